Context: an optimization exercise on an open-source flow, tuned for small area, a short achievable clock period and few clock cycles per item. The choices shown serve that exercise and are no tape-out recipe. RTL that was checked went through simulation tests only; none was proved equivalent to the original. Order is by start time. A run may have started before the one above it ended, and the first run may already hold edits. Some runs may be left out. An edit can pass the tests and still lose a function that they never use. For run 2, only the layout was checked, not whether the RTL still works. Power and IR drop assume default switching activity.

File: flow/design.v
module direct_engine (
    input  wire        clk,
    input  wire        rst,
    input  wire        start,
    input  wire [15:0] raw,
    input  wire [15:0] coef_m,
    input  wire [15:0] coef_b,
    input  wire [7:0]  coef_r,
    output reg         done,
    output reg  [63:0] value
);
    localparam [2:0] S_IDLE  = 3'd0,
                     S_SCALE = 3'd1,
                     S_DIV   = 3'd2,
                     S_SUB   = 3'd3,
                     S_FINAL = 3'd4,
                     S_PACK  = 3'd5,
                     S_MDIV  = 3'd6;
    localparam integer QBITS = 56;    
    reg [2:0]  state;
    reg        x_s;
    reg        x_z;
    reg signed [13:0] x_e;
    reg [52:0] x_m;
    reg [15:0] m_q;
    reg [15:0] b_q;
    reg [7:0]  steps;       
    reg        scale_up;    
    reg        div_final;   
    reg        d_s;
    reg signed [13:0] d_e;
    reg [52:0] d_m;
    reg [54:0] rem;
    reg [QBITS-1:0] quo;
    reg [5:0]  div_cnt;
    function [4:0] msb17;
        input [16:0] v;
        integer i;
        begin
            msb17 = 5'd0;
            for (i = 0; i < 17; i = i + 1)
                if (v[i]) msb17 = i[4:0];
        end
    endfunction
    wire        raw_s   = raw[15];
    wire [16:0] raw_mag = raw_s ? (17'd0 - {raw[15], raw}) : {1'b0, raw};
    wire [4:0]  raw_p   = msb17(raw_mag);
    wire [52:0] raw_mn  = {36'd0, raw_mag} << (6'd52 - {1'b0, raw_p});
    wire        m_s   = m_q[15];
    wire [16:0] m_mag = m_s ? (17'd0 - {m_q[15], m_q}) : {1'b0, m_q};
    wire [4:0]  m_p   = msb17(m_mag);
    wire [52:0] m_mn  = {36'd0, m_mag} << (6'd52 - {1'b0, m_p});
    wire        nb_s   = ~b_q[15];
    wire [16:0] b_mag  = b_q[15] ? (17'd0 - {b_q[15], b_q}) : {1'b0, b_q};
    wire        b_zero = (b_q == 16'd0);
    wire [4:0]  b_p    = msb17(b_mag);
    wire [52:0] b_mn   = {36'd0, b_mag} << (6'd52 - {1'b0, b_p});
    wire [56:0] p10 = {x_m, 3'b000} + {2'b00, x_m, 1'b0};
    reg  [52:0] mul_m;
    reg         mul_g, mul_st;
    reg  [53:0] mul_r;
    reg  signed [13:0] mul_e;
    always @(*) begin
        if (p10[56]) begin
            mul_m  = p10[56:4];
            mul_g  = p10[3];
            mul_st = |p10[2:0];
            mul_e  = x_e + 14'sd4;
        end else begin
            mul_m  = p10[55:3];
            mul_g  = p10[2];
            mul_st = |p10[1:0];
            mul_e  = x_e + 14'sd3;
        end
        mul_r = {1'b0, mul_m} + {53'd0, mul_g & (mul_st | mul_m[0])};
        if (mul_r[53]) begin
            mul_r = {1'b0, 1'b1, 52'd0};
            mul_e = mul_e + 14'sd1;
        end
    end
    reg  [52:0] q_m;
    reg         q_g, q_st;
    reg  [53:0] q_r;
    reg  signed [13:0] q_e;
    always @(*) begin
        if (quo[QBITS-1]) begin
            q_m  = quo[55:3];
            q_g  = quo[2];
            q_st = (|quo[1:0]) | (|rem);
            q_e  = x_e - d_e;
        end else begin
            q_m  = quo[54:2];
            q_g  = quo[1];
            q_st = quo[0] | (|rem);
            q_e  = x_e - d_e - 14'sd1;
        end
        q_r = {1'b0, q_m} + {53'd0, q_g & (q_st | q_m[0])};
        if (q_r[53]) begin
            q_r = {1'b0, 1'b1, 52'd0};
            q_e = q_e + 14'sd1;
        end
    end
    reg         a_big;             
    reg         big_s, sml_s;
    reg signed [13:0] big_e, sml_e;
    reg  [52:0] big_m, sml_m;
    reg  [13:0] dexp;
    reg  [115:0] sml_sh;
    reg  [55:0] sml_al;
    reg  [56:0] sum;
    reg  [55:0] nrm;
    reg  [5:0]  lz;
    reg         add_z;
    reg         add_s;
    reg signed [13:0] add_e;
    reg  [53:0] add_r;
    integer k;
    always @(*) begin
        a_big = (x_e > $signed({9'd0, b_p})) ||
                ((x_e == $signed({9'd0, b_p})) && (x_m >= b_mn));
        if (a_big) begin
            big_s = x_s;  big_e = x_e;                   big_m = x_m;
            sml_s = nb_s; sml_e = $signed({9'd0, b_p});  sml_m = b_mn;
        end else begin
            big_s = nb_s; big_e = $signed({9'd0, b_p});  big_m = b_mn;
            sml_s = x_s;  sml_e = x_e;                   sml_m = x_m;
        end
        dexp = big_e - sml_e;
        sml_sh = {sml_m, 3'b000, 60'd0} >> dexp[5:0];
        if (dexp >= 14'd60) begin
            sml_al = 56'd1;
        end else begin
            sml_al = {sml_sh[115:61], sml_sh[60] | (|sml_sh[59:0])};
        end
        add_s = big_s;
        add_e = big_e;
        if (big_s == sml_s)
            sum = {1'b0, big_m, 3'b000} + {1'b0, sml_al};
        else
            sum = {1'b0, big_m, 3'b000} - {1'b0, sml_al};
        add_z = (sum == 57'd0);
        lz    = 6'd0;
        if (sum[56]) begin
            nrm   = {sum[56:2], sum[1] | sum[0]};
            add_e = add_e + 14'sd1;
        end else begin
            for (k = 0; k < 56; k = k + 1)
                if (sum[k]) lz = 6'd55 - k[5:0];
            nrm   = sum[55:0] << lz;
            add_e = add_e - $signed({8'd0, lz});
        end
        add_r = {1'b0, nrm[55:3]} + {53'd0, nrm[2] & ((nrm[1] | nrm[0]) | nrm[3])};
        if (add_r[53]) begin
            add_r = {1'b0, 1'b1, 52'd0};
            add_e = add_e + 14'sd1;
        end
    end
    wire [54:0] rem_sub = rem - {2'b00, d_m};
    wire        rem_ge  = (rem >= {2'b00, d_m});
    wire [10:0] pack_e  = x_e[10:0] + 11'd1023;
    always @(posedge clk) begin
        if (rst) begin
            state <= S_IDLE;
            done  <= 1'b0;
        end else begin
            done <= 1'b0;
            case (state)
                S_IDLE: begin
                    if (start) begin
                        x_s      <= raw_s;
                        x_z      <= (raw == 16'd0);
                        x_e      <= $signed({9'd0, raw_p});
                        x_m      <= raw_mn;
                        m_q      <= coef_m;
                        b_q      <= coef_b;
                        scale_up <= coef_r[7];
                        steps    <= coef_r[7] ? (8'd0 - coef_r) : coef_r;
                        state    <= S_SCALE;
                    end
                end
                S_SCALE: begin
                    if (steps == 8'd0) begin
                        state <= S_SUB;
                    end else if (x_z) begin
                        steps <= steps - 8'd1;
                    end else if (scale_up) begin
                        x_m   <= mul_r[52:0];
                        x_e   <= mul_e;
                        steps <= steps - 8'd1;
                    end else begin
                        div_final <= 1'b0;
                        d_s       <= 1'b0;
                        d_e       <= 14'sd3;
                        d_m       <= {3'b101, 50'd0};
                        rem       <= {2'b00, x_m};
                        quo       <= {QBITS{1'b0}};
                        div_cnt   <= 6'd0;
                        steps     <= steps - 8'd1;
                        state     <= S_DIV;
                    end
                end
                S_DIV: begin
                    quo <= {quo[QBITS-2:0], rem_ge};
                    rem <= (rem_ge ? rem_sub : rem) << 1;
                    if (div_cnt == QBITS - 1)
                        state <= S_FINAL;
                    div_cnt <= div_cnt + 6'd1;
                end
                S_FINAL: begin
                    x_s <= x_s ^ d_s;
                    x_m <= q_r[52:0];
                    x_e <= q_e;
                    state <= div_final ? S_PACK : S_SCALE;
                end
                S_SUB: begin
                    if (!b_zero) begin
                        if (x_z) begin
                            x_s <= nb_s;
                            x_z <= 1'b0;
                            x_e <= $signed({9'd0, b_p});
                            x_m <= b_mn;
                        end else if (add_z) begin
                            x_s <= 1'b0;
                            x_z <= 1'b1;
                        end else begin
                            x_s <= add_s;
                            x_e <= add_e;
                            x_m <= add_r[52:0];
                        end
                    end
                    state <= S_MDIV;
                end
                S_MDIV: begin
                    if (x_z) begin
                        x_s   <= m_s;
                        state <= S_PACK;
                    end else begin
                        div_final <= 1'b1;
                        d_s       <= m_s;
                        d_e       <= $signed({9'd0, m_p});
                        d_m       <= m_mn;
                        rem       <= {2'b00, x_m};
                        quo       <= {QBITS{1'b0}};
                        div_cnt   <= 6'd0;
                        state     <= S_DIV;
                    end
                end
                S_PACK: begin
                    value <= x_z ? {x_s, 63'd0} : {x_s, pack_e, x_m[51:0]};
                    done  <= 1'b1;
                    state <= S_IDLE;
                end
                default: state <= S_IDLE;
            endcase
        end
    end
endmodule
module pmbus_codec (
    input  wire        clk,
    input  wire        rst,
    input  wire        req_valid,
    output wire        req_ready,
    input  wire [2:0]  req_op,
    input  wire [15:0] req_raw,
    input  wire        req_cmd_ext,
    input  wire        ctx_cat_bitmap,
    input  wire        ctx_cat_voutrel,
    input  wire        ctx_slot_resolved,
    input  wire [2:0]  ctx_qfmt,
    input  wire        ctx_coef_valid,
    input  wire [15:0] ctx_coef_m,
    input  wire [15:0] ctx_coef_b,
    input  wire [7:0]  ctx_coef_r,
    input  wire        vout_valid,
    input  wire [7:0]  vout_mode,
    output reg         resp_valid,
    output reg  [3:0]  resp_status,
    output reg         resp_wr_result,
    output reg  [4:0]  resp_result,
    output reg         resp_wr_value,
    output reg  [1:0]  resp_kind,
    output reg  [63:0] resp_value
);
    localparam [2:0] OP_CLASSIFY = 3'd0,
                     OP_DECODE   = 3'd1,
                     OP_LINEAR11 = 3'd2,
                     OP_DIRECT   = 3'd3,
                     OP_VOUT     = 3'd4,
                     OP_BITMAP   = 3'd5;
    localparam [3:0] ST_OK          = 4'd0,
                     ST_NOT_IMPL    = 4'd4,
                     ST_ILLEGAL_OP  = 4'd7;
    localparam [4:0] C_BITMAP  = 5'd0,
                     C_VOUTREL = 5'd1,
                     C_LINEAR  = 5'd2,
                     C_UINT16  = 5'd3,
                     C_DIRECT  = 5'd4,
                     C_UINT8   = 5'd5,
                     C_VID     = 5'd6,
                     C_MFR     = 5'd7,
                     C_UNKNOWN = 5'd8;
    localparam [1:0] K_RAW  = 2'd0,
                     K_REAL = 2'd1,
                     K_UINT = 2'd2,
                     K_BITS = 2'd3;
    function [3:0] msb16;
        input [15:0] v;
        integer i;
        begin
            msb16 = 4'd0;
            for (i = 0; i < 16; i = i + 1)
                if (v[i]) msb16 = i[3:0];
        end
    endfunction
    function [63:0] to_f64;
        input        sgn;
        input [15:0] mag;
        input signed [5:0] exp2;
        reg   [3:0]  p;
        reg   [51:0] frac;
        reg   [10:0] bexp;
        begin
            p    = msb16(mag);
            frac = {36'd0, mag} << (6'd52 - {2'b00, p});
            bexp = 11'd1023 + {7'd0, p} + {{5{exp2[5]}}, exp2};
            if (mag == 16'd0)
                to_f64 = 64'd0;
            else
                to_f64 = {sgn, bexp, frac};
        end
    endfunction
    wire        vout_linear = vout_valid && (vout_mode[7:5] == 3'b000);
    wire        lin_s   = req_raw[10];
    wire [10:0] lin_mag = lin_s ? (11'd0 - req_raw[10:0]) : req_raw[10:0];
    wire [63:0] lin_val = to_f64(lin_s, {5'd0, lin_mag},
                                 {req_raw[15], req_raw[15:11]});
    wire [63:0] vout_val = to_f64(1'b0, req_raw,
                                  {vout_mode[4], vout_mode[4:0]});
    wire [63:0] raw_val = {48'd0, req_raw};
    reg  [4:0]  pop;
    integer j;
    always @(*) begin
        pop = 5'd0;
        for (j = 0; j < 16; j = j + 1)
            pop = pop + {4'd0, req_raw[j]};
    end
    reg  [4:0]  cls;
    always @(*) begin
        if (ctx_cat_bitmap)
            cls = C_BITMAP;
        else if (ctx_cat_voutrel && vout_linear)
            cls = C_VOUTREL;
        else if (!ctx_slot_resolved)
            cls = C_UNKNOWN;
        else begin
            case (ctx_qfmt)
                3'd0:    cls = C_LINEAR;
                3'd1:    cls = C_UINT16;
                3'd3:    cls = C_DIRECT;
                3'd4:    cls = C_UINT8;
                3'd5:    cls = C_VID;
                3'd6:    cls = C_MFR;
                default: cls = C_UNKNOWN;
            endcase
        end
    end
    wire direct_ok = ctx_coef_valid && (ctx_coef_m != 16'd0);
    reg        n_wr_result, n_wr_value, n_direct;
    reg [3:0]  n_status;
    reg [4:0]  n_result;
    reg [1:0]  n_kind;
    reg [63:0] n_value;
    always @(*) begin
        n_status    = ST_OK;
        n_wr_result = 1'b0;
        n_result    = 5'd0;
        n_wr_value  = 1'b0;
        n_kind      = K_RAW;
        n_value     = raw_val;
        n_direct    = 1'b0;
        case (req_op)
            OP_CLASSIFY: begin
                if (req_cmd_ext) begin
                    n_status = ST_NOT_IMPL;
                end else begin
                    n_wr_result = 1'b1;
                    n_result    = cls;
                end
            end
            OP_DECODE: begin
                if (req_cmd_ext) begin
                    n_status = ST_NOT_IMPL;
                end else begin
                    n_wr_result = 1'b1;
                    n_result    = cls;
                    n_wr_value  = 1'b1;
                    case (cls)
                        C_BITMAP:  n_kind = K_BITS;
                        C_VOUTREL: begin n_kind = K_REAL; n_value = vout_val; end
                        C_LINEAR:  begin n_kind = K_REAL; n_value = lin_val; end
                        C_UINT16:  n_kind = K_UINT;
                        C_DIRECT:  n_direct = direct_ok;
                        C_UINT8:   begin n_kind = K_UINT; n_value = {56'd0, req_raw[7:0]}; end
                        default:   n_kind = K_RAW;
                    endcase
                end
            end
            OP_LINEAR11: begin
                n_wr_value = 1'b1;
                n_kind     = K_REAL;
                n_value    = lin_val;
            end
            OP_DIRECT: begin
                if (req_cmd_ext) begin
                    n_status = ST_NOT_IMPL;
                end else begin
                    n_wr_value = 1'b1;
                    n_direct   = direct_ok;
                end
            end
            OP_VOUT: begin
                n_wr_value = 1'b1;
                if (vout_linear) begin
                    n_kind  = K_REAL;
                    n_value = vout_val;
                end
            end
            OP_BITMAP: begin
                n_wr_result = 1'b1;
                n_result    = pop;
                n_wr_value  = 1'b1;
                n_kind      = K_BITS;
            end
            default: n_status = ST_ILLEGAL_OP;
        endcase
    end
    reg         busy;
    wire        accept = req_valid && req_ready;
    wire        eng_done;
    wire [63:0] eng_value;
    direct_engine u_direct (
        .clk    (clk),
        .rst    (rst),
        .start  (accept && n_direct),
        .raw    (req_raw),
        .coef_m (ctx_coef_m),
        .coef_b (ctx_coef_b),
        .coef_r (ctx_coef_r),
        .done   (eng_done),
        .value  (eng_value)
    );
    assign req_ready = !busy;
    always @(posedge clk) begin
        if (rst) begin
            busy           <= 1'b0;
            resp_valid     <= 1'b0;
            resp_status    <= 4'd0;
            resp_wr_result <= 1'b0;
            resp_result    <= 5'd0;
            resp_wr_value  <= 1'b0;
            resp_kind      <= 2'd0;
            resp_value     <= 64'd0;
        end else begin
            resp_valid <= 1'b0;
            if (accept) begin
                resp_status    <= n_status;
                resp_wr_result <= n_wr_result;
                resp_result    <= n_result;
                resp_wr_value  <= n_wr_value;
                resp_kind      <= n_direct ? K_REAL : n_kind;
                resp_value     <= n_value;
                if (n_direct)
                    busy <= 1'b1;
                else
                    resp_valid <= 1'b1;
            end else if (busy && eng_done) begin
                busy       <= 1'b0;
                resp_valid <= 1'b1;
                resp_value <= eng_value;
            end
        end
    end
endmodule
File: flow/run.sh
#!/bin/bash
# synth_recipe.tcl (not shown) runs the flow's synth.tcl, then flattens the netlist and writes it again
# the make line also repeats each setting of config.mk as NAME=value (left out here)
make -C /OpenROAD-flow-scripts/flow DESIGN_CONFIG=/design/flow/config.mk WORK_HOME=/design/flow/orfs CLKGATE_MAP_FILE= SYNTH_SCRIPT=/design/flow/synth_recipe.tcl finish
File: flow/config.mk
export PLATFORM = sky130hd
export DESIGN_NAME = pmbus_codec
export DESIGN_NICKNAME = pmbus_codec
export VERILOG_FILES = /design/flow/design.v
export SDC_FILE = /design/flow/constraint.sdc
export NUM_CORES = 4
export LEC_CHECK = 0
export CAP_MARGIN = 20
export CORE_MARGIN = 2
export CORE_UTILIZATION = 40
export PLACE_DENSITY = 0.6
export SLEW_MARGIN = 20
File: flow/constraint.sdc
create_clock -name core_clock -period 24.0 [get_ports {clk}]
set_input_delay 4.8000 -clock core_clock [delete_from_list [all_inputs] [get_ports {clk}]]
set_output_delay 4.8000 -clock core_clock [all_outputs]
set_load 0.01 [all_outputs]
==> flow_summary.yaml, run 1 <==
run_status:
  status: "complete, no violations"
route:
  ant_nets: 0
  finalWirelength_um: 322000
  vias: 69900
  drt_pre_antenna_iters: 8
  viasPerCell: 6.50
  route.detailed.drc: 0
  wire_per_inst_um: 29.9
  drt_iter0_drc: 8829
hold_path:
  holdPathStages: 2
  hp-class: "flip-flop to flip-flop"
cts:
  cts_buffer_depth: 3
  ctsHoldBuffers: 0
  cts.htree.levels: 2
  cts_setup_buffers: 0
  tritoncts: "done"
  clockRootBuffer: "clkbuf_16"
  numCtsBuffers: 54
  clk_latency_ps: 710
  clock_sinks: 432
  clk_pin_slew_worst_paths_ps: 70
  ctsResizeCount: 0
logic_synthesis:
  syn_inst: 8173
  ys_types: 138
  ys.flop_type: "edfxtp_1"
  yosys_warnings: 2
  synth_top_area_frac: 0.175
  synth_area_leaders: "edfxtp_1 17%, ha_1 7.0%, a21oi_1 5.7%"
  yosysSeqAreaShare: 0.202
  synthArstFlopShare: 0
  ys_ff_latch: 432
  syn_area_per_cell_um2: 7.37
  syn_area_um2: 60300
  synth_top_area_cell: "edfxtp_1"
  synthTopCellsByCount: "871 x nand2_1, 837 x nor2_1, 688 x a21oi_1"
  synth_most_common_cell: "nand2_1"
  synth_edf_count: 351
layout:
  finish.utilization: 0.469
  fin_area_um2: 70300
  drive_gt1_frac: 0.128
  fin_nets: 9115
  syn_to_final_growth_pct: 16.6
  stdcell_count: 10800
sta:
  tns_ps: 0
  final.period_utilization: 0.942
  finClkSkew_ps: 69.6
  setup_viol: 0
  hold_violations: 0
  relSlewSlack: 0.158
  drv_slew: 0
  tightest_slew_ps: 1250
  period_needed_ps: 22610
  whs_ps: 447
  setup_ws_ps: 1390
  fmax_mhz: 44.2
  rsz0062_at_grt: "no"
floorplan:
  core_um2: 150000
  io_pins: 158
  start_util: 0.402
  rows: 142
  die_w_um: 392
  die_area_um2: 154000
  fp.dieH_um: 392
worst_setup_path:
  crit_slowest_cell: "nor3_1"
  required_ps: 24460
  cp_top_family: "compound AO/OA/AOI/OAI gates"
  critPathCaptureType: "flip-flop"
  critPathKind: "flip-flop to flip-flop"
  crit_fanout: 49
  cpPeakStageDelay_ps: 820
  worstPathArrival_ps: 23070
  rr_worst_depth: 79
  critPathLaunchType: "flip-flop"
  path_buf_inv: 12
  crit_cells: 79
job:
  maxCapViolCount: 0
power_and_ir_drop:
  cellLeakagePower_nw: 27.8
  powerDensity_nw_per_um2: 54.3
  p_total_mw: 3.82
  max-vdd-ir-drop_uv: 56.5
global_route:
  grt_start_max_net_pins: 129
  grt_antenna_before_repair: 25
  grt_util_all_layers: 0.403
  grt_pass1_wl_um: 457000
  gr-total-overflow: 0
  grt_pass1_vias: 64300
place:
  dpl_worst_slack_ps: 2260
  portBuffers: 156
  place_hpwl_um: 255000
  dpl.cell_count: 10600
  gp_congestion: 1.10
  postPlaceCellArea_um2: 68400
==> worst paths after layout <==
| path | from | endpoint | slack (ps) |
|---|---|---|---|
| worst max-delay path | u_direct.b_q[0] | u_direct.x_e[2] | 1390 |
| worst min-delay path | resp_result[4] | resp_result[4] | 450 |
| worst max register to register | u_direct.b_q[0] | u_direct.x_e[2] | 1390 |
| worst min register to register | resp_result[4] | resp_result[4] | 450 |
==> power by group <==
part,leakage [nW],internal [mW],total [mW],switching (mW)
clock network,0.877,0.483,0.854,0.370
logic,23.1,0.761,2.09,1.33
registers,3.86,0.843,0.877,0.0340
total,27.8,2.09,3.82,1.73
==> sequential cells by signal, indices dropped and copies added, names as in the netlist, 3 cells and up <==
register / flops
u_direct.quo: 56
u_direct.d_m: 53
u_direct.m_q: 16
u_direct.x_m: 53
u_direct.state: 3
u_direct.div_cnt: 6
resp_value: 64
u_direct.value: 64
u_direct.b_q: 16
u_direct.steps: 8
u_direct.d_e: 5
u_direct.rem: 55
u_direct.x_e: 14
resp_result: 5
==> area by class of cell <==
type	count	area, um^2
Fill cell	15200	79500
Clock buffer	74	1500
Antenna cell	11	27.5
Inverter	371	1400
Clock inverter	27	322
Timing Repair Buffer	898	7350
Sequential cell	432	12200
Multi-Input combinational cell	6924	45000
Tap cell	2016	2520
==> cells by family (layout without fill, tap and decap cells) <==
| kind of cell | count (synthesis) | count (layout) | share of synthesized area |
|---|---|---|---|
| XOR/XNOR | 462 | 462 | 0.0674 |
| AO/OA/AOI/OAI | 2561 | 2561 | 0.286 |
| other | 2 | 78 | 0.000125 |
| multiplexers | 282 | 282 | 0.0520 |
| adder cells (fa/ha/maj) | 355 | 355 | 0.0761 |
| AND/OR/NAND/NOR | 3197 | 3197 | 0.257 |
| flip-flops | 432 | 432 | 0.202 |
| buffers and inverters | 882 | 1370 | 0.0599 |
==> routing by layer <==
layer / track usage / up-vias / part of all wire
met2: 0.602 / 4238 / 0.42
met3: 0.0945 / 942 / 0.11
met1: 0.515 / 33400 / 0.39
met5: 0 / - / 0.00035
li1: - / 31300 / -
met4: 0.272 / 18 / 0.082
==> layout by cell type (no fill, tap or decap), types with 155 or more instances in the layout <==
cell	count
a21oi_1	686
nand3_1	261
nand2_1	869
buf_4	724
nor3_1	270
nor2_1	832
clkdlybuf4s50_1	155
inv_1	363
a211oi_1	160
ha_1	334
xnor2_1	312
mux2i_1	211
edfxtp_1	351
o21ai_0	453
==> worst register-to-register path: cells and delay by family, from the launching register on <==
| family | cells | cell delay [ps] |
|---|---|---|
| fa+ha+maj | 5 | 1780 |
| buf+inv | 12 | 2760 |
| simple gates | 25 | 6620 |
| flops | 1 | 540 |
| compound gates | 34 | 9920 |
| xor+xnor | 2 | 350 |
| mux | 1 | 430 |
Testbench counts, summed over its fixed seeds: cycles 107,035, items 2,400.
==> run 2, diff against run 1 <==
==> flow/design.v (replaced) <==
module pc_norm16 (
    input  wire [15:0] a,
    output wire [3:0]  p,
    output wire [15:0] n
);
    wire z3 = (a[15:8] == 8'd0);
    wire [15:0] a3 = z3 ? {a[7:0], 8'd0} : a;
    wire z2 = (a3[15:12] == 4'd0);
    wire [15:0] a2 = z2 ? {a3[11:0], 4'd0} : a3;
    wire z1 = (a2[15:14] == 2'd0);
    wire [15:0] a1 = z1 ? {a2[13:0], 2'd0} : a2;
    wire z0 = ~a1[15];
    assign n = z0 ? {a1[14:0], 1'b0} : a1;
    assign p = ~{z3, z2, z1, z0};
endmodule
module pc_div5 (
    input  wire [55:0] n,
    output wire [55:0] q
);
    function [2:0] add5;
        input [2:0] a, b;
        reg [3:0] s;
        begin
            s = a + b;
            add5 = (s >= 4'd5) ? s - 4'd5 : s[2:0];
        end
    endfunction
    function [2:0] mod5;
        input [3:0] d;
        begin
            mod5 = d % 5;
        end
    endfunction
    function [3:0] qdig;
        input [2:0] r;
        input [3:0] d;
        reg [6:0] v;
        begin
            v = {r, 4'd0} + d;
            qdig = v / 5;
        end
    endfunction
    wire [2:0] res [0:13];
    genvar k;
    generate
        for (k = 0; k < 14; k = k + 1) begin : g_res
            assign res[k] = mod5(n[4*k+3:4*k]);
        end
    endgenerate
    wire [2:0] l0 [0:13];
    wire [2:0] l1 [0:13];
    wire [2:0] l2 [0:13];
    wire [2:0] l3 [0:13];
    generate
        for (k = 0; k < 14; k = k + 1) begin : g_pre
            localparam integer t = 13 - k;
            assign l0[k] = res[k];
            if ((t % 2) == 1) begin : a1
                assign l1[k] = add5(l0[k], l0[k+1]);
            end else begin : b1
                assign l1[k] = l0[k];
            end
            if ((t % 4) >= 2) begin : a2
                assign l2[k] = add5(l1[k], l1[k + (t % 4) - 1]);
            end else begin : b2
                assign l2[k] = l1[k];
            end
            if ((t % 8) >= 4) begin : a3
                assign l3[k] = add5(l2[k], l2[k + (t % 8) - 3]);
            end else begin : b3
                assign l3[k] = l2[k];
            end
        end
    endgenerate
    wire [2:0] pre [0:13];
    generate
        for (k = 0; k < 14; k = k + 1) begin : g_pre4
            localparam integer t = 13 - k;
            if (t >= 8) begin : a4
                assign pre[k] = add5(l3[k], l3[6]);
            end else begin : b4
                assign pre[k] = l3[k];
            end
        end
    endgenerate
    generate
        for (k = 0; k < 14; k = k + 1) begin : g_q
            if (k == 13) begin : top
                assign q[4*k+3:4*k] = qdig(3'd0, n[4*k+3:4*k]);
            end else begin : oth
                assign q[4*k+3:4*k] = qdig(pre[k+1], n[4*k+3:4*k]);
            end
        end
    endgenerate
endmodule
module pmbus_codec (
    input  wire        clk,
    input  wire        rst,
    input  wire        req_valid,
    output wire        req_ready,
    input  wire [2:0]  req_op,
    input  wire [15:0] req_raw,
    input  wire        req_cmd_ext,
    input  wire        ctx_cat_bitmap,
    input  wire        ctx_cat_voutrel,
    input  wire        ctx_slot_resolved,
    input  wire [2:0]  ctx_qfmt,
    input  wire        ctx_coef_valid,
    input  wire [15:0] ctx_coef_m,
    input  wire [15:0] ctx_coef_b,
    input  wire [7:0]  ctx_coef_r,
    input  wire        vout_valid,
    input  wire [7:0]  vout_mode,
    output reg         resp_valid,
    output reg  [3:0]  resp_status,
    output reg         resp_wr_result,
    output reg  [4:0]  resp_result,
    output reg         resp_wr_value,
    output reg  [1:0]  resp_kind,
    output wire [63:0] resp_value
);
    localparam [2:0] OP_CLASSIFY = 3'd0,
                     OP_DECODE   = 3'd1,
                     OP_LINEAR11 = 3'd2,
                     OP_DIRECT   = 3'd3,
                     OP_VOUT     = 3'd4,
                     OP_BITMAP   = 3'd5;
    localparam [3:0] ST_OK          = 4'd0,
                     ST_NOT_IMPL    = 4'd4,
                     ST_ILLEGAL_OP  = 4'd7;
    localparam [4:0] C_BITMAP  = 5'd0,
                     C_VOUTREL = 5'd1,
                     C_LINEAR  = 5'd2,
                     C_UINT16  = 5'd3,
                     C_DIRECT  = 5'd4,
                     C_UINT8   = 5'd5,
                     C_VID     = 5'd6,
                     C_MFR     = 5'd7,
                     C_UNKNOWN = 5'd8;
    localparam [1:0] K_RAW  = 2'd0,
                     K_REAL = 2'd1,
                     K_UINT = 2'd2,
                     K_BITS = 2'd3;
    localparam [3:0] S_IDLE  = 4'd0,
                     S_SCALE = 4'd1,    
                     S_MULR  = 4'd2,    
                     S_NEG   = 4'd3,    
                     S_NORM  = 4'd4,    
                     S_PRE   = 4'd5,    
                     S_DIV   = 4'd6,    
                     S_FIN   = 4'd7;    
    reg        ir_v;
    reg [2:0]  i_op;
    reg [15:0] i_raw;
    reg        i_ext, i_cb, i_cv, i_sr, i_cov, i_vv;
    reg [2:0]  i_qf;
    reg [15:0] i_m, i_b;
    reg [7:0]  i_r, i_vm;
    reg        idle;
    reg [3:0]  state;
    assign req_ready = ~ir_v | idle;
    wire take = ir_v & idle;
    always @(posedge clk) begin
        if (rst)
            ir_v <= 1'b0;
        else if (req_ready)
            ir_v <= req_valid;
    end
    always @(posedge clk) begin
        if (req_ready) begin
            i_op  <= req_op;
            i_raw <= req_raw;
            i_ext <= req_cmd_ext;
            i_cb  <= ctx_cat_bitmap;
            i_cv  <= ctx_cat_voutrel;
            i_sr  <= ctx_slot_resolved;
            i_qf  <= ctx_qfmt;
            i_cov <= ctx_coef_valid;
            i_m   <= ctx_coef_m;
            i_b   <= ctx_coef_b;
            i_r   <= ctx_coef_r;
            i_vv  <= vout_valid;
            i_vm  <= vout_mode;
        end
    end
    wire vout_linear = i_vv & (i_vm[7:5] == 3'b000);
    reg [4:0] cls;
    always @(*) begin
        if (i_cb)
            cls = C_BITMAP;
        else if (i_cv & vout_linear)
            cls = C_VOUTREL;
        else if (!i_sr)
            cls = C_UNKNOWN;
        else begin
            case (i_qf)
                3'd0:    cls = C_LINEAR;
                3'd1:    cls = C_UINT16;
                3'd3:    cls = C_DIRECT;
                3'd4:    cls = C_UINT8;
                3'd5:    cls = C_VID;
                3'd6:    cls = C_MFR;
                default: cls = C_UNKNOWN;
            endcase
        end
    end
    wire direct_ok = i_cov & (i_m != 16'd0);
    reg [4:0] pop;
    integer j;
    always @(*) begin
        pop = 5'd0;
        for (j = 0; j < 16; j = j + 1)
            pop = pop + {4'd0, i_raw[j]};
    end
    reg        n_wr_result, n_wr_value, n_direct, n_lin, n_vout, n_u8;
    reg [3:0]  n_status;
    reg [4:0]  n_result;
    reg [1:0]  n_kind;
    always @(*) begin
        n_status    = ST_OK;
        n_wr_result = 1'b0;
        n_result    = 5'd0;
        n_wr_value  = 1'b0;
        n_kind      = K_RAW;
        n_direct    = 1'b0;
        n_lin       = 1'b0;
        n_vout      = 1'b0;
        n_u8        = 1'b0;
        case (i_op)
            OP_CLASSIFY: begin
                if (i_ext) begin
                    n_status = ST_NOT_IMPL;
                end else begin
                    n_wr_result = 1'b1;
                    n_result    = cls;
                end
            end
            OP_DECODE: begin
                if (i_ext) begin
                    n_status = ST_NOT_IMPL;
                end else begin
                    n_wr_result = 1'b1;
                    n_result    = cls;
                    n_wr_value  = 1'b1;
                    case (cls)
                        C_BITMAP:  n_kind = K_BITS;
                        C_VOUTREL: begin n_kind = K_REAL; n_vout = 1'b1; end
                        C_LINEAR:  begin n_kind = K_REAL; n_lin = 1'b1; end
                        C_UINT16:  n_kind = K_UINT;
                        C_DIRECT:  begin
                            n_direct = direct_ok;
                            n_kind   = direct_ok ? K_REAL : K_RAW;
                        end
                        C_UINT8:   begin n_kind = K_UINT; n_u8 = 1'b1; end
                        default:   n_kind = K_RAW;
                    endcase
                end
            end
            OP_LINEAR11: begin
                n_wr_value = 1'b1;
                n_kind     = K_REAL;
                n_lin      = 1'b1;
            end
            OP_DIRECT: begin
                if (i_ext) begin
                    n_status = ST_NOT_IMPL;
                end else begin
                    n_wr_value = 1'b1;
                    n_direct   = direct_ok;
                    n_kind     = direct_ok ? K_REAL : K_RAW;
                end
            end
            OP_VOUT: begin
                n_wr_value = 1'b1;
                if (vout_linear) begin
                    n_kind = K_REAL;
                    n_vout = 1'b1;
                end
            end
            OP_BITMAP: begin
                n_wr_result = 1'b1;
                n_result    = pop;
                n_wr_value  = 1'b1;
                n_kind      = K_BITS;
            end
            default: n_status = ST_ILLEGAL_OP;
        endcase
    end
    wire        a_neg = n_lin ? i_raw[10] : (n_direct & i_raw[15]);
    wire [15:0] a_src = n_lin ? {{5{i_raw[10]}}, i_raw[10:0]} : i_raw;
    wire [15:0] a_mag = a_neg ? (16'd0 - a_src) : a_src;
    wire [4:0]  a_off = n_lin ? i_raw[15:11] : (n_vout ? i_vm[4:0] : 5'd0);
    wire [3:0]  a_p;
    wire [15:0] a_n;
    pc_norm16 u_na (.a(a_mag), .p(a_p), .n(a_n));
    wire        a_real = n_lin | n_vout | n_direct;
    wire        a_z    = ~a_n[15];
    wire [10:0] a_e    = 11'd1023 + {7'd0, a_p} + {{6{a_off[4]}}, a_off};
    wire [15:0] m_mag = i_m[15] ? (16'd0 - i_m) : i_m;
    wire [15:0] b_mag = i_b[15] ? (16'd0 - i_b) : i_b;
    wire [3:0]  m_p, b_p;
    wire [15:0] m_n, b_n;
    pc_norm16 u_nm (.a(m_mag), .p(m_p), .n(m_n));
    pc_norm16 u_nb (.a(b_mag), .p(b_p), .n(b_n));
    wire [7:0]  r_mag = i_r[7] ? (8'd0 - i_r) : i_r;
    reg        S;
    reg [10:0] E;
    reg [55:0] Z;
    reg        zx;             
    reg [7:0]  steps;          
    reg        up;             
    reg [15:0] D;              
    reg [17:0] D3;             
    reg [3:0]  pm;             
    reg        sm;             
    reg [15:0] Bn;             
    reg [3:0]  eb;             
    reg        sb;             
    reg        bz;             
    reg signed [10:0] DX;      
    reg [5:0]  SH;             
    reg        BSEL;           
    reg        rinc;           
    reg [15:0] R;              
    reg [3:0]  cnt;
    assign resp_value = {S, E, Z[51:0]};
    wire [55:0] m5    = {1'b0, Z[52:0], 2'b00} + {3'b000, Z[52:0]};
    wire        m5_hi = m5[55];
    wire [52:0] m10_m = m5_hi ? m5[55:3] : m5[54:2];
    wire        m10_g = m5_hi ? m5[2] : m5[1];
    wire        m10_s = m5_hi ? (m5[1] | m5[0]) : m5[0];
    wire        m10_r = m10_g & (m10_s | m10_m[0]);
    wire        d10_t3 = (Z[51:50] == 2'b00);       
    wire [55:0] d10_n  = d10_t3 ? {Z[52:0], 3'b010} : {1'b0, Z[52:0], 2'b10};
    wire [55:0] d10_q;
    pc_div5 u_d5 (.n(d10_n), .q(d10_q));
    wire signed [10:0] sc_d   = up ? (m5_hi ? 11'sd4 : 11'sd3)
                                   : (d10_t3 ? -11'sd4 : -11'sd3);
    reg  signed [10:0] dx_n;
    reg  signed [10:0] dx_add;
    always @(*) begin
        dx_add = 11'sd0;
        if (state == S_SCALE)
            dx_add = sc_d;
        else if (state == S_MULR)
            dx_add = {10'd0, inc_ov};
        dx_n = DX + dx_add;
    end
    wire [10:0] dx_abs = dx_n[10] ? (11'd0 - dx_n) : dx_n;
    wire [5:0]  sh_n   = (dx_abs[10:6] != 5'd0) ? 6'd63 : dx_abs[5:0];
    wire [56:0] xF = {1'b0, Z[52:0], 3'b000};
    wire [56:0] bF = {1'b0, Bn, 40'd0};
    wire [56:0] bigF = BSEL ? bF : xF;
    wire [56:0] smlI = BSEL ? xF : bF;
    reg  [56:0] sv;
    reg         sst;
    always @(*) begin
        sv  = smlI;
        sst = 1'b0;
        if (SH[0]) begin sst = sst | sv[0];        sv = sv >> 1;  end
        if (SH[1]) begin sst = sst | (|sv[1:0]);   sv = sv >> 2;  end
        if (SH[2]) begin sst = sst | (|sv[3:0]);   sv = sv >> 4;  end
        if (SH[3]) begin sst = sst | (|sv[7:0]);   sv = sv >> 8;  end
        if (SH[4]) begin sst = sst | (|sv[15:0]);  sv = sv >> 16; end
        if (SH[5]) begin sst = sst | (|sv[31:0]);  sv = sv >> 32; end
    end
    wire [56:0] smlF   = {sv[56:1], sv[0] | sst};
    wire        effsub = ~(S ^ sb);
    wire [56:0] sum    = effsub ? (bigF - smlF) : (bigF + smlF);
    wire        sneg   = effsub & sum[56];
    reg  [52:0] sb_m;
    reg         sb_g, sb_s;
    reg  [1:0]  sb_ec;         
    always @(*) begin
        if (sneg) begin
            sb_m = sum[55:3]; sb_g = 1'b0; sb_s = 1'b0; sb_ec = 2'd0;
        end else if (sum[56]) begin
            sb_m = sum[56:4]; sb_g = sum[3]; sb_s = |sum[2:0]; sb_ec = 2'd1;
        end else if (sum[55]) begin
            sb_m = sum[55:3]; sb_g = sum[2]; sb_s = |sum[1:0]; sb_ec = 2'd0;
        end else begin
            sb_m = sum[54:2]; sb_g = sum[1]; sb_s = sum[0];    sb_ec = 2'd2;
        end
    end
    wire        sb_r   = sb_g & (sb_s | sb_m[0]);
    wire [10:0] ebig   = BSEL ? (11'd1023 + {7'd0, eb}) : E;
    wire [10:0] sb_e   = (sb_ec == 2'd1) ? ebig + 11'd1 :
                         (sb_ec == 2'd2) ? ebig - 11'd1 : ebig;
    wire        sb_sg  = BSEL ? ~sb : S;
    wire        q_a   = Z[55];
    reg  [52:0] inc_in;
    reg         inc_c;
    always @(*) begin
        inc_in = Z[52:0];
        inc_c  = rinc;
        if (state == S_NEG) begin
            inc_in = ~Z[52:0];
            inc_c  = 1'b1;
        end else if (state == S_FIN) begin
            inc_in = q_a ? Z[55:3] : Z[54:2];
            inc_c  = (q_a ? Z[2] : Z[1]) &
                     ((q_a ? (Z[1] | Z[0]) : Z[0]) | (R != 16'd0) |
                      (q_a ? Z[3] : Z[2]));
        end
    end
    wire [53:0] inc_o  = {1'b0, inc_in} + {53'd0, inc_c};
    wire        inc_ov = inc_o[53];                  
    wire [52:0] inc_m  = inc_ov ? {1'b1, 52'd0} : inc_o[52:0];
    function [19:0] r4step;          
        input [15:0] r;
        input [1:0]  b;
        input [15:0] d;
        input [17:0] d3;
        reg   [17:0] t;
        reg   [18:0] t1, t2, t3;
        begin
            t  = {r, b};
            t1 = {1'b0, t} - {3'b000, d};
            t2 = {1'b0, t} - {2'b00, d, 1'b0};
            t3 = {1'b0, t} - {1'b0, d3};
            if (!t3[18])
                r4step = {2'd3, t3[17:0]};
            else if (!t2[18])
                r4step = {2'd2, t2[17:0]};
            else if (!t1[18])
                r4step = {2'd1, t1[17:0]};
            else
                r4step = {2'd0, t};
        end
    endfunction
    wire [19:0] dv1 = r4step(R, Z[55:54], D, D3);
    wire [19:0] dv2 = r4step(dv1[15:0], Z[53:52], D, D3);
    always @(posedge clk) begin
        D3 <= {2'b00, D} + {1'b0, D, 1'b0};
    end
    always @(posedge clk) begin
        if (rst) begin
            idle       <= 1'b1;
            state      <= S_IDLE;
            resp_valid <= 1'b0;
        end else begin
            resp_valid <= 1'b0;
            case (state)
                S_IDLE: begin
                    if (take) begin
                        resp_status    <= n_status;
                        resp_wr_result <= n_wr_result;
                        resp_result    <= n_result;
                        resp_wr_value  <= n_wr_value;
                        resp_kind      <= n_kind;
                        S  <= a_real & a_neg;
                        E  <= (a_real & ~a_z) ? a_e : 11'd0;
                        Z  <= a_real ? {3'b000, a_n, 37'd0}
                                     : (n_u8 ? {48'd0, i_raw[7:0]} : {40'd0, i_raw});
                        zx    <= a_z;
                        steps <= r_mag;
                        up    <= i_r[7];
                        D     <= m_n;
                        pm    <= m_p;
                        sm    <= i_m[15];
                        Bn    <= b_n;
                        eb    <= b_p;
                        sb    <= i_b[15];
                        bz    <= ~b_n[15];
                        DX    <= $signed({7'd0, a_p}) - $signed({7'd0, b_p});
                        SH    <= (a_p >= b_p) ? {2'b00, a_p - b_p} : {2'b00, b_p - a_p};
                        BSEL  <= (b_n[15] & (a_z | (a_p < b_p)));
                        rinc  <= 1'b0;
                        if (n_direct) begin
                            idle  <= 1'b0;
                            state <= S_SCALE;
                        end else begin
                            resp_valid <= 1'b1;
                        end
                    end
                end
                S_SCALE: begin
                    if (steps != 8'd0 && !zx) begin
                        steps <= steps - 8'd1;
                        DX    <= dx_n;
                        SH    <= sh_n;
                        BSEL  <= ~bz & dx_n[10];
                        E     <= E + sc_d;
                        if (up) begin
                            Z    <= {3'b000, m10_m};
                            rinc <= m10_r;
                            if (m10_r)
                                state <= S_MULR;
                        end else begin
                            Z <= {3'b000, d10_q[52:0]};
                        end
                    end else begin
                        Z    <= {3'b000, sb_m};
                        E    <= sb_e;
                        S    <= sb_sg;
                        rinc <= sb_r;
                        if (sneg)
                            state <= S_NEG;
                        else if (sb_m[52])
                            state <= S_PRE;
                        else
                            state <= S_NORM;
                    end
                end
                S_MULR: begin
                    Z     <= {3'b000, inc_m};
                    E     <= E + {10'd0, inc_ov};
                    DX    <= dx_n;
                    SH    <= sh_n;
                    BSEL  <= ~bz & dx_n[10];
                    rinc  <= 1'b0;
                    state <= S_SCALE;
                end
                S_NEG: begin
                    Z     <= {3'b000, inc_o[52:0]};
                    S     <= ~S;
                    state <= S_NORM;
                end
                S_NORM: begin
                    if (Z[52:0] == 53'd0) begin
                        S          <= sm;
                        E          <= 11'd0;
                        idle       <= 1'b1;
                        state      <= S_IDLE;
                        resp_valid <= 1'b1;
                    end else if (Z[52]) begin
                        state <= S_PRE;
                    end else if (Z[52:49] == 4'd0) begin
                        Z <= {Z[51:0], 4'd0};
                        E <= E - 11'd4;
                    end else begin
                        Z <= {Z[54:0], 1'b0};
                        E <= E - 11'd1;
                    end
                end
                S_PRE: begin
                    R     <= {1'b0, inc_m[52:38]};
                    Z     <= {inc_m[37:0], 18'd0};
                    E     <= E + {10'd0, inc_ov};
                    rinc  <= 1'b0;
                    cnt   <= 4'd0;
                    state <= S_DIV;
                end
                S_DIV: begin
                    R   <= dv2[15:0];
                    Z   <= {Z[51:0], dv1[19:18], dv2[19:18]};
                    cnt <= cnt + 4'd1;
                    if (cnt == 4'd13)
                        state <= S_FIN;
                end
                S_FIN: begin
                    Z          <= {3'b000, inc_m};
                    E          <= E - {7'd0, pm} - {10'd0, ~q_a} + {10'd0, inc_ov};
                    S          <= S ^ sm;
                    idle       <= 1'b1;
                    state      <= S_IDLE;
                    resp_valid <= 1'b1;
                end
                default: begin
                    idle  <= 1'b1;
                    state <= S_IDLE;
                end
            endcase
        end
    end
endmodule
==> run 2 against run 1 <==
Still clean on timing, DRC and antenna; final cell count shrank 11%; count of clock-buffer cells in the layout is 28 lower; setup slack better by 3500 ps; largest cell class unchanged; highest routed layer unchanged.
==> flow_summary.yaml, run 2 <==
cts:
  clockRootBuffer: "clkbuf_16"
  tritoncts: "done"
  clk_pin_slew_worst_paths_ps: 60
  clock_sinks: 271
  cts_buffer_depth: 3
  ctsResizeCount: 0
  clk_latency_ps: 640
  cts_setup_buffers: 0
  ctsHoldBuffers: 0
  numCtsBuffers: 40
  cts.htree.levels: 2
layout:
  largest_reg_flops: 56
  multi_input_area_um2: 45600
  finish.utilization: 0.436
  drive_gt1_frac: 0.0665
  seqCellArea_um2: 7900
  fin_area_um2: 61800
  top_regs: "Z x56, D3 x18"
  syn_to_final_growth_pct: 8.15
  n_fill_cell: 14400
  final_cell_mix: "854 x nand2_1, 644 x a21oi_1, 641 x nor2_1"
  top_register: "Z"
  mostFrequentLayoutCell: "nand2_1"
  fin_nets: 8364
global_route:
  gr-total-overflow: 0
  grt_pass1_wl_um: 336000
  grt_pass1_vias: 55000
  grt_antenna_before_repair: 11
  grt_start_max_net_pins: 114
  grt_util_all_layers: 0.294
floorplan:
  fp.dieH_um: 382
  core_um2: 142000
  die_w_um: 382
  rows: 138
  io_pins: 158
  die_area_um2: 146000
  start_util: 0.404
place:
  place_hpwl_um: 174000
  gp_congestion: 1.01
  portBuffers: 156
  postPlaceCellArea_um2: 60400
route:
  viasPerCell: 6.19
  ant_nets: 0
  vias: 59300
  drt_pre_antenna_iters: 9
  route.detailed.drc: 0
  wire_per_inst_um: 23.4
  drt_iter0_drc: 5957
  finalWirelength_um: 224000
logic_synthesis:
  syn_area_per_cell_um2: 7.38
  synthArstFlopShare: 0
  yosysSeqAreaShare: 0.138
  ys_ff_latch: 271
  syn_inst: 7742
  synth_area_leaders: "edfxtp_1 13%, ha_1 13%, a21oi_1 5.7%"
  synth_top_area_frac: 0.130
  ys_types: 119
  syn_area_um2: 57100
  yosys_warnings: 2
  ys.flop_type: "edfxtp_1"
  synth_top_area_cell: "edfxtp_1"
  synth_edf_count: 247
  synthTopCellsByCount: "857 x nand2_1, 646 x a21oi_1, 646 x nor2_1"
  synth_most_common_cell: "nand2_1"
worst_setup_path:
  required_ps: 24350
  cpPeakStageDelay_ps: 720
  rr_worst_depth: 67
  reg2reg_to: "Z[0]"
  critPathKind: "flip-flop to flip-flop"
  reg2reg_slack_ps: 4910
  critPathLaunchType: "flip-flop"
  worst_path_most_repeated_cell: "ha_1"
  crit_fanout: 28
  worstReg2RegStart: "Z[51]"
  critPathCaptureType: "flip-flop"
  crit_slowest_cell: "edfxtp_1"
  worstPathArrival_ps: 19440
job:
  maxCapViolCount: 0
sta:
  hold_violations: 0
  tightest_slew_ps: 1290
  finClkSkew_ps: 31.2
  relSlewSlack: 0.141
  rsz0062_at_grt: "no"
  period_needed_ps: 19090
  whs_ps: 530
  drv_slew: 0
  tns_ps: 0
  setup_viol: 0
  fmax_mhz: 52.4
  final.period_utilization: 0.796
run_status:
  status: "complete, no violations"
hold_path:
  hp-class: "flip-flop to flip-flop"
  hold_end: "idle"
  holdPathStages: 2
  min-delay-start: "idle"
==> run 2: metal layers <==
layer / up-vias / wire (um) / track usage
li1: 28200 / - / -
met1: 28200 / 94700 / 0.384
met2: 2425 / 96800 / 0.457
met3: 469 / 19200 / 0.0584
met4: 12 / 13300 / 0.155
met5: - / 84 / 0
==> run 2: worst max-delay path by stage <==
stage | startpoint | end | depth (start not counted)
2_1_floorplan | Z[50] | Z[12] | 79
3_3_place_gp | Z[51] | Z[0] | 65
3_5_place_dp | Z[51] | Z[0] | 67
4_1_cts | Z[51] | Z[0] | 67
5_1_grt | Z[51] | Z[0] | 67
6_report | Z[51] | Z[0] | 67
==> run 2: kinds of logic (layout without fill, tap and decap cells) <==
group	Yosys count	in the layout	share of synthesized area
compound gates	2425	2425	0.277
xor+xnor	516	516	0.0796
fa+ha+maj	642	642	0.146
buf+inv	961	905	0.0675
flops	271	271	0.138
mux	336	336	0.0775
other cells	1	8	0.0000656
simple gates	2590	2590	0.214
==> run 2: through the flow <==
stage          std cells  worst slack (ps)
3_3_place_gp        9502              5730
2_1_floorplan       7744              7010
5_1_grt             9579              3380
3_5_place_dp        9503              5180
4_1_cts             9576              5100
6_report            9583              4910
==> run 2: cell type report <==
type                            count  area share
Clock inverter                     27     0.00488
Clock buffer                       46      0.0166
Tap cell                         1890      0.0383
Antenna cell                        5    0.000202
Sequential cell                   271       0.128
Multi-Input combinational cell   6512       0.737
Inverter                          541      0.0329
Timing Repair Buffer              291      0.0421
==> run 2: worst max-delay path: cells and delay by family, from the launching register on <==
kind,cells,cell delay [ps]
AND/OR/NAND/NOR,15,3510
AO/OA/AOI/OAI,22,5860
flip-flops,1,720
buffers and inverters,10,2110
XOR/XNOR,3,700
multiplexers,2,770
adder cells (fa/ha/maj),15,5000
Power of run 2 is left out: the tool's default activity adds up to more than one toggle a clock period on the data nets, which glitch-free logic cannot reach.
==> run 3, diff against run 2 <==
--- a/flow/design.v
+++ b/flow/design.v
@@ -1,32 +1,62 @@
-module pc_norm16 (
-    input  wire [15:0] a,
-    output wire [3:0]  p,
-    output wire [15:0] n
-);
-    wire z3 = (a[15:8] == 8'd0);
-    wire [15:0] a3 = z3 ? {a[7:0], 8'd0} : a;
-    wire z2 = (a3[15:12] == 4'd0);
-    wire [15:0] a2 = z2 ? {a3[11:0], 4'd0} : a3;
-    wire z1 = (a2[15:14] == 2'd0);
-    wire [15:0] a1 = z1 ? {a2[13:0], 2'd0} : a2;
-    wire z0 = ~a1[15];
-    assign n = z0 ? {a1[14:0], 1'b0} : a1;
-    assign p = ~{z3, z2, z1, z0};
-endmodule
-module pc_div5 (
-    input  wire [55:0] n,
-    output wire [55:0] q
+module pc_d5chain (
+    input  wire [2:0]  ri,
+    input  wire [27:0] n,
+    output wire [27:0] q,
+    output wire [2:0]  ro
 );
-    function [2:0] add5;
-        input [2:0] a, b;
-        reg [3:0] s;
+    function [2:0] mod5;
+        input [3:0] d;
         begin
-            s = a + b;
-            add5 = (s >= 4'd5) ? s - 4'd5 : s[2:0];
+            case (d)
+                4'd0: mod5 = 3'd0;
+                4'd1: mod5 = 3'd1;
+                4'd2: mod5 = 3'd2;
+                4'd3: mod5 = 3'd3;
+                4'd4: mod5 = 3'd4;
+                4'd5: mod5 = 3'd0;
+                4'd6: mod5 = 3'd1;
+                4'd7: mod5 = 3'd2;
+                4'd8: mod5 = 3'd3;
+                4'd9: mod5 = 3'd4;
+                4'd10: mod5 = 3'd0;
+                4'd11: mod5 = 3'd1;
+                4'd12: mod5 = 3'd2;
+                4'd13: mod5 = 3'd3;
+                4'd14: mod5 = 3'd4;
+                4'd15: mod5 = 3'd0;
+                default: mod5 = 3'd0;
+            endcase
         end
     endfunction
-    function [2:0] mod5;
-        input [3:0] d;
+    function [2:0] add5;
+        input [2:0] a, b;
         begin
-            mod5 = d % 5;
+            case ({a, b})
+                6'd0: add5 = 3'd0;
+                6'd1: add5 = 3'd1;
+                6'd2: add5 = 3'd2;
+                6'd3: add5 = 3'd3;
+                6'd4: add5 = 3'd4;
+                6'd8: add5 = 3'd1;
+                6'd9: add5 = 3'd2;
+                6'd10: add5 = 3'd3;
+                6'd11: add5 = 3'd4;
+                6'd12: add5 = 3'd0;
+                6'd16: add5 = 3'd2;
+                6'd17: add5 = 3'd3;
+                6'd18: add5 = 3'd4;
+                6'd19: add5 = 3'd0;
+                6'd20: add5 = 3'd1;
+                6'd24: add5 = 3'd3;
+                6'd25: add5 = 3'd4;
+                6'd26: add5 = 3'd0;
+                6'd27: add5 = 3'd1;
+                6'd28: add5 = 3'd2;
+                6'd32: add5 = 3'd4;
+                6'd33: add5 = 3'd0;
+                6'd34: add5 = 3'd1;
+                6'd35: add5 = 3'd2;
+                6'd36: add5 = 3'd3;
+                default: add5 = 3'd0;
+            endcase
         end
@@ -36,60 +66,125 @@
         input [3:0] d;
-        reg [6:0] v;
         begin
-            v = {r, 4'd0} + d;
-            qdig = v / 5;
+            case ({r, d})
+                7'd0: qdig = 4'd0;
+                7'd1: qdig = 4'd0;
+                7'd2: qdig = 4'd0;
+                7'd3: qdig = 4'd0;
+                7'd4: qdig = 4'd0;
+                7'd5: qdig = 4'd1;
+                7'd6: qdig = 4'd1;
+                7'd7: qdig = 4'd1;
+                7'd8: qdig = 4'd1;
+                7'd9: qdig = 4'd1;
+                7'd10: qdig = 4'd2;
+                7'd11: qdig = 4'd2;
+                7'd12: qdig = 4'd2;
+                7'd13: qdig = 4'd2;
+                7'd14: qdig = 4'd2;
+                7'd15: qdig = 4'd3;
+                7'd16: qdig = 4'd3;
+                7'd17: qdig = 4'd3;
+                7'd18: qdig = 4'd3;
+                7'd19: qdig = 4'd3;
+                7'd20: qdig = 4'd4;
+                7'd21: qdig = 4'd4;
+                7'd22: qdig = 4'd4;
+                7'd23: qdig = 4'd4;
+                7'd24: qdig = 4'd4;
+                7'd25: qdig = 4'd5;
+                7'd26: qdig = 4'd5;
+                7'd27: qdig = 4'd5;
+                7'd28: qdig = 4'd5;
+                7'd29: qdig = 4'd5;
+                7'd30: qdig = 4'd6;
+                7'd31: qdig = 4'd6;
+                7'd32: qdig = 4'd6;
+                7'd33: qdig = 4'd6;
+                7'd34: qdig = 4'd6;
+                7'd35: qdig = 4'd7;
+                7'd36: qdig = 4'd7;
+                7'd37: qdig = 4'd7;
+                7'd38: qdig = 4'd7;
+                7'd39: qdig = 4'd7;
+                7'd40: qdig = 4'd8;
+                7'd41: qdig = 4'd8;
+                7'd42: qdig = 4'd8;
+                7'd43: qdig = 4'd8;
+                7'd44: qdig = 4'd8;
+                7'd45: qdig = 4'd9;
+                7'd46: qdig = 4'd9;
+                7'd47: qdig = 4'd9;
+                7'd48: qdig = 4'd9;
+                7'd49: qdig = 4'd9;
+                7'd50: qdig = 4'd10;
+                7'd51: qdig = 4'd10;
+                7'd52: qdig = 4'd10;
+                7'd53: qdig = 4'd10;
+                7'd54: qdig = 4'd10;
+                7'd55: qdig = 4'd11;
+                7'd56: qdig = 4'd11;
+                7'd57: qdig = 4'd11;
+                7'd58: qdig = 4'd11;
+                7'd59: qdig = 4'd11;
+                7'd60: qdig = 4'd12;
+                7'd61: qdig = 4'd12;
+                7'd62: qdig = 4'd12;
+                7'd63: qdig = 4'd12;
+                7'd64: qdig = 4'd12;
+                7'd65: qdig = 4'd13;
+                7'd66: qdig = 4'd13;
+                7'd67: qdig = 4'd13;
+                7'd68: qdig = 4'd13;
+                7'd69: qdig = 4'd13;
+                7'd70: qdig = 4'd14;
+                7'd71: qdig = 4'd14;
+                7'd72: qdig = 4'd14;
+                7'd73: qdig = 4'd14;
+                7'd74: qdig = 4'd14;
+                7'd75: qdig = 4'd15;
+                7'd76: qdig = 4'd15;
+                7'd77: qdig = 4'd15;
+                7'd78: qdig = 4'd15;
+                7'd79: qdig = 4'd15;
+                default: qdig = 4'd0;
+            endcase
         end
     endfunction
-    wire [2:0] res [0:13];
+    wire [2:0] c [0:6];
+    wire [2:0] r [0:7];
     genvar k;
     generate
-        for (k = 0; k < 14; k = k + 1) begin : g_res
-            assign res[k] = mod5(n[4*k+3:4*k]);
+        for (k = 0; k < 7; k = k + 1) begin : g_c
+            assign c[k] = mod5(n[4*k+3:4*k]);
         end
     endgenerate
-    wire [2:0] l0 [0:13];
-    wire [2:0] l1 [0:13];
-    wire [2:0] l2 [0:13];
-    wire [2:0] l3 [0:13];
+    assign r[7] = ri;
+    assign r[6] = add5(r[7], c[6]);
+    assign r[5] = add5(r[7], add5(c[6], c[5]));
+    assign r[4] = add5(r[5], c[4]);
+    assign r[3] = add5(r[5], add5(c[4], c[3]));
+    assign r[2] = add5(r[3], c[2]);
+    assign r[1] = add5(r[3], add5(c[2], c[1]));
+    assign r[0] = add5(r[1], c[0]);
     generate
-        for (k = 0; k < 14; k = k + 1) begin : g_pre
-            localparam integer t = 13 - k;
-            assign l0[k] = res[k];
-            if ((t % 2) == 1) begin : a1
-                assign l1[k] = add5(l0[k], l0[k+1]);
-            end else begin : b1
-                assign l1[k] = l0[k];
-            end
-            if ((t % 4) >= 2) begin : a2
-                assign l2[k] = add5(l1[k], l1[k + (t % 4) - 1]);
-            end else begin : b2
-                assign l2[k] = l1[k];
-            end
-            if ((t % 8) >= 4) begin : a3
-                assign l3[k] = add5(l2[k], l2[k + (t % 8) - 3]);
-            end else begin : b3
-                assign l3[k] = l2[k];
-            end
-        end
-    endgenerate
-    wire [2:0] pre [0:13];
-    generate
-        for (k = 0; k < 14; k = k + 1) begin : g_pre4
-            localparam integer t = 13 - k;
-            if (t >= 8) begin : a4
-                assign pre[k] = add5(l3[k], l3[6]);
-            end else begin : b4
-                assign pre[k] = l3[k];
-            end
-        end
-    endgenerate
-    generate
-        for (k = 0; k < 14; k = k + 1) begin : g_q
-            if (k == 13) begin : top
-                assign q[4*k+3:4*k] = qdig(3'd0, n[4*k+3:4*k]);
-            end else begin : oth
-                assign q[4*k+3:4*k] = qdig(pre[k+1], n[4*k+3:4*k]);
-            end
+        for (k = 0; k < 7; k = k + 1) begin : g_q
+            assign q[4*k+3:4*k] = qdig(r[k+1], n[4*k+3:4*k]);
         end
     endgenerate
+    assign ro = r[0];
+endmodule
+module pc_norm16 (
+    input  wire [15:0] a,
+    output wire [3:0]  p,
+    output wire [15:0] n
+);
+    wire z3 = (a[15:8] == 8'd0);
+    wire [15:0] a3 = z3 ? {a[7:0], 8'd0} : a;
+    wire z2 = (a3[15:12] == 4'd0);
+    wire [15:0] a2 = z2 ? {a3[11:0], 4'd0} : a3;
+    wire z1 = (a2[15:14] == 2'd0);
+    wire [15:0] a1 = z1 ? {a2[13:0], 2'd0} : a2;
+    wire z0 = ~a1[15];
+    assign n = z0 ? {a1[14:0], 1'b0} : a1;
+    assign p = ~{z3, z2, z1, z0};
 endmodule
@@ -150,3 +245,4 @@
                      S_DIV   = 4'd6,    
-                     S_FIN   = 4'd7;    
+                     S_FIN   = 4'd7,    
+                     S_D10B  = 4'd8;    
     reg        ir_v;
@@ -327,3 +423,3 @@
     wire [55:0] m5    = {1'b0, Z[52:0], 2'b00} + {3'b000, Z[52:0]};
-    wire        m5_hi = m5[55];
+    wire        m5_hi = (Z[52:0] >= 53'h1999999999999A);    
     wire [52:0] m10_m = m5_hi ? m5[55:3] : m5[54:2];
@@ -334,4 +430,8 @@
     wire [55:0] d10_n  = d10_t3 ? {Z[52:0], 3'b010} : {1'b0, Z[52:0], 2'b10};
-    wire [55:0] d10_q;
-    pc_div5 u_d5 (.n(d10_n), .q(d10_q));
+    reg  [2:0]  rr;
+    wire        d10b = (state == S_D10B);
+    wire [27:0] c5_q;
+    wire [2:0]  c5_r;
+    pc_d5chain u_d5 (.ri(d10b ? rr : 3'd0), .n(d10b ? Z[27:0] : d10_n[55:28]),
+                     .q(c5_q), .ro(c5_r));
     wire signed [10:0] sc_d   = up ? (m5_hi ? 11'sd4 : 11'sd3)
@@ -368,3 +468,3 @@
     wire        effsub = ~(S ^ sb);
-    wire [56:0] sum    = effsub ? (bigF - smlF) : (bigF + smlF);
+    wire [56:0] sum    = bigF + (smlF ^ {57{effsub}}) + {56'd0, effsub};
     wire        sneg   = effsub & sum[56];
@@ -405,3 +505,9 @@
     end
-    wire [53:0] inc_o  = {1'b0, inc_in} + {53'd0, inc_c};
+    reg  [53:0] inc_o;
+    integer ii;
+    always @(*) begin
+        for (ii = 0; ii < 53; ii = ii + 1)
+            inc_o[ii] = inc_in[ii] ^ (inc_c & (&(inc_in | ~((53'd1 << ii) - 53'd1))));
+        inc_o[53] = inc_c & (&inc_in);
+    end
     wire        inc_ov = inc_o[53];                  
@@ -489,3 +595,5 @@
                         end else begin
-                            Z <= {3'b000, d10_q[52:0]};
+                            Z     <= {c5_q, d10_n[27:0]};
+                            rr    <= c5_r;
+                            state <= S_D10B;
                         end
@@ -504,2 +612,6 @@
                 end
+                S_D10B: begin
+                    Z     <= {Z[55:28], c5_q};
+                    state <= S_SCALE;
+                end
                 S_MULR: begin
==> run 3 against run 2 <==
Still clean on timing, DRC and antenna; clock skew up 10 ps; global-route usage is 3.5 points higher; fmax up 78%; worst hold slack better by 30 ps; non-clock buffer count rose by 9; critical endpoint is now Z[23].
==> flow_summary.yaml, run 3 <==
logic_synthesis:
  syn_area_per_cell_um2: 7.51
  synth_compound_area_frac: 0.286
  synthSimpleGateAreaFrac: 0.200
  synthTopCellsByCount: "639 x nand2_1, 596 x nor2_1, 501 x a21oi_1"
  synth_top_area_cell: "edfxtp_1"
  syn_area_um2: 46700
  syn_inst: 6216
  synth_mux_area_frac: 0.0880
  synth_most_common_cell: "nand2_1"
  ys_types: 130
  yosysSeqAreaShare: 0.171
  ys.flop_type: "edfxtp_1"
  synth_top_area_frac: 0.161
  synth_comb_area_leader: "compound AO/OA/AOI/OAI gates"
  synthArstFlopShare: 0
  yosys_warnings: 2
  synth_edf_count: 250
  synth_area_leaders: "edfxtp_1 16%, ha_1 10%, a21oi_1 5.4%"
  synth_fa_ha_area_frac: 0.113
  synth-xor-area-share: 0.0733
  ys_ff_latch: 275
global_route:
  grt_antenna_before_repair: 12
  grt_util_all_layers: 0.329
  gr-total-overflow: 0
  grt_start_max_net_pins: 72
  grt_pass1_wl_um: 302000
  grt_pass1_vias: 45800
power_and_ir_drop:
  powerDensity_nw_per_um2: 77.7
  swShare: 0.530
  intPower_mw: 1.85
  pwr-share-seq: 0.160
  pwr-share-clk: 0.151
  power_frac_comb: 0.689
  p_sw_mw: 2.08
  cellLeakagePower_nw: 20.6
  p_total_mw: 3.93
  max-vdd-ir-drop_uv: 55.6
route:
  route.detailed.drc: 0
  wire_per_inst_um: 27.0
  drt_pre_antenna_iters: 12
  viasPerCell: 6.50
  finalWirelength_um: 206000
  ant_nets: 0
  vias: 49700
  drt_iter0_drc: 6469
worst_setup_path:
  crit_fanout: 71
  worstReg2RegStart: "BSEL"
  required_ps: 24280
  reg2reg_to: "Z[23]"
  cp_top_family: "simple AND/OR/NAND/NOR gates"
  rr_worst_depth: 38
  critPathKind: "flip-flop to flip-flop"
  critPathLaunchType: "flip-flop"
  worstPathArrival_ps: 10990
  cpPeakStageDelay_ps: 720
  path_buf_inv: 7
  reg2reg_slack_ps: 13290
  crit_slowest_cell: "buf_4"
  critPathCaptureType: "flip-flop"
  worst_path_most_repeated_cell: "buf_4"
floorplan:
  fp.dieH_um: 346
  die_area_um2: 120000
  core_um2: 116000
  io_pins: 158
  rows: 125
  start_util: 0.403
  die_w_um: 346
hold_path:
  holdPathStages: 1
  min-delay-start: "bz"
  hold_end: "BSEL"
  hp-class: "flip-flop to flip-flop"
cts:
  numCtsBuffers: 38
  clk_pin_slew_worst_paths_ps: 60
  tritoncts: "done"
  clk_latency_ps: 610
  clock_sinks: 275
  ctsHoldBuffers: 0
  cts_buffer_depth: 3
  clockRootBuffer: "clkbuf_16"
  cts.htree.levels: 2
  cts_setup_buffers: 0
  ctsResizeCount: 0
layout:
  top_regs: "Z x56, D3 x18"
  fin_nets: 6562
  largest_reg_flops: 56
  top_register: "Z"
  final_cell_mix: "639 x nand2_1, 589 x nor2_1, 500 x a21oi_1"
  syn_to_final_growth_pct: 8.31
  n_fill_cell: 11800
  seqCellArea_um2: 8010
  multi_input_area_um2: 35700
  finish.utilization: 0.436
  stdcell_count: 7643
  mostFrequentLayoutCell: "nand2_1"
  drive_gt1_frac: 0.0785
sta:
  tns_ps: 0
  final.period_utilization: 0.446
  rsz0062_at_grt: "no"
  drv_slew: 0
  relSlewSlack: 0.123
  finClkSkew_ps: 41.5
  period_needed_ps: 10710
  tightest_slew_ps: 1320
  hold_violations: 0
  fmax_mhz: 93.4
  whs_ps: 560
  setup_viol: 0
place:
  portBuffers: 156
  dpl.cell_count: 7565
  place_hpwl_um: 157000
  gp_congestion: 1.03
run_status:
  status: "complete, no violations"
job:
  maxCapViolCount: 0
[run 3: power groups by stage]
stage | clock [mW] | sequential (mW) | combinational [mW]
6_report | 0.595 | 0.628 | 2.71
5_1_grt | 0.619 | 0.629 | 2.90
4_1_cts | 0.603 | 0.626 | 2.62
3_5_place_dp | 0 | 0.635 | 2.61
3_3_place_gp | 0 | 0.635 | 2.60
2_1_floorplan | 0 | 0.613 | 1.84
[run 3: worst max-delay path by stage]
| stage | endpoint | depth (start not counted) | slack [ps] | startpoint |
|---|---|---|---|---|
| 2_1_floorplan | Z[0] | 2 | 14010 | rst |
| 3_3_place_gp | Z[0] | 37 | 13880 | BSEL |
| 3_5_place_dp | Z[23] | 38 | 13710 | BSEL |
| 4_1_cts | Z[23] | 38 | 13660 | BSEL |
| 5_1_grt | Z[23] | 38 | 12780 | BSEL |
| 6_report | Z[23] | 38 | 13290 | BSEL |
[run 3: worst register-to-register path, delay by kind of cell (launching register included)]
family | cells | cell delay (ps)
fa+ha+maj | 3 | 710
compound gates | 13 | 2740
mux | 3 | 1180
simple gates | 12 | 3040
flops | 1 | 340
buf+inv | 7 | 2400
[run 3: final cells by class]
type	instances	area share
well taps	1524	0.0377
diodes	8	0.000396
clock inverters	26	0.00586
inverters	284	0.0211
clock buffers	43	0.0192
flip-flops and latches	275	0.158
repair buffers	300	0.0522
multi-input cells	5183	0.705
[run 3: logic make-up (layout without fill, tap and decap cells)]
logic type | Yosys count | in the layout
xor+xnor | 391 | 391
other cells | 1 | 11
flops | 275 | 275
buf+inv | 760 | 653
mux | 355 | 355
simple gates | 1999 | 1999
compound gates | 2029 | 2029
fa+ha+maj | 406 | 406
[run 3: per-stage QoR]
stage                     area, um^2  worst slack (ps)
after CTS                      50500             13660
final                          50600             13290
after global routing           50600             12780
after floorplan                46700             14010
after detailed placement       49300             13710
after global placement         49300             13880
[run 3: metal layers]
layer  track usage  up-vias  part of all wire
li1              -    22600                 -
met1         0.441    23800              0.42
met3        0.0795      563              0.11
met4         0.137        8             0.050
met2         0.503     2704              0.43
met5             0        -           0.00039
Testbench counts for the RTL of run 3, summed over its fixed seeds: cycles 19,287, items 2,400.
==> run 4, diff against run 3 <==
--- a/flow/design.v
+++ b/flow/design.v
@@ -1,176 +1 @@
-module pc_d5chain (
-    input  wire [2:0]  ri,
-    input  wire [27:0] n,
-    output wire [27:0] q,
-    output wire [2:0]  ro
-);
-    function [2:0] mod5;
-        input [3:0] d;
-        begin
-            case (d)
-                4'd0: mod5 = 3'd0;
-                4'd1: mod5 = 3'd1;
-                4'd2: mod5 = 3'd2;
-                4'd3: mod5 = 3'd3;
-                4'd4: mod5 = 3'd4;
-                4'd5: mod5 = 3'd0;
-                4'd6: mod5 = 3'd1;
-                4'd7: mod5 = 3'd2;
-                4'd8: mod5 = 3'd3;
-                4'd9: mod5 = 3'd4;
-                4'd10: mod5 = 3'd0;
-                4'd11: mod5 = 3'd1;
-                4'd12: mod5 = 3'd2;
-                4'd13: mod5 = 3'd3;
-                4'd14: mod5 = 3'd4;
-                4'd15: mod5 = 3'd0;
-                default: mod5 = 3'd0;
-            endcase
-        end
-    endfunction
-    function [2:0] add5;
-        input [2:0] a, b;
-        begin
-            case ({a, b})
-                6'd0: add5 = 3'd0;
-                6'd1: add5 = 3'd1;
-                6'd2: add5 = 3'd2;
-                6'd3: add5 = 3'd3;
-                6'd4: add5 = 3'd4;
-                6'd8: add5 = 3'd1;
-                6'd9: add5 = 3'd2;
-                6'd10: add5 = 3'd3;
-                6'd11: add5 = 3'd4;
-                6'd12: add5 = 3'd0;
-                6'd16: add5 = 3'd2;
-                6'd17: add5 = 3'd3;
-                6'd18: add5 = 3'd4;
-                6'd19: add5 = 3'd0;
-                6'd20: add5 = 3'd1;
-                6'd24: add5 = 3'd3;
-                6'd25: add5 = 3'd4;
-                6'd26: add5 = 3'd0;
-                6'd27: add5 = 3'd1;
-                6'd28: add5 = 3'd2;
-                6'd32: add5 = 3'd4;
-                6'd33: add5 = 3'd0;
-                6'd34: add5 = 3'd1;
-                6'd35: add5 = 3'd2;
-                6'd36: add5 = 3'd3;
-                default: add5 = 3'd0;
-            endcase
-        end
-    endfunction
-    function [3:0] qdig;
-        input [2:0] r;
-        input [3:0] d;
-        begin
-            case ({r, d})
-                7'd0: qdig = 4'd0;
-                7'd1: qdig = 4'd0;
-                7'd2: qdig = 4'd0;
-                7'd3: qdig = 4'd0;
-                7'd4: qdig = 4'd0;
-                7'd5: qdig = 4'd1;
-                7'd6: qdig = 4'd1;
-                7'd7: qdig = 4'd1;
-                7'd8: qdig = 4'd1;
-                7'd9: qdig = 4'd1;
-                7'd10: qdig = 4'd2;
-                7'd11: qdig = 4'd2;
-                7'd12: qdig = 4'd2;
-                7'd13: qdig = 4'd2;
-                7'd14: qdig = 4'd2;
-                7'd15: qdig = 4'd3;
-                7'd16: qdig = 4'd3;
-                7'd17: qdig = 4'd3;
-                7'd18: qdig = 4'd3;
-                7'd19: qdig = 4'd3;
-                7'd20: qdig = 4'd4;
-                7'd21: qdig = 4'd4;
-                7'd22: qdig = 4'd4;
-                7'd23: qdig = 4'd4;
-                7'd24: qdig = 4'd4;
-                7'd25: qdig = 4'd5;
-                7'd26: qdig = 4'd5;
-                7'd27: qdig = 4'd5;
-                7'd28: qdig = 4'd5;
-                7'd29: qdig = 4'd5;
-                7'd30: qdig = 4'd6;
-                7'd31: qdig = 4'd6;
-                7'd32: qdig = 4'd6;
-                7'd33: qdig = 4'd6;
-                7'd34: qdig = 4'd6;
-                7'd35: qdig = 4'd7;
-                7'd36: qdig = 4'd7;
-                7'd37: qdig = 4'd7;
-                7'd38: qdig = 4'd7;
-                7'd39: qdig = 4'd7;
-                7'd40: qdig = 4'd8;
-                7'd41: qdig = 4'd8;
-                7'd42: qdig = 4'd8;
-                7'd43: qdig = 4'd8;
-                7'd44: qdig = 4'd8;
-                7'd45: qdig = 4'd9;
-                7'd46: qdig = 4'd9;
-                7'd47: qdig = 4'd9;
-                7'd48: qdig = 4'd9;
-                7'd49: qdig = 4'd9;
-                7'd50: qdig = 4'd10;
-                7'd51: qdig = 4'd10;
-                7'd52: qdig = 4'd10;
-                7'd53: qdig = 4'd10;
-                7'd54: qdig = 4'd10;
-                7'd55: qdig = 4'd11;
-                7'd56: qdig = 4'd11;
-                7'd57: qdig = 4'd11;
-                7'd58: qdig = 4'd11;
-                7'd59: qdig = 4'd11;
-                7'd60: qdig = 4'd12;
-                7'd61: qdig = 4'd12;
-                7'd62: qdig = 4'd12;
-                7'd63: qdig = 4'd12;
-                7'd64: qdig = 4'd12;
-                7'd65: qdig = 4'd13;
-                7'd66: qdig = 4'd13;
-                7'd67: qdig = 4'd13;
-                7'd68: qdig = 4'd13;
-                7'd69: qdig = 4'd13;
-                7'd70: qdig = 4'd14;
-                7'd71: qdig = 4'd14;
-                7'd72: qdig = 4'd14;
-                7'd73: qdig = 4'd14;
-                7'd74: qdig = 4'd14;
-                7'd75: qdig = 4'd15;
-                7'd76: qdig = 4'd15;
-                7'd77: qdig = 4'd15;
-                7'd78: qdig = 4'd15;
-                7'd79: qdig = 4'd15;
-                default: qdig = 4'd0;
-            endcase
-        end
-    endfunction
-    wire [2:0] c [0:6];
-    wire [2:0] r [0:7];
-    genvar k;
-    generate
-        for (k = 0; k < 7; k = k + 1) begin : g_c
-            assign c[k] = mod5(n[4*k+3:4*k]);
-        end
-    endgenerate
-    assign r[7] = ri;
-    assign r[6] = add5(r[7], c[6]);
-    assign r[5] = add5(r[7], add5(c[6], c[5]));
-    assign r[4] = add5(r[5], c[4]);
-    assign r[3] = add5(r[5], add5(c[4], c[3]));
-    assign r[2] = add5(r[3], c[2]);
-    assign r[1] = add5(r[3], add5(c[2], c[1]));
-    assign r[0] = add5(r[1], c[0]);
-    generate
-        for (k = 0; k < 7; k = k + 1) begin : g_q
-            assign q[4*k+3:4*k] = qdig(r[k+1], n[4*k+3:4*k]);
-        end
-    endgenerate
-    assign ro = r[0];
-endmodule
 module pc_norm16 (
@@ -190,2 +15,135 @@
 endmodule
+module pc_add #(
+    parameter integer W = 8
+) (
+    input  wire [W-1:0] a,
+    input  wire [W-1:0] b,
+    input  wire         ci,
+    output wire [W-1:0] s,
+    output wire         co
+);
+    function integer lg2;
+        input integer n;
+        integer k;
+        begin
+            lg2 = 0;
+            for (k = 1; k < n; k = k * 2)
+                lg2 = lg2 + 1;
+        end
+    endfunction
+    localparam integer N = W + 1;
+    localparam integer L = lg2(N);
+    wire [N-1:0] g [0:L];
+    wire [N-1:0] p [0:L];
+    assign g[0] = {a & b, ci};
+    assign p[0] = {a ^ b, 1'b0};
+    genvar l, i;
+    generate
+        for (l = 0; l < L; l = l + 1) begin : g_lvl
+            for (i = 0; i < N; i = i + 1) begin : g_bit
+                if (((i >> l) & 1) == 1) begin : g_op
+                    localparam integer J = ((i >> l) << l) - 1;
+                    assign g[l+1][i] = g[l][i] | (p[l][i] & g[l][J]);
+                    assign p[l+1][i] = p[l][i] & p[l][J];
+                end else begin : g_pass
+                    assign g[l+1][i] = g[l][i];
+                    assign p[l+1][i] = p[l][i];
+                end
+            end
+        end
+    endgenerate
+    assign s  = p[0][W:1] ^ g[L][W-1:0];
+    assign co = g[L][W];
+endmodule
+module pc_r4 (
+    input  wire [15:0] r,
+    input  wire [1:0]  b,
+    input  wire [15:0] d,
+    input  wire [17:0] d3,
+    output wire [1:0]  q,
+    output wire [15:0] rn
+);
+    wire [18:0] t = {1'b0, r, b};
+    wire [18:0] s1, s2, s3;
+    wire        c1, c2, c3;
+    pc_add #(.W(19)) u_s1 (.a(t), .b(~{3'b000, d}),      .ci(1'b1), .s(s1), .co(c1));
+    pc_add #(.W(19)) u_s2 (.a(t), .b(~{2'b00, d, 1'b0}), .ci(1'b1), .s(s2), .co(c2));
+    pc_add #(.W(19)) u_s3 (.a(t), .b(~{1'b0, d3}),       .ci(1'b1), .s(s3), .co(c3));
+    assign q  = c3 ? 2'd3 : c2 ? 2'd2 : c1 ? 2'd1 : 2'd0;
+    assign rn = c3 ? s3[15:0] : c2 ? s2[15:0] : c1 ? s1[15:0] : t[15:0];
+endmodule
+module pc_div3 (
+    input  wire [15:0] r,
+    input  wire [4:0]  b,
+    input  wire [15:0] d,
+    input  wire [17:0] d3,
+    output wire [4:0]  q,
+    output wire [15:0] rn
+);
+    wire [15:0] r1, r2;
+    pc_r4 u_a (.r(r),  .b(b[4:3]), .d(d), .d3(d3), .q(q[4:3]), .rn(r1));
+    pc_r4 u_b (.r(r1), .b(b[2:1]), .d(d), .d3(d3), .q(q[2:1]), .rn(r2));
+    wire [17:0] t = {1'b0, r2, b[0]};
+    wire [17:0] s1;
+    wire        c1;
+    pc_add #(.W(18)) u_s (.a(t), .b(~{2'b00, d}), .ci(1'b1), .s(s1), .co(c1));
+    assign q[0] = c1;
+    assign rn   = c1 ? s1[15:0] : t[15:0];
+endmodule
+module pc_fsub (
+    input  wire [52:0] xm,
+    input  wire        xs,
+    input  wire [10:0] xe,
+    input  wire [15:0] bm,
+    input  wire        bs,
+    input  wire [3:0]  be,
+    input  wire        bsel,
+    input  wire [5:0]  sh,
+    output reg  [52:0] ym,
+    output wire        yr,
+    output wire [10:0] ye,
+    output wire        ys,
+    output wire        yneg
+);
+    wire [56:0] xF = {1'b0, xm, 3'b000};
+    wire [56:0] bF = {1'b0, bm, 40'd0};
+    wire [56:0] bigF = bsel ? bF : xF;
+    wire [56:0] smlI = bsel ? xF : bF;
+    reg  [56:0] sv;
+    reg         sst;
+    always @(*) begin
+        sv  = smlI;
+        sst = 1'b0;
+        if (sh[0]) begin sst = sst | sv[0];        sv = sv >> 1;  end
+        if (sh[1]) begin sst = sst | (|sv[1:0]);   sv = sv >> 2;  end
+        if (sh[2]) begin sst = sst | (|sv[3:0]);   sv = sv >> 4;  end
+        if (sh[3]) begin sst = sst | (|sv[7:0]);   sv = sv >> 8;  end
+        if (sh[4]) begin sst = sst | (|sv[15:0]);  sv = sv >> 16; end
+        if (sh[5]) begin sst = sst | (|sv[31:0]);  sv = sv >> 32; end
+    end
+    wire [56:0] smlF   = {sv[56:1], sv[0] | sst};
+    wire        effsub = ~(xs ^ bs);
+    wire [56:0] sum;
+    wire        sum_co;
+    pc_add #(.W(57)) u_sum (.a(bigF), .b(smlF ^ {57{effsub}}), .ci(effsub), .s(sum), .co(sum_co));
+    assign yneg = effsub & sum[56];
+    reg         g, st;
+    reg  [1:0]  ec;            
+    always @(*) begin
+        if (yneg) begin
+            ym = sum[55:3]; g = 1'b0; st = 1'b0; ec = 2'd0;
+        end else if (sum[56]) begin
+            ym = sum[56:4]; g = sum[3]; st = |sum[2:0]; ec = 2'd1;
+        end else if (sum[55]) begin
+            ym = sum[55:3]; g = sum[2]; st = |sum[1:0]; ec = 2'd0;
+        end else begin
+            ym = sum[54:2]; g = sum[1]; st = sum[0];    ec = 2'd2;
+        end
+    end
+    assign yr = g & (st | ym[0]);
+    wire [10:0] ebig = bsel ? (11'd1023 + {7'd0, be}) : xe;
+    assign ye = (ec == 2'd1) ? ebig + 11'd1 :
+                (ec == 2'd2) ? ebig - 11'd1 : ebig;
+    assign ys = bsel ? ~bs : xs;
+endmodule
 module pmbus_codec (
@@ -422,3 +380,5 @@
     assign resp_value = {S, E, Z[51:0]};
-    wire [55:0] m5    = {1'b0, Z[52:0], 2'b00} + {3'b000, Z[52:0]};
+    wire [55:0] m5;
+    wire        m5_co;
+    pc_add #(.W(56)) u_m5 (.a({1'b0, Z[52:0], 2'b00}), .b({3'b000, Z[52:0]}), .ci(1'b0), .s(m5), .co(m5_co));
     wire        m5_hi = (Z[52:0] >= 53'h1999999999999A);    
@@ -431,7 +391,175 @@
     reg  [2:0]  rr;
-    wire        d10b = (state == S_D10B);
+    reg         d10b;          
     wire [27:0] c5_q;
     wire [2:0]  c5_r;
-    pc_d5chain u_d5 (.ri(d10b ? rr : 3'd0), .n(d10b ? Z[27:0] : d10_n[55:28]),
-                     .q(c5_q), .ro(c5_r));
+    wire [2:0]  c5_ri = d10b ? rr : 3'd0;
+    wire [27:0] c5_n  = d10b ? Z[27:0] : d10_n[55:28];
+    function [2:0] mod5;
+        input [3:0] d;
+        begin
+            case (d)
+                4'd0: mod5 = 3'd0;
+                4'd1: mod5 = 3'd1;
+                4'd2: mod5 = 3'd2;
+                4'd3: mod5 = 3'd3;
+                4'd4: mod5 = 3'd4;
+                4'd5: mod5 = 3'd0;
+                4'd6: mod5 = 3'd1;
+                4'd7: mod5 = 3'd2;
+                4'd8: mod5 = 3'd3;
+                4'd9: mod5 = 3'd4;
+                4'd10: mod5 = 3'd0;
+                4'd11: mod5 = 3'd1;
+                4'd12: mod5 = 3'd2;
+                4'd13: mod5 = 3'd3;
+                4'd14: mod5 = 3'd4;
+                4'd15: mod5 = 3'd0;
+                default: mod5 = 3'd0;
+            endcase
+        end
+    endfunction
+    function [2:0] add5;
+        input [2:0] a, b;
+        begin
+            case ({a, b})
+                6'd0: add5 = 3'd0;
+                6'd1: add5 = 3'd1;
+                6'd2: add5 = 3'd2;
+                6'd3: add5 = 3'd3;
+                6'd4: add5 = 3'd4;
+                6'd8: add5 = 3'd1;
+                6'd9: add5 = 3'd2;
+                6'd10: add5 = 3'd3;
+                6'd11: add5 = 3'd4;
+                6'd12: add5 = 3'd0;
+                6'd16: add5 = 3'd2;
+                6'd17: add5 = 3'd3;
+                6'd18: add5 = 3'd4;
+                6'd19: add5 = 3'd0;
+                6'd20: add5 = 3'd1;
+                6'd24: add5 = 3'd3;
+                6'd25: add5 = 3'd4;
+                6'd26: add5 = 3'd0;
+                6'd27: add5 = 3'd1;
+                6'd28: add5 = 3'd2;
+                6'd32: add5 = 3'd4;
+                6'd33: add5 = 3'd0;
+                6'd34: add5 = 3'd1;
+                6'd35: add5 = 3'd2;
+                6'd36: add5 = 3'd3;
+                default: add5 = 3'd0;
+            endcase
+        end
+    endfunction
+    function [3:0] qdig;
+        input [2:0] r;
+        input [3:0] d;
+        begin
+            case ({r, d})
+                7'd0: qdig = 4'd0;
+                7'd1: qdig = 4'd0;
+                7'd2: qdig = 4'd0;
+                7'd3: qdig = 4'd0;
+                7'd4: qdig = 4'd0;
+                7'd5: qdig = 4'd1;
+                7'd6: qdig = 4'd1;
+                7'd7: qdig = 4'd1;
+                7'd8: qdig = 4'd1;
+                7'd9: qdig = 4'd1;
+                7'd10: qdig = 4'd2;
+                7'd11: qdig = 4'd2;
+                7'd12: qdig = 4'd2;
+                7'd13: qdig = 4'd2;
+                7'd14: qdig = 4'd2;
+                7'd15: qdig = 4'd3;
+                7'd16: qdig = 4'd3;
+                7'd17: qdig = 4'd3;
+                7'd18: qdig = 4'd3;
+                7'd19: qdig = 4'd3;
+                7'd20: qdig = 4'd4;
+                7'd21: qdig = 4'd4;
+                7'd22: qdig = 4'd4;
+                7'd23: qdig = 4'd4;
+                7'd24: qdig = 4'd4;
+                7'd25: qdig = 4'd5;
+                7'd26: qdig = 4'd5;
+                7'd27: qdig = 4'd5;
+                7'd28: qdig = 4'd5;
+                7'd29: qdig = 4'd5;
+                7'd30: qdig = 4'd6;
+                7'd31: qdig = 4'd6;
+                7'd32: qdig = 4'd6;
+                7'd33: qdig = 4'd6;
+                7'd34: qdig = 4'd6;
+                7'd35: qdig = 4'd7;
+                7'd36: qdig = 4'd7;
+                7'd37: qdig = 4'd7;
+                7'd38: qdig = 4'd7;
+                7'd39: qdig = 4'd7;
+                7'd40: qdig = 4'd8;
+                7'd41: qdig = 4'd8;
+                7'd42: qdig = 4'd8;
+                7'd43: qdig = 4'd8;
+                7'd44: qdig = 4'd8;
+                7'd45: qdig = 4'd9;
+                7'd46: qdig = 4'd9;
+                7'd47: qdig = 4'd9;
+                7'd48: qdig = 4'd9;
+                7'd49: qdig = 4'd9;
+                7'd50: qdig = 4'd10;
+                7'd51: qdig = 4'd10;
+                7'd52: qdig = 4'd10;
+                7'd53: qdig = 4'd10;
+                7'd54: qdig = 4'd10;
+                7'd55: qdig = 4'd11;
+                7'd56: qdig = 4'd11;
+                7'd57: qdig = 4'd11;
+                7'd58: qdig = 4'd11;
+                7'd59: qdig = 4'd11;
+                7'd60: qdig = 4'd12;
+                7'd61: qdig = 4'd12;
+                7'd62: qdig = 4'd12;
+                7'd63: qdig = 4'd12;
+                7'd64: qdig = 4'd12;
+                7'd65: qdig = 4'd13;
+                7'd66: qdig = 4'd13;
+                7'd67: qdig = 4'd13;
+                7'd68: qdig = 4'd13;
+                7'd69: qdig = 4'd13;
+                7'd70: qdig = 4'd14;
+                7'd71: qdig = 4'd14;
+                7'd72: qdig = 4'd14;
+                7'd73: qdig = 4'd14;
+                7'd74: qdig = 4'd14;
+                7'd75: qdig = 4'd15;
+                7'd76: qdig = 4'd15;
+                7'd77: qdig = 4'd15;
+                7'd78: qdig = 4'd15;
+                7'd79: qdig = 4'd15;
+                default: qdig = 4'd0;
+            endcase
+        end
+    endfunction
+    wire [2:0] c5c [0:6];
+    wire [2:0] c5rr [0:7];
+    genvar k;
+    generate
+        for (k = 0; k < 7; k = k + 1) begin : g_c
+            assign c5c[k] = mod5(c5_n[4*k+3:4*k]);
+        end
+    endgenerate
+    assign c5rr[7] = c5_ri;
+    assign c5rr[6] = add5(c5rr[7], c5c[6]);
+    assign c5rr[5] = add5(c5rr[7], add5(c5c[6], c5c[5]));
+    assign c5rr[4] = add5(c5rr[5], c5c[4]);
+    assign c5rr[3] = add5(c5rr[5], add5(c5c[4], c5c[3]));
+    assign c5rr[2] = add5(c5rr[3], c5c[2]);
+    assign c5rr[1] = add5(c5rr[3], add5(c5c[2], c5c[1]));
+    assign c5rr[0] = add5(c5rr[1], c5c[0]);
+    generate
+        for (k = 0; k < 7; k = k + 1) begin : g_q
+            assign c5_q[4*k+3:4*k] = qdig(c5rr[k+1], c5_n[4*k+3:4*k]);
+        end
+    endgenerate
+    assign c5_r = c5rr[0];
     wire signed [10:0] sc_d   = up ? (m5_hi ? 11'sd4 : 11'sd3)
@@ -445,3 +573,3 @@
         else if (state == S_MULR)
-            dx_add = {10'd0, inc_ov};
+            dx_add = {10'd0, &Z[52:0]};      
         dx_n = DX + dx_add;
@@ -450,42 +578,10 @@
     wire [5:0]  sh_n   = (dx_abs[10:6] != 5'd0) ? 6'd63 : dx_abs[5:0];
-    wire [56:0] xF = {1'b0, Z[52:0], 3'b000};
-    wire [56:0] bF = {1'b0, Bn, 40'd0};
-    wire [56:0] bigF = BSEL ? bF : xF;
-    wire [56:0] smlI = BSEL ? xF : bF;
-    reg  [56:0] sv;
-    reg         sst;
-    always @(*) begin
-        sv  = smlI;
-        sst = 1'b0;
-        if (SH[0]) begin sst = sst | sv[0];        sv = sv >> 1;  end
-        if (SH[1]) begin sst = sst | (|sv[1:0]);   sv = sv >> 2;  end
-        if (SH[2]) begin sst = sst | (|sv[3:0]);   sv = sv >> 4;  end
-        if (SH[3]) begin sst = sst | (|sv[7:0]);   sv = sv >> 8;  end
-        if (SH[4]) begin sst = sst | (|sv[15:0]);  sv = sv >> 16; end
-        if (SH[5]) begin sst = sst | (|sv[31:0]);  sv = sv >> 32; end
-    end
-    wire [56:0] smlF   = {sv[56:1], sv[0] | sst};
-    wire        effsub = ~(S ^ sb);
-    wire [56:0] sum    = bigF + (smlF ^ {57{effsub}}) + {56'd0, effsub};
-    wire        sneg   = effsub & sum[56];
-    reg  [52:0] sb_m;
-    reg         sb_g, sb_s;
-    reg  [1:0]  sb_ec;         
-    always @(*) begin
-        if (sneg) begin
-            sb_m = sum[55:3]; sb_g = 1'b0; sb_s = 1'b0; sb_ec = 2'd0;
-        end else if (sum[56]) begin
-            sb_m = sum[56:4]; sb_g = sum[3]; sb_s = |sum[2:0]; sb_ec = 2'd1;
-        end else if (sum[55]) begin
-            sb_m = sum[55:3]; sb_g = sum[2]; sb_s = |sum[1:0]; sb_ec = 2'd0;
-        end else begin
-            sb_m = sum[54:2]; sb_g = sum[1]; sb_s = sum[0];    sb_ec = 2'd2;
-        end
-    end
-    wire        sb_r   = sb_g & (sb_s | sb_m[0]);
-    wire [10:0] ebig   = BSEL ? (11'd1023 + {7'd0, eb}) : E;
-    wire [10:0] sb_e   = (sb_ec == 2'd1) ? ebig + 11'd1 :
-                         (sb_ec == 2'd2) ? ebig - 11'd1 : ebig;
-    wire        sb_sg  = BSEL ? ~sb : S;
-    wire        q_a   = Z[55];
+    wire [52:0] sb_m;
+    wire        sb_r, sb_sg, sneg;
+    wire [10:0] sb_e;
+    pc_fsub u_fsub (.xm(Z[52:0]), .xs(S), .xe(E), .bm(Bn), .bs(sb), .be(eb),
+                    .bsel(BSEL), .sh(SH), .ym(sb_m), .yr(sb_r), .ye(sb_e),
+                    .ys(sb_sg), .yneg(sneg));
+    wire        q_a   = Z[54];
+    wire [52:0] ys = {R[14:0], Z[55:18]};
     reg  [52:0] inc_in;
@@ -495,10 +591,11 @@
         inc_c  = rinc;
-        if (state == S_NEG) begin
-            inc_in = ~Z[52:0];
+        if (state == S_PRE) begin
+            inc_in = ys;
+        end else if (state == S_NEG) begin
+            inc_in = ~ys;
             inc_c  = 1'b1;
         end else if (state == S_FIN) begin
-            inc_in = q_a ? Z[55:3] : Z[54:2];
-            inc_c  = (q_a ? Z[2] : Z[1]) &
-                     ((q_a ? (Z[1] | Z[0]) : Z[0]) | (R != 16'd0) |
-                      (q_a ? Z[3] : Z[2]));
+            inc_in = q_a ? Z[54:2] : Z[53:1];
+            inc_c  = q_a ? (Z[1] & (Z[0] | (R != 16'd0) | Z[2]))
+                         : (Z[0] & ((R != 16'd0) | Z[1]));
         end
@@ -514,26 +611,5 @@
     wire [52:0] inc_m  = inc_ov ? {1'b1, 52'd0} : inc_o[52:0];
-    function [19:0] r4step;          
-        input [15:0] r;
-        input [1:0]  b;
-        input [15:0] d;
-        input [17:0] d3;
-        reg   [17:0] t;
-        reg   [18:0] t1, t2, t3;
-        begin
-            t  = {r, b};
-            t1 = {1'b0, t} - {3'b000, d};
-            t2 = {1'b0, t} - {2'b00, d, 1'b0};
-            t3 = {1'b0, t} - {1'b0, d3};
-            if (!t3[18])
-                r4step = {2'd3, t3[17:0]};
-            else if (!t2[18])
-                r4step = {2'd2, t2[17:0]};
-            else if (!t1[18])
-                r4step = {2'd1, t1[17:0]};
-            else
-                r4step = {2'd0, t};
-        end
-    endfunction
-    wire [19:0] dv1 = r4step(R, Z[55:54], D, D3);
-    wire [19:0] dv2 = r4step(dv1[15:0], Z[53:52], D, D3);
+    wire [4:0]  dq;
+    wire [15:0] dr3;
+    pc_div3 u_div (.r(R), .b(Z[55:51]), .d(D), .d3(D3), .q(dq), .rn(dr3));
     always @(posedge clk) begin
@@ -546,2 +622,3 @@
             resp_valid <= 1'b0;
+            d10b       <= 1'b0;
         end else begin
@@ -598,5 +675,7 @@
                             state <= S_D10B;
+                            d10b  <= 1'b1;
                         end
                     end else begin
-                        Z    <= {3'b000, sb_m};
+                        R    <= {1'b0, sb_m[52:38]};
+                        Z    <= {sb_m[37:0], 18'd0};
                         E    <= sb_e;
@@ -604,8 +683,11 @@
                         rinc <= sb_r;
+                        cnt  <= 4'd0;
                         if (sneg)
                             state <= S_NEG;
-                        else if (sb_m[52])
+                        else if (!sb_m[52])
+                            state <= S_NORM;
+                        else if (sb_r)
                             state <= S_PRE;
                         else
-                            state <= S_NORM;
+                            state <= S_DIV;
                     end
@@ -615,2 +697,3 @@
                     state <= S_SCALE;
+                    d10b  <= 1'b0;
                 end
@@ -618,3 +701,3 @@
                     Z     <= {3'b000, inc_m};
-                    E     <= E + {10'd0, inc_ov};
+                    E     <= E + {10'd0, &Z[52:0]};
                     DX    <= dx_n;
@@ -626,3 +709,4 @@
                 S_NEG: begin
-                    Z     <= {3'b000, inc_o[52:0]};
+                    R     <= {1'b0, inc_o[52:38]};
+                    Z     <= {inc_o[37:0], 18'd0};
                     S     <= ~S;
@@ -631,3 +715,4 @@
                 S_NORM: begin
-                    if (Z[52:0] == 53'd0) begin
+                    if (ys == 53'd0) begin
+                        Z          <= 56'd0;
                         S          <= sm;
@@ -637,5 +722,6 @@
                         resp_valid <= 1'b1;
-                    end else if (Z[52]) begin
-                        state <= S_PRE;
-                    end else if (Z[52:49] == 4'd0) begin
+                    end else if (ys[52]) begin
+                        state <= S_DIV;
+                    end else if (ys[52:49] == 4'd0) begin
+                        R <= {1'b0, R[10:0], Z[55:52]};
                         Z <= {Z[51:0], 4'd0};
@@ -643,2 +729,3 @@
                     end else begin
+                        R <= {1'b0, R[13:0], Z[55]};
                         Z <= {Z[54:0], 1'b0};
@@ -650,3 +737,3 @@
                     Z     <= {inc_m[37:0], 18'd0};
-                    E     <= E + {10'd0, inc_ov};
+                    E     <= E + {10'd0, &ys};
                     rinc  <= 1'b0;
@@ -656,6 +743,6 @@
                 S_DIV: begin
-                    R   <= dv2[15:0];
-                    Z   <= {Z[51:0], dv1[19:18], dv2[19:18]};
+                    R   <= dr3;
+                    Z   <= {Z[50:0], dq};
                     cnt <= cnt + 4'd1;
-                    if (cnt == 4'd13)
+                    if (cnt == 4'd10)
                         state <= S_FIN;
--- a/flow/config.mk
+++ b/flow/config.mk
@@ -12 +12,3 @@
 export SLEW_MARGIN = 20
+export SYNTH_HIERARCHICAL = 1
+export SYNTH_MINIMUM_KEEP_SIZE = 1000
==> run 4 against run 3 <==
Via count is 5.7% higher; setup slack worse by 180 ps; die area is 4.2% higher; fmax fell by 1.7%; largest power group unchanged; highest routed layer unchanged; area after synthesis grew 4.2%; flip-flop and latch count grew 1; critical endpoint is now R[5]; final cell count increased by 4.3%; still clean; clock skew is 3.5 ps higher; power grew 47%.
==> flow_summary.yaml, run 4 <==
cts:
  ctsResizeCount: 0
  numCtsBuffers: 39
  cts.htree.levels: 2
  cts_setup_buffers: 0
  ctsHoldBuffers: 0
  clk_pin_slew_worst_paths_ps: 70
  tritoncts: "done"
  cts_buffer_depth: 3
  clock_sinks: 276
  clockRootBuffer: "clkbuf_16"
  clk_latency_ps: 630
power_and_ir_drop:
  intPower_mw: 2.60
  pwr-share-clk: 0.102
  powerDensity_nw_per_um2: 110
  pwr-share-seq: 0.117
  p_sw_mw: 3.20
  power_frac_comb: 0.781
  swShare: 0.551
  max-vdd-ir-drop_uv: 117
  cellLeakagePower_nw: 21.1
logic_synthesis:
  synth_top_area_cell: "edfxtp_1"
  synthSimpleGateAreaFrac: 0.194
  synthTopCellsByCount: "657 x nand2_1, 566 x a21oi_1, 550 x nor2_1"
  synth_compound_area_frac: 0.289
  synth_mux_area_frac: 0.0902
  yosysSeqAreaShare: 0.165
  synth_comb_area_leader: "compound AO/OA/AOI/OAI gates"
  yosys_warnings: 12
  ys.flop_type: "edfxtp_1"
  syn_area_um2: 48700
  synth_edf_count: 250
  synthArstFlopShare: 0
  synth_most_common_cell: "nand2_1"
  ys_ff_latch: 276
  syn_inst: 6409
  ys_types: 135
  synth_top_area_frac: 0.154
  syn_area_per_cell_um2: 7.60
  synth_fa_ha_area_frac: 0.121
  synth-xor-area-share: 0.0727
  synth_area_leaders: "edfxtp_1 15%, ha_1 10%, a21oi_1 5.8%"
route:
  viasPerCell: 6.59
  ant_nets: 0
  vias: 52500
  drt_pre_antenna_iters: 10
  wire_per_inst_um: 28.3
  route.detailed.drc: 0
  drt_iter0_drc: 7497
  finalWirelength_um: 225000
hold_path:
  min-delay-start: "idle"
  hp-class: "flip-flop to flip-flop"
place:
  gp_congestion: 1.07
  place_hpwl_um: 168000
  portBuffers: 156
  dpl.cell_count: 7886
  dpl_worst_slack_ps: 13320
run_status:
  status: "complete, no violations"
sta:
  period_needed_ps: 10890
  tns_ps: 0
  hold_violations: 0
  setup_ws_ps: 13110
  setup_viol: 0
  final.period_utilization: 0.454
  finClkSkew_ps: 45.0
  fmax_mhz: 91.8
  relSlewSlack: 0.134
  tightest_slew_ps: 1290
  rsz0062_at_grt: "no"
  drv_slew: 0
  whs_ps: 528
worst_setup_path:
  critPathKind: "flip-flop to flip-flop"
  required_ps: 24350
  setup.worst_path.start: "Z[55]"
  worstPathArrival_ps: 11230
  critPathLaunchType: "flip-flop"
  crit_fanout: 23
  crit_slowest_cell: "o2111a_1"
  worstReg2RegStart: "Z[55]"
  critPathCaptureType: "flip-flop"
  reg2reg_slack_ps: 13110
  cpPeakStageDelay_ps: 870
layout:
  stdcell_count: 7968
  largest_reg_flops: 56
  fin_nets: 6821
  final_cell_mix: "655 x nand2_1, 566 x a21oi_1, 547 x nor2_1"
  mostFrequentLayoutCell: "nand2_1"
  top_register: "Z"
  top_regs: "Z x56, D3 x18"
  n_fill_cell: 12300
  syn_to_final_growth_pct: 8.38
  drive_gt1_frac: 0.0815
global_route:
  grt_util_all_layers: 0.344
  grt_start_max_net_pins: 131
  grt_pass1_wl_um: 326000
  grt_pass1_vias: 48100
  grt_antenna_before_repair: 21
  gr-total-overflow: 0
floorplan:
  rows: 128
  fp.dieH_um: 353
  die_area_um2: 125000
  start_util: 0.402
  io_pins: 158
  core_um2: 121000
  die_w_um: 353
job:
  maxCapViolCount: 0
==> run 4: cell types whose count changed after synthesis, sizes merged, moves of 21 or more <==
cell | before | now
a31oi | 91 | 48
nor3 | 102 | 138
a21oi | 508 | 568
a221o | 21 | 43
inv | 279 | 315
or3 | 29 | 50
nor2 | 606 | 557
a21boi | 47 | 19
nor2b | 106 | 82
o211ai | 48 | 84
clkbuf | 320 | 293
mux2 | 104 | 139
==> run 4: cell type report <==
class | count | area [um^2] | area share
Inverter | 325 | 1220 | 0.0232
Multi-Input combinational cell | 5348 | 37400 | 0.710
Clock inverter | 15 | 159 | 0.00301
Sequential cell | 276 | 8030 | 0.152
Timing Repair Buffer | 313 | 2780 | 0.0527
Tap cell | 1625 | 2030 | 0.0385
Antenna cell | 11 | 27.5 | 0.000522
Clock buffer | 55 | 1080 | 0.0204
==> run 4: cells by family (layout without fill, tap and decap cells) <==
logic type | after synthesis | in the layout
AOI/OAI and AO/OA | 2099 | 2099
and+or+nand+nor | 2009 | 2009
buffers and inverters | 787 | 708
adders and majority gates | 444 | 444
xor gates and xnor gates | 404 | 404
muxes | 389 | 389
DFF | 276 | 276
other | 1 | 14
==> run 4: worst max-delay path: cells and delay by family (launching register included) <==
family / cells / cell delay [ps]
buf+inv: 4 / 760
fa+ha+maj: 3 / 970
compound gates: 21 / 6090
flops: 1 / 680
simple gates: 8 / 1660
mux: 1 / 420
==> run 4: stage by stage <==
step | util | cell area, um^2 | total power, mW
3_5_place_dp | 0.425 | 51500 | 5.03
3_3_place_gp | 0.424 | 51500 | 5.02
5_1_grt | 0.435 | 52800 | 6.12
4_1_cts | 0.435 | 52700 | 5.65
6_report | 0.435 | 52800 | 5.80
2_1_floorplan | - | 48700 | 3.81
==> run 4: path summary, 6_finish.rpt <==
| kind | endpoint | cells after the start |
|---|---|---|
| max | R[5] | 37 |
| min | idle | 1 |
| max reg2reg | R[5] | 37 |
| min reg2reg | idle | 1 |
==> run 4: power groups by stage <==
stage               registers, mW  logic [mW]  clock network (mW)
finish                      0.677        4.53               0.594
floorplan                   0.654        3.16                   0
detailed placement          0.683        4.35                   0
CTS                         0.674        4.37               0.605
global placement            0.683        4.34                   0
global route                0.680        4.83               0.618
==> run 4: per-layer routing <==
layer | global-route usage | wire (um)
met1 | 0.453 | 91600
met2 | 0.502 | 93200
met3 | 0.102 | 26400
met4 | 0.184 | 13900
met5 | 0.00226 | 183
==> run 4: per-module statistics from Yosys (local to each module, per instance) <==
module       area, um^2  times used  flip-flops and latches  cells inside
pc_div3            5760           1                       0           740
pc_fsub           10000           1                       0          1427
pmbus_codec       32900           1                     276          4242
Testbench counts for the RTL of run 4, summed over its fixed seeds: cycles 16,101, items 2,400.
==> run 5, diff against run 4 <==
--- a/flow/design.v
+++ b/flow/design.v
@@ -92,58 +92,2 @@
 endmodule
-module pc_fsub (
-    input  wire [52:0] xm,
-    input  wire        xs,
-    input  wire [10:0] xe,
-    input  wire [15:0] bm,
-    input  wire        bs,
-    input  wire [3:0]  be,
-    input  wire        bsel,
-    input  wire [5:0]  sh,
-    output reg  [52:0] ym,
-    output wire        yr,
-    output wire [10:0] ye,
-    output wire        ys,
-    output wire        yneg
-);
-    wire [56:0] xF = {1'b0, xm, 3'b000};
-    wire [56:0] bF = {1'b0, bm, 40'd0};
-    wire [56:0] bigF = bsel ? bF : xF;
-    wire [56:0] smlI = bsel ? xF : bF;
-    reg  [56:0] sv;
-    reg         sst;
-    always @(*) begin
-        sv  = smlI;
-        sst = 1'b0;
-        if (sh[0]) begin sst = sst | sv[0];        sv = sv >> 1;  end
-        if (sh[1]) begin sst = sst | (|sv[1:0]);   sv = sv >> 2;  end
-        if (sh[2]) begin sst = sst | (|sv[3:0]);   sv = sv >> 4;  end
-        if (sh[3]) begin sst = sst | (|sv[7:0]);   sv = sv >> 8;  end
-        if (sh[4]) begin sst = sst | (|sv[15:0]);  sv = sv >> 16; end
-        if (sh[5]) begin sst = sst | (|sv[31:0]);  sv = sv >> 32; end
-    end
-    wire [56:0] smlF   = {sv[56:1], sv[0] | sst};
-    wire        effsub = ~(xs ^ bs);
-    wire [56:0] sum;
-    wire        sum_co;
-    pc_add #(.W(57)) u_sum (.a(bigF), .b(smlF ^ {57{effsub}}), .ci(effsub), .s(sum), .co(sum_co));
-    assign yneg = effsub & sum[56];
-    reg         g, st;
-    reg  [1:0]  ec;            
-    always @(*) begin
-        if (yneg) begin
-            ym = sum[55:3]; g = 1'b0; st = 1'b0; ec = 2'd0;
-        end else if (sum[56]) begin
-            ym = sum[56:4]; g = sum[3]; st = |sum[2:0]; ec = 2'd1;
-        end else if (sum[55]) begin
-            ym = sum[55:3]; g = sum[2]; st = |sum[1:0]; ec = 2'd0;
-        end else begin
-            ym = sum[54:2]; g = sum[1]; st = sum[0];    ec = 2'd2;
-        end
-    end
-    assign yr = g & (st | ym[0]);
-    wire [10:0] ebig = bsel ? (11'd1023 + {7'd0, be}) : xe;
-    assign ye = (ec == 2'd1) ? ebig + 11'd1 :
-                (ec == 2'd2) ? ebig - 11'd1 : ebig;
-    assign ys = bsel ? ~bs : xs;
-endmodule
 module pmbus_codec (
@@ -578,8 +522,45 @@
     wire [5:0]  sh_n   = (dx_abs[10:6] != 5'd0) ? 6'd63 : dx_abs[5:0];
-    wire [52:0] sb_m;
+    reg  [52:0] sb_m;
     wire        sb_r, sb_sg, sneg;
     wire [10:0] sb_e;
-    pc_fsub u_fsub (.xm(Z[52:0]), .xs(S), .xe(E), .bm(Bn), .bs(sb), .be(eb),
-                    .bsel(BSEL), .sh(SH), .ym(sb_m), .yr(sb_r), .ye(sb_e),
-                    .ys(sb_sg), .yneg(sneg));
+    wire [56:0] fs_xF = {1'b0, Z[52:0], 3'b000};
+    wire [56:0] fs_bF = {1'b0, Bn, 40'd0};
+    wire [56:0] fs_bigF = BSEL ? fs_bF : fs_xF;
+    wire [56:0] fs_smlI = BSEL ? fs_xF : fs_bF;
+    reg  [56:0] fs_sv;
+    reg         fs_sst;
+    always @(*) begin
+        fs_sv  = fs_smlI;
+        fs_sst = 1'b0;
+        if (SH[0]) begin fs_sst = fs_sst | fs_sv[0];        fs_sv = fs_sv >> 1;  end
+        if (SH[1]) begin fs_sst = fs_sst | (|fs_sv[1:0]);   fs_sv = fs_sv >> 2;  end
+        if (SH[2]) begin fs_sst = fs_sst | (|fs_sv[3:0]);   fs_sv = fs_sv >> 4;  end
+        if (SH[3]) begin fs_sst = fs_sst | (|fs_sv[7:0]);   fs_sv = fs_sv >> 8;  end
+        if (SH[4]) begin fs_sst = fs_sst | (|fs_sv[15:0]);  fs_sv = fs_sv >> 16; end
+        if (SH[5]) begin fs_sst = fs_sst | (|fs_sv[31:0]);  fs_sv = fs_sv >> 32; end
+    end
+    wire [56:0] fs_smlF   = {fs_sv[56:1], fs_sv[0] | fs_sst};
+    wire        fs_effsub = ~(S ^ sb);
+    wire [56:0] fs_sum;
+    wire        fs_sum_co;
+    pc_add #(.W(57)) fs_u_sum (.a(fs_bigF), .b(fs_smlF ^ {57{fs_effsub}}), .ci(fs_effsub), .s(fs_sum), .co(fs_sum_co));
+    assign sneg = fs_effsub & fs_sum[56];
+    reg         fs_g, fs_st;
+    reg  [1:0]  fs_ec;            
+    always @(*) begin
+        if (sneg) begin
+            sb_m = fs_sum[55:3]; fs_g = 1'b0; fs_st = 1'b0; fs_ec = 2'd0;
+        end else if (fs_sum[56]) begin
+            sb_m = fs_sum[56:4]; fs_g = fs_sum[3]; fs_st = |fs_sum[2:0]; fs_ec = 2'd1;
+        end else if (fs_sum[55]) begin
+            sb_m = fs_sum[55:3]; fs_g = fs_sum[2]; fs_st = |fs_sum[1:0]; fs_ec = 2'd0;
+        end else begin
+            sb_m = fs_sum[54:2]; fs_g = fs_sum[1]; fs_st = fs_sum[0];    fs_ec = 2'd2;
+        end
+    end
+    assign sb_r = fs_g & (fs_st | sb_m[0]);
+    wire [10:0] fs_ebig = BSEL ? (11'd1023 + {7'd0, eb}) : E;
+    assign sb_e = (fs_ec == 2'd1) ? fs_ebig + 11'd1 :
+                (fs_ec == 2'd2) ? fs_ebig - 11'd1 : fs_ebig;
+    assign sb_sg = BSEL ? ~sb : S;
     wire        q_a   = Z[54];
==> run 5 against run 4 <==
First-iteration DRC count down 11%; highest routed layer unchanged; clock skew down 19 ps; via count down 3.0%.
==> flow_summary.yaml, run 5 <==
power_and_ir_drop:
  max-vdd-ir-drop_uv: 90.5
  powerDensity_nw_per_um2: 106
  swShare: 0.543
  pwr-share-seq: 0.120
  pwr-share-clk: 0.106
  p_sw_mw: 3.01
  cellLeakagePower_nw: 20.7
  intPower_mw: 2.53
  power_frac_comb: 0.774
sta:
  final.period_utilization: 0.437
  hold_violations: 0
  tns_ps: 0
  relSlewSlack: 0.0945
  period_needed_ps: 10490
  fmax_mhz: 95.3
  setup_ws_ps: 13510
  rsz0062_at_grt: "no"
  whs_ps: 549
  drv_slew: 0
  setup_viol: 0
  finClkSkew_ps: 26.1
  tightest_slew_ps: 1340
global_route:
  grt_pass1_wl_um: 305000
  grt_util_all_layers: 0.323
  gr-total-overflow: 0
  grt_start_max_net_pins: 91
  grt_pass1_vias: 46900
  grt_antenna_before_repair: 18
layout:
  top_regs: "Z x56, D3 x18"
  n_fill_cell: 12100
  seqCellArea_um2: 8030
  fin_nets: 6703
  multi_input_area_um2: 37100
  syn_to_final_growth_pct: 8.13
  finish.utilization: 0.436
  largest_reg_flops: 56
  top_register: "Z"
  drive_gt1_frac: 0.0823
  final_cell_mix: "681 x nand2_1, 558 x a21oi_1, 503 x nor2_1"
  mostFrequentLayoutCell: "nand2_1"
worst_setup_path:
  required_ps: 24330
  rr_worst_depth: 32
  crit_fanout: 13
  crit_path_end: "R[14]"
  cp_top_family: "compound AO/OA/AOI/OAI gates"
  crit_slowest_cell: "a21boi_0"
  critPathKind: "flip-flop to flip-flop"
  reg2reg_to: "R[14]"
  critPathLaunchType: "flip-flop"
  reg2reg_slack_ps: 13510
  path_buf_inv: 3
  critPathCaptureType: "flip-flop"
  worst_path_most_repeated_cell: "ha_1"
  setup.worst_path.start: "Z[55]"
  crit_cells: 32
  worstReg2RegStart: "Z[55]"
  cpPeakStageDelay_ps: 770
  worstPathArrival_ps: 10820
cts:
  numCtsBuffers: 37
  clockRootBuffer: "clkbuf_16"
  clk_latency_ps: 590
  tritoncts: "done"
  cts.htree.levels: 2
  ctsHoldBuffers: 0
  cts_buffer_depth: 3
  cts_setup_buffers: 0
  clock_sinks: 276
  ctsResizeCount: 0
  clk_pin_slew_worst_paths_ps: 60
floorplan:
  die_area_um2: 124000
  start_util: 0.404
  core_um2: 120000
  fp.dieH_um: 352
  io_pins: 158
  rows: 127
  die_w_um: 352
logic_synthesis:
  ys_ff_latch: 276
  syn_area_per_cell_um2: 7.66
  synth_most_common_cell: "nand2_1"
  synth_area_leaders: "edfxtp_1 16%, ha_1 10%, a21oi_1 5.8%"
  synth_edf_count: 250
  yosysSeqAreaShare: 0.166
  synthTopCellsByCount: "683 x nand2_1, 558 x a21oi_1, 508 x nor2_1"
  syn_area_um2: 48400
  ys.flop_type: "edfxtp_1"
  yosys_warnings: 11
  ys_types: 127
  synthArstFlopShare: 0
  synth_top_area_frac: 0.155
  synth_top_area_cell: "edfxtp_1"
  syn_inst: 6324
route:
  finalWirelength_um: 206000
  ant_nets: 0
  vias: 51000
  route.detailed.drc: 0
  drt_pre_antenna_iters: 9
  wire_per_inst_um: 26.3
  drt_iter0_drc: 6637
  viasPerCell: 6.51
job:
  maxCapViolCount: 0
place:
  place_hpwl_um: 154000
  gp_congestion: 1.04
  portBuffers: 156
  dpl_worst_slack_ps: 13680
hold_path:
  hp-class: "flip-flop to flip-flop"
run_status:
  status: "complete, no violations"
-- run 5: cell count changes after synthesis, moves of 22 or more --
cell | before | now
mux4_2 | 24 | 46
o22ai_1 | 86 | 58
mux2_2 | 122 | 90
nor2_1 | 550 | 508
a221oi_1 | 87 | 112
nand2_1 | 657 | 683
nand3_1 | 166 | 139
clkbuf_1 | 293 | 323
-- run 5: cell type report --
| cell class | instances | share of cell area |
|---|---|---|
| multi-input combinational | 5248 | 0.709 |
| timing repair buffer | 309 | 0.0521 |
| tap | 1612 | 0.0385 |
| clock buffer | 45 | 0.0190 |
| sequential | 276 | 0.153 |
| inverter | 311 | 0.0223 |
| clock inverter | 22 | 0.00480 |
| antenna | 7 | 0.000335 |
-- run 5: cell families (layout without fill, tap and decap cells) --
logic type,Yosys count,after routing,share of synthesized area
AO/OA/AOI/OAI,2035,2035,0.281
AND/OR/NAND/NOR,1979,1979,0.193
buffers and inverters,802,687,0.0704
adder cells (fa/ha/maj),446,446,0.122
multiplexers,393,393,0.0965
XOR/XNOR,392,392,0.0711
flip-flops,276,276,0.166
other,1,10,0.0000775
-- run 5: how the worst min path moves through the flow --
stage / from / to / slack (ps) / cells after the start
2_1_floorplan: i_b[15] / sb / 420 / 0
3_3_place_gp: idle / idle / 520 / 1
3_5_place_dp: idle / idle / 520 / 1
4_1_cts: idle / idle / 550 / 1
5_1_grt: idle / idle / 580 / 1
6_report: idle / idle / 550 / 1
-- run 5: per-layer routing --
layer | part of all wire | wire [um] | track usage
met2 | 0.43 | 88000 | 0.494
met3 | 0.11 | 22200 | 0.0813
met1 | 0.40 | 83100 | 0.419
met5 | 0.0010 | 208 | 0
met4 | 0.062 | 12700 | 0.165
-- run 5: power groups by stage --
stage	combinational (mW)	sequential, mW	clock [mW]
6_report	4.29	0.665	0.589
5_1_grt	4.60	0.669	0.611
4_1_cts	4.17	0.663	0.596
3_5_place_dp	4.15	0.672	0
3_3_place_gp	4.13	0.671	0
2_1_floorplan	2.98	0.650	0
-- run 5: metrics by stage --
| stage | power (mW) | cell area, um^2 | cells |
|---|---|---|---|
| after floorplan | 3.63 | 48400 | 6326 |
| after global placement | 4.80 | 51000 | 7754 |
| after detailed placement | 4.82 | 51000 | 7754 |
| after CTS | 5.42 | 52300 | 7821 |
| after global routing | 5.88 | 52300 | 7823 |
| final | 5.54 | 52300 | 7830 |
-- run 5: modules after synthesis (local to each module, per instance) --
module	copies in the design	flops+latches
pc_div3	1	0
pmbus_codec	1	276
Testbench counts for the RTL of run 5, summed over its fixed seeds: cycles 16,101, items 2,400.

[afterwards: timing with drivers on the ports]
In the flow no input, the clock included, has a driving cell. The finished layouts below were timed again as built, in two steps. Step 1 assumes that a clkbuf_16 drives the clock port and a buf_2 every other input. Step 2, shift: input delay + t, output delay - t, t = (earliest + latest rising clock arrival at the registers) / 2. This alone moves slack from input paths to output paths. a / b / c = no drivers / after step 1 / after step 2; a / b = the first two.
| run | shift t [ns] | setup WS [ns] | worst slew at a driven data input, ns |
|---|---|---|---|
| run 1 | 0.764 | 1.389 / 1.389 / 1.389 | 0.09 |
| run 2 | 0.701 | 4.907 / 4.907 / 4.907 | 0.08 |
| run 3 | 0.653 | 13.292 / 13.292 / 13.292 | 0.06 |
| run 4 | 0.683 | 13.112 / 13.112 / 13.112 | 0.08 |
| run 5 | 0.645 | 13.512 / 13.512 / 13.512 | 0.06 |
After both steps setup and hold are still met in every run listed.
